Background: an optimization exercise with open tools, aiming at small area. Do not read the settings as production practice. Function was checked by simulation only, so behaviour that the tests miss may differ from the original. Runs are listed by start time; runs that overlapped did not see each other's results, and the first one shown may already differ from the original design. Not every run is shown, and edits may drop behaviour that the tests do not exercise. Power figures rest on the tool's default switching activity, not on a simulated workload.

===== design.v =====
module emtb_ctrl (
    input  wire        clk,
    input  wire        rst,             
    input  wire        ev_valid,
    output wire        ev_ready,
    input  wire        ev_tick,         
    input  wire [31:0] ev_now,          
    input  wire [39:0] ev_payload,      
    input  wire        snap_valid,
    input  wire [15:0] snap_duty,
    output reg         tx_valid,
    output reg  [7:0]  tx_data,
    input  wire        tx_ready,
    output reg  [1:0]  mode,
    output reg         interlock_done,
    output reg         cruise_latched,
    output reg         link_fresh
);
    localparam [31:0] TIMEOUT_WINDOW     = 32'd100;
    localparam [31:0] WAIT_FOR_SEND      = 32'd2000;
    localparam [15:0] CRUISE_MIN_DUTY    = 16'd50;
    localparam [7:0]  THROTTLE_FULL      = 8'd127;
    localparam [7:0]  MARKER_SHORT       = 8'h02;
    localparam [7:0]  TERM               = 8'h03;
    localparam [7:0]  ID_GET_VALUES      = 8'h04;
    localparam [7:0]  ID_SET_DUTY        = 8'h05;
    localparam [7:0]  ID_SET_CURRENT     = 8'h06;
    localparam [7:0]  ID_SET_CURRENT_BRK = 8'h07;
    localparam [15:0] CRC_POLY           = 16'h1021;
    localparam [1:0]  M_IDLE    = 2'd0;
    localparam [1:0]  M_CRUISE  = 2'd1;
    localparam [1:0]  M_CURRENT = 2'd2;
    localparam [1:0]  M_NEUTRAL = 2'd3;
    function [15:0] crc16_byte;
        input [15:0] c_in;
        input [7:0]  b;
        reg   [15:0] c;
        integer      k;
        begin
            c = c_in ^ {b, 8'h00};
            for (k = 0; k < 8; k = k + 1)
                c = c[15] ? ({c[14:0], 1'b0} ^ CRC_POLY) : {c[14:0], 1'b0};
            crc16_byte = c;
        end
    endfunction
    function [31:0] round_div;
        input [31:0] a;
        input [31:0] b;
        begin
            round_div = (2 * a + b) / (2 * b);
        end
    endfunction
    reg signed [7:0] it_throttle;
    reg              it_cruise;
    reg        [7:0] it_deadband;
    reg        [7:0] it_amp_fwd;
    reg        [7:0] it_amp_break;
    reg       [31:0] last_rx;
    reg              cs_valid;         
    reg       [31:0] cs_time;
    reg              busy;
    reg        [1:0] n_cmd;            
    reg        [7:0] cmd_id  [0:1];
    reg       [31:0] cmd_val [0:1];
    reg        [1:0] fr_idx;           
    reg        [3:0] by_idx;           
    reg       [15:0] tx_crc;           
    assign ev_ready = !busy;
    wire take_radio = ev_valid && ev_ready && !ev_tick;
    wire take_tick  = ev_valid && ev_ready &&  ev_tick;
    wire [31:0] since_rx = ev_now - last_rx;
    wire        stale    = !link_fresh || (since_rx > TIMEOUT_WINDOW);
    wire signed [7:0] eff_throttle = stale ? 8'sd0 : it_throttle;
    wire              eff_cruise   = stale ? 1'b0  : it_cruise;
    wire signed [9:0] thr_s  = {{2{eff_throttle[7]}}, eff_throttle};
    wire signed [9:0] db_s   = {2'b00, it_deadband};
    wire        [8:0] thr_abs = eff_throttle[7] ? (9'd0 - {eff_throttle[7], eff_throttle})
                                                : {1'b0, eff_throttle};
    wire        centered = !stale && (thr_abs <= {1'b0, it_deadband});
    wire [31:0] cs_start   = cs_valid ? cs_time : ev_now;
    wire        wait_done  = centered && ((ev_now - cs_start) >= WAIT_FOR_SEND);
    wire        ilk_after  = interlock_done || wait_done;
    wire [7:0]  thr_mag    = (thr_abs > {1'b0, THROTTLE_FULL}) ? THROTTLE_FULL : thr_abs[7:0];
    wire        fwd        = (thr_s >  db_s);
    wire        brk        = (thr_s < -db_s);
    wire [31:0] fwd_val    = round_div({24'd0, thr_mag} * {24'd0, it_amp_fwd} * 32'd500, 32'd127);
    wire [31:0] brk_val    = round_div({24'd0, thr_mag} * {24'd0, it_amp_break} * 32'd100, 32'd127);
    wire [31:0] duty_val   = $signed({{16{snap_duty[15]}}, snap_duty}) * 32'sd100;
    wire        can_latch  = !cruise_latched && snap_valid &&
                             ($signed(snap_duty) > $signed(CRUISE_MIN_DUTY));
    wire        fr_is_cmd = (fr_idx < n_cmd);
    wire [3:0]  fr_plen   = fr_is_cmd ? 4'd5 : 4'd1;
    wire [3:0]  fr_last   = fr_plen + 4'd4;
    wire [7:0]  cur_id    = fr_is_cmd ? cmd_id[fr_idx[0]] : ID_GET_VALUES;
    wire [31:0] cur_val   = cmd_val[fr_idx[0]];
    reg  [7:0]  byte_out;
    reg         byte_is_payload;
    always @(*) begin
        byte_is_payload = 1'b0;
        if (by_idx == 4'd0)
            byte_out = MARKER_SHORT;
        else if (by_idx == 4'd1)
            byte_out = {4'd0, fr_plen};
        else if (by_idx < fr_plen + 4'd2) begin
            byte_is_payload = 1'b1;
            case (by_idx)
                4'd2:    byte_out = cur_id;
                4'd3:    byte_out = cur_val[31:24];
                4'd4:    byte_out = cur_val[23:16];
                4'd5:    byte_out = cur_val[15:8];
                default: byte_out = cur_val[7:0];
            endcase
        end else if (by_idx == fr_plen + 4'd2)
            byte_out = tx_crc[15:8];
        else if (by_idx == fr_plen + 4'd3)
            byte_out = tx_crc[7:0];
        else
            byte_out = TERM;
    end
    always @(*) begin
        tx_valid = busy;
        tx_data  = busy ? byte_out : 8'h00;
    end
    wire tx_fire  = busy && tx_ready;
    wire fr_end   = (by_idx == fr_last);
    wire all_sent = fr_end && (fr_idx == n_cmd);
    always @(posedge clk) begin
        if (rst) begin
            it_throttle    <= 8'sd0;
            it_cruise      <= 1'b0;
            it_deadband    <= 8'd0;
            it_amp_fwd     <= 8'd0;
            it_amp_break   <= 8'd0;
            last_rx        <= 32'd0;
            link_fresh     <= 1'b0;
            cs_valid       <= 1'b0;
            cs_time        <= 32'd0;
            mode           <= M_IDLE;
            interlock_done <= 1'b0;
            cruise_latched <= 1'b0;
            busy           <= 1'b0;
            n_cmd          <= 2'd0;
            cmd_id[0]      <= 8'd0;
            cmd_id[1]      <= 8'd0;
            cmd_val[0]     <= 32'd0;
            cmd_val[1]     <= 32'd0;
            fr_idx         <= 2'd0;
            by_idx         <= 4'd0;
            tx_crc         <= 16'h0000;
        end else begin
            if (take_radio) begin
                it_throttle  <= ev_payload[39:32];
                it_cruise    <= (ev_payload[31:24] != 8'h00);
                it_deadband  <= ev_payload[23:16];
                it_amp_fwd   <= ev_payload[15:8];
                it_amp_break <= ev_payload[7:0];
                last_rx      <= ev_now;
                link_fresh   <= 1'b1;
            end
            if (take_tick) begin
                if (stale) begin
                    link_fresh  <= 1'b0;
                    it_throttle <= 8'sd0;
                    it_cruise   <= 1'b0;
                end
                if (!interlock_done) begin
                    if (!centered)
                        cs_valid <= 1'b0;
                    else if (wait_done) begin
                        interlock_done <= 1'b1;
                        cs_valid       <= 1'b0;
                    end else begin
                        cs_valid <= 1'b1;
                        cs_time  <= cs_start;
                    end
                end
                busy   <= 1'b1;
                fr_idx <= 2'd0;
                by_idx <= 4'd0;
                tx_crc <= 16'h0000;
                n_cmd  <= 2'd0;
                if (!ilk_after) begin
                    mode <= M_IDLE;
                end else if (stale) begin
                    mode           <= M_NEUTRAL;
                    cruise_latched <= 1'b0;
                    n_cmd          <= 2'd2;
                    cmd_id[0]      <= ID_SET_CURRENT;
                    cmd_val[0]     <= 32'd0;
                    cmd_id[1]      <= ID_SET_CURRENT_BRK;
                    cmd_val[1]     <= 32'd0;
                end else if (eff_cruise) begin
                    mode <= M_CRUISE;
                    if (can_latch) begin
                        cruise_latched <= 1'b1;
                        n_cmd          <= 2'd1;
                        cmd_id[0]      <= ID_SET_DUTY;
                        cmd_val[0]     <= duty_val;
                    end
                end else begin
                    mode           <= M_CURRENT;
                    cruise_latched <= 1'b0;
                    if (fwd) begin
                        n_cmd      <= 2'd1;
                        cmd_id[0]  <= ID_SET_CURRENT;
                        cmd_val[0] <= fwd_val;
                    end else if (brk) begin
                        n_cmd      <= 2'd1;
                        cmd_id[0]  <= ID_SET_CURRENT_BRK;
                        cmd_val[0] <= brk_val;
                    end else begin
                        n_cmd      <= 2'd2;
                        cmd_id[0]  <= ID_SET_CURRENT;
                        cmd_val[0] <= 32'd0;
                        cmd_id[1]  <= ID_SET_CURRENT_BRK;
                        cmd_val[1] <= 32'd0;
                    end
                end
            end
            if (tx_fire) begin
                if (byte_is_payload)
                    tx_crc <= crc16_byte(tx_crc, byte_out);
                if (all_sent) begin
                    busy <= 1'b0;
                end else if (fr_end) begin
                    fr_idx <= fr_idx + 2'd1;
                    by_idx <= 4'd0;
                    tx_crc <= 16'h0000;
                end else begin
                    by_idx <= by_idx + 4'd1;
                end
            end
        end
    end
endmodule

===== run.sh =====
#!/bin/bash
# synth_recipe.tcl (not shown) runs the flow's synth.tcl, then flattens the netlist and writes it again
# the make line also repeats each setting of config.mk as NAME=value (left out here)
make -C /OpenROAD-flow-scripts/flow DESIGN_CONFIG=/design/flow/config.mk WORK_HOME=/design/flow/orfs CLKGATE_MAP_FILE= SYNTH_SCRIPT=/design/flow/synth_recipe.tcl finish

===== config.mk =====
export PLATFORM = sky130hd
export DESIGN_NAME = emtb_ctrl
export DESIGN_NICKNAME = emtb_ctrl
export VERILOG_FILES = /design/flow/design.v
export SDC_FILE = /design/flow/constraint.sdc
export NUM_CORES = 4
export LEC_CHECK = 0
export CAP_MARGIN = 20
export CORE_MARGIN = 2
export CORE_UTILIZATION = 40
export PLACE_DENSITY = 0.6
export SLEW_MARGIN = 20

===== constraint.sdc =====
create_clock -name core_clock -period 50.0 [get_ports {clk}]
set_input_delay 10.0000 -clock core_clock [delete_from_list [all_inputs] [get_ports {clk}]]
set_output_delay 10.0000 -clock core_clock [all_outputs]
set_load 0.01 [all_outputs]

==> results by group, run 1 <==
Placed design
  • Area of placed instances: 41100 um^2
  • Placer Congestion: 0.959
  • PortBufs: 108
  • Dpl hpwl: 104000 um
  • Dpl ws: 7.44 ns

STA
  • TNS Setup: 0 ns
  • Worst-margin pin slew: 1.14 ns
  • Setup violators final: 0
  • Tcrit/Tclk final: 0.852
  • Max frequency: 23.5 MHz
  • Fin. Hold Viols: 0
  • Clock skew: 0.0249 ns
  • Setup ws final: 7.40 ns
  • Slew Viols, Final: 0
  • Crit path time final: 42.60 ns
  • RSZ-0062 raised after global routing: no
  • Slew headroom: 0.237

Global route
  • Number of global-route vias before repair: 38200
  • GRT Total Usage: 0.249
  • Number of antenna violations at the first check in global routing: 6
  • Largest net degree at the start of global routing: 88
  • First-pass GRT wire length: 204000 um
  • GRT overflow: 0

Synth
  • Yosys warning count: 3
  • Synth unique cells: 156
  • Syn Inst Count: 5369
  • Mapped Area: 38900 um^2
  • Most used DFF post-synth: dfxtp_1
  • Synthesized flop and latch total: 156
  • Sequential fraction of the synthesis area: 0.0803
  • Async SR Flop Fraction: 0
  • Syn_area_per_cell: 7.24 um^2
  • EDFF count, synth: 0

Worst setup path
  • FF-to-FF setup slack: 17.12 ns
  • R2R depth: 98
  • Worst r2r dst: cmd_val[0][0]
  • R2r startpoint: last_rx[16]
  • Critical Path Max Stage Delay: 0.91 ns
  • Worst-path fanout max: 15
  • Worst Path Required: 50.40 ns
  • Crit path DAT: 43.00 ns
  • Buf/Inv on CP: 8
  • Startpoint Class: input pin
  • Critical Path Start: ev_now[8]
  • Crit path kind: in2reg
  • Worst Setup End Kind: register
  • Worst path slowest cell: a41oi_2
  • CP top delay family: compound AO/OA/AOI/OAI gates
  • CP most frequent cell: fa_1

Clock tree
  • Num CTS Buffers: 17
  • Clock transition at path regs: 0.08 ns
  • CTS max path bufs: 2
  • H-tree levels: 4
  • CTS tree: done
  • Clk Latency, worst-skew pair: 0.47 ns
  • Post-CTS Hold Fix Bufs: 0
  • Clk root buf: clkbuf_16
  • CTS sink cnt: 156
  • Post-CTS Resized: 0
  • Setup Buffers After CTS: 0

Layout
  • Syn-to-layout area delta: 7.25%
  • Antenna diodes: 0
  • Util after Layout: 0.432
  • Share of layout cells above drive strength 1: 0.0623
  • Most common cell after layout, fill and taps aside: nand2_1
  • Final Net Count: 5936
  • Most frequent cells in the layout: 524 x nand2_1, 484 x nor2_1, 395 x a21oi_1
  • Final Cell Area: 41700 um^2

Floorplan
  • # IOs: 109
  • Die W: 316 um
  • Core Footprint: 96600 um^2
  • Die height: 316 um
  • Full die area: 99700 um^2
  • Core Rows: 114
  • Initial Utilization: 0.403

Min path
  • Hold Path Depth: 2
  • Worst-case hold path end point: last_rx[27]
  • Hold Crit Start: last_rx[27]
  • Hold Crit Class: reg2reg

Status
  • Status: finished clean

Detailed routing
  • Vias: 40800
  • DR vias/cell: 6.14
  • WL final: 128000 um
  • Pre-antenna DRT Iters: 6
  • Antenna viol nets, final: 0
  • DR WL/cell: 19.2 um
  • Initial drt markers: 3270
  • Post-route DRC: 0

Job
  • Max-cap viol count: 0
[cell type report]
type	count	area [um^2]
fillers	10100	54900
multi-input cells	4648	33500
flip-flops and latches	156	3120
well taps	1276	1600
inverters	391	1470
repair buffers	153	1410
clock buffers	19	443
clock inverters	12	128
[synthesized netlist by cell type (all sizes together), types with 21 or more instances]
| library cell | count | area share |
|---|---|---|
| nand4 | 86 | 0.014 |
| a21oi | 409 | 0.054 |
| a221oi | 29 | 0.0075 |
| a21o | 89 | 0.017 |
| fa | 143 | 0.074 |
| or3 | 58 | 0.0096 |
| o21bai | 28 | 0.0055 |
| nand2b | 76 | 0.012 |
| xor2 | 101 | 0.023 |
| a211o | 33 | 0.0075 |
| and3 | 87 | 0.014 |
| o22ai | 34 | 0.0056 |
| o2111ai | 29 | 0.0072 |
| mux2 | 23 | 0.0068 |
| a311oi | 23 | 0.0055 |
| o31ai | 46 | 0.0094 |
| nor3b | 22 | 0.0044 |
| a22oi | 36 | 0.0072 |
| or2 | 48 | 0.0077 |
| o21a | 55 | 0.011 |
| nor4 | 79 | 0.016 |
| or4 | 34 | 0.0070 |
| xnor2 | 226 | 0.052 |
| o21ai | 283 | 0.038 |
| o211a | 24 | 0.0062 |
| inv | 389 | 0.038 |
| buf | 72 | 0.011 |
| a2111oi | 21 | 0.0083 |
| a21boi | 27 | 0.0059 |
| nor3 | 178 | 0.024 |
| nand3 | 174 | 0.023 |
| ha | 332 | 0.11 |
| clkbuf | 116 | 0.012 |
| nor2 | 487 | 0.047 |
| mux2i | 77 | 0.020 |
| nand2 | 528 | 0.051 |
| and2 | 142 | 0.023 |
| and4 | 22 | 0.0050 |
| nor2b | 39 | 0.0063 |
| o211ai | 73 | 0.014 |
| dfxtp | 156 | 0.080 |
| a31oi | 67 | 0.012 |
| a211oi | 70 | 0.015 |
[logic make-up (layout without fill, tap and decap cells)]
| kind of cell | Yosys count | after routing | synth area share |
|---|---|---|---|
| AOI/OAI and AO/OA | 1595 | 1595 | 0.294 |
| xor gates and xnor gates | 327 | 327 | 0.0748 |
| adders and majority gates | 476 | 476 | 0.181 |
| buffers and inverters | 579 | 575 | 0.0604 |
| DFF | 156 | 156 | 0.0803 |
| muxes | 100 | 100 | 0.0266 |
| other | 2 | 16 | 0.000193 |
| and+or+nand+nor | 2134 | 2134 | 0.283 |
[metrics by stage]
step / hold WS (ns) / cells
after global placement: 0.442 / 6622
after floorplan: 0.432 / 5383
after CTS: 0.456 / 6655
after global routing: 0.474 / 6655
final: 0.453 / 6655
after detailed placement: 0.446 / 6624
[how the worst max path moves through the flow]
stage / slack, ns / endpoint / cells after the start
final: 7.40 / cmd_val[0][0] / 98
after global routing: 4.87 / cmd_val[0][0] / 100
after CTS: 7.84 / cmd_val[0][0] / 100
after detailed placement: 7.44 / cmd_val[0][0] / 101
after global placement: 7.28 / cmd_val[0][0] / 98
after floorplan: 13.77 / cmd_val[0][0] / 110
[worst register-to-register path: cells and delay by family, from the launching register on]
| family | cells | cell delay (ns) |
|---|---|---|
| AOI/OAI and AO/OA | 45 | 15.63 |
| buffers and inverters | 8 | 1.07 |
| xor gates and xnor gates | 5 | 2.03 |
| muxes | 2 | 0.57 |
| and+or+nand+nor | 26 | 7.78 |
| adders and majority gates | 12 | 5.41 |
| DFF | 1 | 0.33 |
[per-layer routing]
layer  vias up  global-route usage  part of all wire
met1     19600               0.339              0.46
met5         -                   0           0.00037
li1      19700                   -                 -
met4         8              0.0769             0.031
met3       216              0.0277             0.057
met2      1290               0.411              0.45
[registers in the layout, summed over array words and instances, names as in the netlist, 8 cells and up]
signal        cells
it_throttle       8
last_rx          32
cs_time          32
it_amp_break      8
it_deadband       8
cmd_val          24
it_amp_fwd        8
tx_crc           16
Power of run 1 is not shown: default switching activity piles up to over one toggle a cycle in this logic, so the estimate is an artifact.
==> inputs of run 2 (changes only) <==
==> design.v (replaced) <==
module emtb_ctrl (
    input  wire        clk,
    input  wire        rst,             
    input  wire        ev_valid,
    output wire        ev_ready,
    input  wire        ev_tick,         
    input  wire [31:0] ev_now,          
    input  wire [39:0] ev_payload,      
    input  wire        snap_valid,
    input  wire [15:0] snap_duty,
    output reg         tx_valid,
    output reg  [7:0]  tx_data,
    input  wire        tx_ready,
    output reg  [1:0]  mode,
    output reg         interlock_done,
    output reg         cruise_latched,
    output reg         link_fresh
);
    localparam [1:0]  M_IDLE    = 2'd0;
    localparam [1:0]  M_CRUISE  = 2'd1;
    localparam [1:0]  M_CURRENT = 2'd2;
    localparam [1:0]  M_NEUTRAL = 2'd3;
    localparam [1:0]  F_CMD0 = 2'd0;    
    localparam [1:0]  F_CMD1 = 2'd1;    
    localparam [1:0]  F_GV   = 2'd2;    
    localparam [1:0]  F_NONE = 2'd3;    
    function [15:0] crc16_byte;
        input [15:0] c_in;
        input [7:0]  b;
        reg   [15:0] c;
        integer      k;
        begin
            c = c_in ^ {b, 8'h00};
            for (k = 0; k < 8; k = k + 1)
                c = c[15] ? ({c[14:0], 1'b0} ^ 16'h1021) : {c[14:0], 1'b0};
            crc16_byte = c;
        end
    endfunction
    reg        i_out;           
    reg        i_neg;           
    reg        i_cruise;
    reg [31:0] last_rx;
    reg        cs_valid;
    reg [31:0] r;               
    reg [1:0]  fr;
    reg [3:0]  by;
    wire busy = (fr != F_NONE);
    assign ev_ready = !busy;
    wire take_radio = ev_valid && !busy && !ev_tick;
    wire take_tick  = ev_valid && !busy &&  ev_tick;
    wire [7:0] p_thr = ev_payload[39:32];
    wire [7:0] p_db  = ev_payload[23:16];
    wire       p_neg = p_thr[7];
    wire [6:0] p_x   = p_neg ? ~p_thr[6:0] : p_thr[6:0];    
    wire       p_out = {p_x, p_neg} > {p_db, 1'b0};
    wire [6:0] p_t   = (p_neg && p_x != 7'd127) ? p_x + 7'd1 : p_x;
    wire [7:0] p_amp = p_neg ? ev_payload[7:0] : ev_payload[15:8];
    wire [31:0] since_rx;
    wire [31:0] since_cs;
    rca #(32) u_srx (.a(ev_now), .b(~last_rx), .ci(1'b1), .s(since_rx), .co());
    rca #(32) u_scs (.a(ev_now), .b(~r),       .ci(1'b1), .s(since_cs), .co());
    wire        stale    = !link_fresh || (|since_rx[31:7]) || (since_rx[6:0] > 7'd100);
    wire        centered = !stale && !i_out;
    wire        wait_done = centered && cs_valid &&
                            ((|since_cs[31:11]) || (since_cs[10:0] >= 11'd2000));
    wire        ilk_after = interlock_done || wait_done;
    wire        cruise_on = !stale && i_cruise;
    wire        can_latch = !cruise_latched && snap_valid &&
                            ($signed(snap_duty) > $signed(16'sd50));
    wire        is_duty = (mode == M_CRUISE);
    wire [7:0]  pp [0:6];
    wire [7:0]  acc [0:6];
    wire [6:0]  pbit;
    genvar gi;
    generate
        for (gi = 0; gi < 7; gi = gi + 1) begin : g_pp
            assign pp[gi] = r[7:0] & {8{r[8 + gi]}};
        end
    endgenerate
    assign acc[0] = {1'b0, pp[0][7:1]};
    assign pbit[0] = pp[0][0];
    generate
        for (gi = 1; gi < 7; gi = gi + 1) begin : g_row
            wire [7:0] s;
            wire       co;
            rca #(8) u_add (.a(acc[gi-1]), .b(pp[gi]), .ci(1'b0), .s(s), .co(co));
            assign pbit[gi] = s[0];
            assign acc[gi] = {co, s[7:1]};
        end
    endgenerate
    wire [14:0] prod = {acc[6], pbit};
    wire [16:0] p4 = i_neg ? 17'd0 : {prod, 2'b00};
    wire [17:0] p5;
    rca #(17) u_p5 (.a({2'b00, prod}), .b(p4), .ci(1'b0), .s(p5[16:0]), .co(p5[17]));
    wire [17:0] x = is_duty ? {3'd0, r[14:0]} : p5;
    wire [21:0] x9, x25;
    rca #(21) u_x9  (.a({3'd0, x}), .b({x, 3'd0}), .ci(1'b0), .s(x9[20:0]), .co(x9[21]));
    rca #(22) u_x25 (.a(x9), .b({x[17:0], 4'd0}), .ci(1'b0), .s(x25), .co());
    wire [23:0] y = {x25, 2'b00};
    wire [23:0] n = {x25 + 22'd15, 2'b11};
    wire [16:0] a1 = n[23:7];
    wire [17:0] s1;
    rca #(17) u_s1 (.a(a1), .b({10'd0, n[6:0]}), .ci(1'b0), .s(s1[16:0]), .co(s1[17]));
    wire [10:0] c1 = s1[17:7];
    wire [11:0] s2;
    rca #(11) u_s2 (.a(c1), .b({4'd0, s1[6:0]}), .ci(1'b0), .s(s2[10:0]), .co(s2[11]));
    wire [4:0]  e1 = s2[11:7];
    wire [7:0]  s3;
    rca #(7) u_s3 (.a({2'd0, e1}), .b(s2[6:0]), .ci(1'b0), .s(s3[6:0]), .co(s3[7]));
    wire [16:0] qa;
    rca #(17) u_qa (.a(a1), .b({6'd0, c1}), .ci(s3 >= 8'd127), .s(qa), .co());
    wire [16:0] q;
    rca #(17) u_q (.a(qa), .b({12'd0, e1}), .ci(1'b0), .s(q), .co());
    wire [23:0] v  = is_duty ? y : {7'd0, q};
    wire       two  = (mode == M_NEUTRAL) || (mode == M_CURRENT && !i_out);
    wire       gv   = (fr == F_GV);
    wire [7:0] id   = {5'b00000, 1'b1, !is_duty,
                       is_duty || fr == F_CMD1 || (mode == M_CURRENT && i_neg && i_out)};
    always @(*) begin
        tx_valid = busy;
        case (by)
            4'd0:    tx_data = 8'h02;
            4'd1:    tx_data = gv ? 8'h01 : 8'h05;
            4'd2:    tx_data = gv ? 8'h04 : id;
            4'd3:    tx_data = 8'h00;
            4'd4:    tx_data = v[23:16];
            4'd5:    tx_data = v[15:8];
            4'd6:    tx_data = v[7:0];
            4'd7:    tx_data = gv ? 8'h40 : r[31:24];
            4'd8:    tx_data = gv ? 8'h84 : r[23:16];
            default: tx_data = 8'h03;
        endcase
    end
    wire tx_fire = busy && tx_ready;
    always @(posedge clk) begin
        if (rst) begin
            link_fresh     <= 1'b0;
            cs_valid       <= 1'b0;
            mode           <= M_IDLE;
            interlock_done <= 1'b0;
            cruise_latched <= 1'b0;
            fr             <= F_NONE;
        end else begin
            if (take_radio) begin
                i_out      <= p_out;
                i_neg      <= p_neg;
                i_cruise   <= (ev_payload[31:24] != 8'h00);
                last_rx    <= ev_now;
                link_fresh <= 1'b1;
                if (interlock_done)
                    r[14:0] <= {p_t, p_amp};
            end
            if (take_tick) begin
                if (stale)
                    link_fresh <= 1'b0;
                if (!interlock_done) begin
                    cs_valid <= centered;
                    if (wait_done)
                        interlock_done <= 1'b1;
                    else if (centered && !cs_valid)
                        r <= ev_now;
                end
                by <= 4'd0;
                fr <= F_GV;
                if (!ilk_after) begin
                    mode <= M_IDLE;
                end else if (stale) begin
                    mode           <= M_NEUTRAL;
                    cruise_latched <= 1'b0;
                    fr             <= F_CMD0;
                    r[14:0]        <= 15'd0;
                end else if (cruise_on) begin
                    mode <= M_CRUISE;
                    if (can_latch) begin
                        cruise_latched <= 1'b1;
                        fr             <= F_CMD0;
                        r[14:0]        <= snap_duty[14:0];
                    end
                end else begin
                    mode           <= M_CURRENT;
                    cruise_latched <= 1'b0;
                    fr             <= F_CMD0;
                    if (!i_out)
                        r[14:0] <= 15'd0;
                end
            end
            if (tx_fire) begin
                if (!gv && by >= 4'd2 && by <= 4'd6)
                    r[31:16] <= crc16_byte((by == 4'd2) ? 16'h0000 : r[31:16], tx_data);
                if (by == 4'd9) begin
                    by <= 4'd0;
                    if (fr == F_CMD0 && two)
                        fr <= F_CMD1;
                    else
                        fr <= fr + 2'd1 + {1'b0, fr == F_CMD0};
                end else if (gv && by == 4'd2)
                    by <= 4'd7;
                else
                    by <= by + 4'd1;
            end
        end
    end
endmodule
module rca #(parameter W = 8) (
    input  wire [W-1:0] a,
    input  wire [W-1:0] b,
    input  wire         ci,
    output wire [W-1:0] s,
    output wire         co
);
    wire [W:0] c;
    assign c[0] = ci;
    genvar i;
    generate
        for (i = 0; i < W; i = i + 1) begin : g
            assign s[i]   = a[i] ^ b[i] ^ c[i];
            assign c[i+1] = (a[i] & b[i]) | (c[i] & (a[i] ^ b[i]));
        end
    endgenerate
    assign co = c[W];
endmodule
--- a/config.mk
+++ b/config.mk
@@ -5,6 +5,7 @@
 export SDC_FILE = /design/flow/constraint.sdc
 export NUM_CORES = 4
 export LEC_CHECK = 0
+export ABC_AREA = 1
 export CAP_MARGIN = 20
 export CORE_MARGIN = 2
 export CORE_UTILIZATION = 40
==> run 2 against run 1 <==
Compared with the run above: die area fell by 70%; non-clock buffer count fell by 42; first-iteration DRC count down 80%; clock skew fell by 0.013 ns; synthesized area shrank 70%.
==> results by group, run 2 <==
Status
  • Status: finished clean

Worst setup path
  • Startpoint Class: register
  • Worst Setup End Kind: output port
  • Buf/Inv on CP: 12
  • Critical Path Max Stage Delay: 0.57 ns
  • Crit path DAT: 23.22 ns
  • FF-to-FF setup slack: 26.67 ns
  • Worst r2r dst: r[24]
  • Crit path kind: reg2out
  • Worst-path fanout max: 11
  • Worst path slowest cell: edfxtp_1
  • CP most frequent cell: fa_1
  • Worst Path Required: 40.00 ns
  • Setup crit end: tx_data[0]
  • R2r startpoint: r[0]
  • R2R depth: 80
  • Critical Path Start: r[0]
  • Stages on worst setup path: 79
  • CP top delay family: adder cells

Global route
  • Largest net degree at the start of global routing: 38
  • Number of antenna violations at the first check in global routing: 0
  • First-pass GRT wire length: 50700 um
  • GRT Total Usage: 0.212
  • Number of global-route vias before repair: 9624
  • GRT overflow: 0

STA
  • Tcrit/Tclk final: 0.664
  • Worst-margin pin slew: 0.956 ns
  • Slew headroom: 0.362
  • Fin. Hold Viols: 0
  • Slew Viols, Final: 0
  • Crit path time final: 33.22 ns
  • Clock skew: 0.0117 ns
  • Setup violators final: 0
  • RSZ-0062 raised after global routing: no
  • TNS Setup: 0 ns
  • Max frequency: 30.1 MHz

Floorplan
  • # IOs: 109
  • Die height: 174 um
  • Die W: 174 um
  • Core Rows: 62
  • Full die area: 30400 um^2
  • Initial Utilization: 0.406
  • Core Footprint: 28600 um^2

Synth
  • Mapped Area: 11600 um^2
  • Async SR Flop Fraction: 0
  • Count leader, synth: inv_1
  • Syn Inst Count: 1377
  • Sequential fraction of the synthesis area: 0.197
  • Share of the synthesized area in the top cell type: 0.296
  • Synth unique cells: 59
  • Syn_area_per_cell: 8.44 um^2
  • Post-synth top cells: 296 x inv_1, 259 x nand2_1, 172 x fa_1
  • Most used DFF post-synth: edfxtp_1
  • Largest cells by area after synthesis: fa_1 30%, edfxtp_1 18%, inv_1 9.6%, nand2_1 8.4%, ha_1 7.3%
  • EDFF count, synth: 71
  • Synth area leader: fa_1
  • Synthesized flop and latch total: 79
  • Yosys warning count: 1

Layout
  • Final Net Count: 1793
  • Share of layout cells above drive strength 1: 0.0540
  • Antenna diodes: 0
  • Most common cell after layout, fill and taps aside: inv_1
  • Syn-to-layout area delta: 14.8%
  • Regs by FF count: last_rx (32), r (32), by (4)
  • Most frequent cells in the layout: 296 x inv_1, 259 x nand2_1, 172 x fa_1

Job
  • Max-cap viol count: 0

Min path
  • Hold Crit Class: reg2reg

Detailed routing
  • Pre-antenna DRT Iters: 5
  • Antenna viol nets, final: 0
  • Vias: 9316
  • DR WL/cell: 16.9 um
  • DR vias/cell: 5.04
  • Initial drt markers: 651
  • WL final: 31200 um
  • Post-route DRC: 0

Clock tree
  • Clk Latency, worst-skew pair: 0.34 ns
  • Post-CTS Hold Fix Bufs: 0
  • CTS sink cnt: 79
  • Num CTS Buffers: 9
  • H-tree levels: 3
  • Post-CTS Resized: 0
  • Setup Buffers After CTS: 0
  • CTS tree: done
  • CTS max path bufs: 2
  • Clk root buf: clkbuf_16
  • Clock transition at path regs: 0.06 ns

Placed design
  • PortBufs: 108
  • Placer Congestion: 0.916
  • Dpl hpwl: 26500 um
run 2: stage by stage:
step,utilization,instances,worst slack [ns],area (um^2),hold slack [ns]
after floorplan,-,1377,18.45,11600,0.481
after global placement,0.455,1831,17.38,13000,0.482
after detailed placement,0.455,1831,17.01,13000,0.491
after CTS,0.465,1846,16.65,13300,0.499
after global routing,0.466,1847,15.68,13300,0.531
final,0.466,1847,16.78,13300,0.498
run 2: cell type report:
class | count | area [um^2]
fillers | 2785 | 15300
multi-input cells | 948 | 8000
inverters | 310 | 1160
clock buffers | 10 | 229
well taps | 384 | 480
repair buffers | 111 | 1120
clock inverters | 5 | 50.0
flip-flops and latches | 79 | 2290
run 2: worst min path at each step:
| stage | end | cells past startpoint | startpoint | slack, ns |
|---|---|---|---|---|
| final | cruise_latched | 2 | cruise_latched | 0.50 |
| after global routing | cruise_latched | 2 | cruise_latched | 0.53 |
| after CTS | cruise_latched | 2 | cruise_latched | 0.50 |
| after detailed placement | cruise_latched | 2 | cruise_latched | 0.49 |
| after global placement | cruise_latched | 2 | cruise_latched | 0.48 |
| after floorplan | link_fresh | 2 | link_fresh | 0.48 |
run 2: metal layers:
layer / part of all wire / vias to the layer above / global-route usage
li1: - / 4486 / -
met1: 0.45 / 4515 / 0.290
met2: 0.48 / 275 / 0.360
met3: 0.051 / 40 / 0.0269
met4: 0.019 / 0 / 0.0469
met5: 0 / - / 0
run 2: cells by family (layout without fill, tap and decap cells):
| family | after synthesis | in the layout | share of synthesized area |
|---|---|---|---|
| flip-flops | 79 | 79 | 0.197 |
| XOR/XNOR | 40 | 40 | 0.0326 |
| adder cells (fa/ha/maj) | 240 | 240 | 0.370 |
| AND/OR/NAND/NOR | 512 | 512 | 0.207 |
| buffers and inverters | 350 | 436 | 0.116 |
| AO/OA/AOI/OAI | 156 | 156 | 0.0782 |
run 2: tightest hold or removal path: cells and delay by family, from the launching register on:
kind	cells	cell delay, ns
DFF	1	0.32
buffers and inverters	1	0.07
AOI/OAI and AO/OA	1	0.06
Power of run 2 is left out for the same reason.
==> inputs of run 3 (changes only) <==
==> design.v (replaced) <==
module emtb_ctrl (
    input  wire        clk,
    input  wire        rst,             
    input  wire        ev_valid,
    output wire        ev_ready,
    input  wire        ev_tick,         
    input  wire [31:0] ev_now,          
    input  wire [39:0] ev_payload,      
    input  wire        snap_valid,
    input  wire [15:0] snap_duty,
    output reg         tx_valid,
    output reg  [7:0]  tx_data,
    input  wire        tx_ready,
    output reg  [1:0]  mode,
    output reg         interlock_done,
    output reg         cruise_latched,
    output reg         link_fresh
);
    localparam [1:0]  M_IDLE    = 2'd0;
    localparam [1:0]  M_CRUISE  = 2'd1;
    localparam [1:0]  M_CURRENT = 2'd2;
    localparam [1:0]  M_NEUTRAL = 2'd3;
    localparam [1:0]  F_CMD0 = 2'd0;    
    localparam [1:0]  F_CMD1 = 2'd1;    
    localparam [1:0]  F_GV   = 2'd2;    
    localparam [1:0]  F_NONE = 2'd3;    
    function [15:0] crc16_byte;
        input [15:0] c_in;
        input [7:0]  b;
        reg   [15:0] c;
        integer      k;
        begin
            c = c_in ^ {b, 8'h00};
            for (k = 0; k < 8; k = k + 1)
                c = c[15] ? ({c[14:0], 1'b0} ^ 16'h1021) : {c[14:0], 1'b0};
            crc16_byte = c;
        end
    endfunction
    reg        i_out;           
    reg        i_neg;           
    reg        i_cruise;
    reg [31:0] last_rx;
    reg        x;               
    reg [31:0] r;               
    reg [2:0]  st;              
    reg [1:0]  fr;
    reg [3:0]  by;
    wire        cs_valid = x;
    wire [21:0] q   = {r[21:17], x, r[15:0]};
    wire [6:0]  rem = r[28:22];
    wire busy = (fr != F_NONE);
    assign ev_ready = !busy;
    wire take_radio = ev_valid && !busy && !ev_tick;
    wire take_tick  = ev_valid && !busy &&  ev_tick;
    wire [7:0]  p_thr = ev_payload[39:32];
    wire [7:0]  p_db  = ev_payload[23:16];
    wire        p_neg = p_thr[7];
    wire [6:0]  p_x   = p_neg ? ~p_thr[6:0] : p_thr[6:0];    
    wire        p_le;
    rca #(9) u_cmp (.a({p_db, 1'b0}), .b(~{1'b0, p_x, p_neg}), .ci(1'b1), .s(), .co(p_le));
    wire        p_out = !p_le;
    wire [6:0]  p_t;
    inc #(7) u_inc (.a(p_x), .ci(p_neg && p_x != 7'd127), .s(p_t));
    wire [7:0]  p_amp = p_neg ? ev_payload[7:0] : ev_payload[15:8];
    wire [7:0]  pp  [0:6];
    wire [7:0]  acc [0:6];
    wire [6:0]  pbit;
    genvar gi;
    generate
        for (gi = 0; gi < 7; gi = gi + 1) begin : g_pp
            assign pp[gi] = p_amp & {8{p_t[gi]}};
        end
    endgenerate
    assign acc[0]  = {1'b0, pp[0][7:1]};
    assign pbit[0] = pp[0][0];
    generate
        for (gi = 1; gi < 7; gi = gi + 1) begin : g_row
            wire [7:0] s;
            wire       co;
            rca #(8) u_add (.a(acc[gi-1]), .b(pp[gi]), .ci(1'b0), .s(s), .co(co));
            assign pbit[gi] = s[0];
            assign acc[gi]  = {co, s[7:1]};
        end
    endgenerate
    wire [14:0] p_prod = {acc[6], pbit};
    wire [31:0] since_rx;
    wire [31:0] since_cs;
    rca #(32) u_srx (.a(ev_now), .b(~last_rx), .ci(1'b1), .s(since_rx), .co());
    rca #(32) u_scs (.a(ev_now), .b(~r),       .ci(1'b1), .s(since_cs), .co());
    wire        stale    = !link_fresh || (|since_rx[31:7]) || (since_rx[6:0] > 7'd100);
    wire        centered = !stale && !i_out;
    wire        wait_done = centered && cs_valid &&
                            ((|since_cs[31:11]) || (since_cs[10:0] >= 11'd2000));
    wire        ilk_after = interlock_done || wait_done;
    wire        cruise_on = !stale && i_cruise;
    wire        can_latch = !cruise_latched && snap_valid &&
                            ($signed(snap_duty) > $signed(16'sd50));
    wire        m1   = st[2] && (st[1] || st[0]);      
    wire        m4   = (st == 3'd1);                    
    wire [9:0]  st_t;
    rca #(10) u_t (.a(m1 ? {2'b00, q[7:0]} : m4 ? 10'd63 : {3'b000, rem}),
                   .b(m1 ? {3'b000, rem} : {1'b0, rem, 2'b00}),
                   .ci(1'b0), .s(st_t), .co());
    wire [2:0]  st_h = st_t[9:7];
    wire [7:0]  st_u;
    rca #(7) u_u (.a(st_t[6:0]), .b({4'd0, st_h}), .ci(1'b0), .s(st_u[6:0]), .co(st_u[7]));
    wire        st_g = st_u[7] || (&st_u[6:0]);
    wire [6:0]  st_r = st_g ? {5'd0, st_u[1] ^ st_u[0], !st_u[0]} : st_u[6:0];
    wire [2:0]  st_k = st_h + {2'b00, st_g};            
    wire        k_b1 = st_k[2] || st_k[1];
    wire        k_b0 = st_k[2] || st_k[0];
    wire [21:0] st_q;
    rca #(22) u_q (.a(m4 ? 22'd0 : q),
                   .b({(m1 ? 20'd0 : q[19:0]), k_b1, k_b0}),
                   .ci(st_k[2]), .s(st_q), .co());
    wire       is_duty = (mode == M_CRUISE);
    wire       zero    = (mode == M_NEUTRAL) || (mode == M_CURRENT && !i_out);
    wire       gv      = (fr == F_GV);
    wire [7:0] id      = {5'b00000, 1'b1, !is_duty,
                          is_duty || fr == F_CMD1 || (mode == M_CURRENT && i_neg && i_out)};
    wire [15:0] crc_id = is_duty ? 16'hfff5 : id[0] ? 16'h9997 : 16'haaa6;
    always @(*) begin
        tx_valid = busy;
        case (by)
            4'd0:    tx_data = 8'h02;
            4'd1:    tx_data = gv ? 8'h01 : 8'h05;
            4'd2:    tx_data = gv ? 8'h04 : id;
            4'd3:    tx_data = 8'h00;
            4'd4:    tx_data = zero ? 8'h00 : is_duty ? {2'b00, q[21:16]} : {7'd0, x};
            4'd5:    tx_data = zero ? 8'h00 : q[15:8];
            4'd6:    tx_data = zero ? 8'h00 : q[7:0];
            4'd7:    tx_data = gv ? 8'h40 : r[31:24];
            4'd8:    tx_data = gv ? 8'h84 : r[23:16];
            default: tx_data = 8'h03;
        endcase
    end
    wire tx_fire = busy && tx_ready;
    always @(posedge clk) begin
        if (rst) begin
            link_fresh     <= 1'b0;
            x              <= 1'b0;
            mode           <= M_IDLE;
            interlock_done <= 1'b0;
            cruise_latched <= 1'b0;
            st             <= 3'd0;
            fr             <= F_NONE;
        end else begin
            if (st != 3'd0) begin
                {r[21:17], x, r[15:0]} <= st_q;
                r[28:22]               <= st_r;
                st                     <= (st == 3'd5) ? 3'd4 : (st == 3'd6) ? 3'd3 : st - 3'd1;
            end
            if (take_radio) begin
                i_out      <= p_out;
                i_neg      <= p_neg;
                i_cruise   <= (ev_payload[31:24] != 8'h00);
                last_rx    <= ev_now;
                link_fresh <= 1'b1;
                if (interlock_done) begin
                    {r[21:17], x, r[15:0]} <= {14'd0, p_prod[14:7]};
                    r[28:22]               <= p_prod[6:0];
                    st                     <= p_neg ? 3'd6 : 3'd5;
                end
            end
            if (take_tick) begin
                if (stale)
                    link_fresh <= 1'b0;
                if (!interlock_done) begin
                    x <= centered;
                    if (wait_done)
                        interlock_done <= 1'b1;
                    else if (centered && !cs_valid)
                        r <= ev_now;
                end
                by <= 4'd0;
                fr <= F_GV;
                if (!ilk_after) begin
                    mode <= M_IDLE;
                end else if (stale) begin
                    mode           <= M_NEUTRAL;
                    cruise_latched <= 1'b0;
                    fr             <= F_CMD0;
                end else if (cruise_on) begin
                    mode <= M_CRUISE;
                    if (can_latch) begin
                        cruise_latched         <= 1'b1;
                        fr                     <= F_CMD0;
                        {r[21:17], x, r[15:0]} <= {7'd0, snap_duty[14:0]};
                        r[28:22]               <= 7'd0;
                        st                     <= 3'd3;
                    end
                end else begin
                    mode           <= M_CURRENT;
                    cruise_latched <= 1'b0;
                    fr             <= F_CMD0;
                end
            end
            if (tx_fire) begin
                if (!gv && by >= 4'd4 && by <= 4'd6)
                    r[31:16] <= crc16_byte((by == 4'd4) ? crc_id : r[31:16], tx_data);
                if (by == 4'd9) begin
                    by <= 4'd0;
                    if (fr == F_CMD0 && zero)
                        fr <= F_CMD1;
                    else
                        fr <= fr + 2'd1 + {1'b0, fr == F_CMD0};
                end else if (gv && by == 4'd2)
                    by <= 4'd7;
                else
                    by <= by + 4'd1;
            end
        end
    end
endmodule
module rca #(parameter W = 8) (
    input  wire [W-1:0] a,
    input  wire [W-1:0] b,
    input  wire         ci,
    output wire [W-1:0] s,
    output wire         co
);
    wire [W:0] c;
    assign c[0] = ci;
    genvar i;
    generate
        for (i = 0; i < W; i = i + 1) begin : g
            assign s[i]   = a[i] ^ b[i] ^ c[i];
            assign c[i+1] = (a[i] & b[i]) | (c[i] & (a[i] ^ b[i]));
        end
    endgenerate
    assign co = c[W];
endmodule
module inc #(parameter W = 8) (
    input  wire [W-1:0] a,
    input  wire         ci,
    output wire [W-1:0] s
);
    wire [W:0] c;
    assign c[0] = ci;
    genvar i;
    generate
        for (i = 0; i < W; i = i + 1) begin : g
            assign s[i]   = a[i] ^ c[i];
            assign c[i+1] = a[i] & c[i];
        end
    endgenerate
endmodule
--- a/config.mk
+++ b/config.mk
@@ -5,7 +5,6 @@
 export SDC_FILE = /design/flow/constraint.sdc
 export NUM_CORES = 4
 export LEC_CHECK = 0
-export ABC_AREA = 1
 export CAP_MARGIN = 20
 export CORE_MARGIN = 2
 export CORE_UTILIZATION = 40
==> run 3 against run 2 <==
Compared with the run above: highest routed layer unchanged; sequential share of layout area is 3.6 points higher; synthesized cell count is 31% lower; first-iteration DRC count is 13% lower; critical path depth is 34 lower; flip-flop and latch count is 3 higher; clock skew is 0.0025 ns higher; largest cell class unchanged; final area is 15% lower; count of clock-buffer cells in the layout is 1 lower.
==> results by group, run 3 <==
Status
  • Status: finished clean

Synth
  • Yosys warning count: 1
  • Sequential fraction of the synthesis area: 0.242
  • Synthesized flop and latch total: 82
  • Syn_area_per_cell: 10.1 um^2
  • Syn Inst Count: 956
  • Post-synth top cells: 130 x fa_1, 101 x inv_1, 76 x nor2_1
  • EDFF count, synth: 71
  • Most used DFF post-synth: edfxtp_1
  • Count leader, synth: fa_1
  • Mapped Area: 9700 um^2
  • Largest cells by area after synthesis: fa_1 27%, edfxtp_1 22%, ha_1 4.9%, inv_1 3.9%, nor2b_1 3.2%
  • Synth area leader: fa_1
  • Share of the synthesized area in the top cell type: 0.268
  • Async SR Flop Fraction: 0
  • Synth unique cells: 83

Power and ir drop
  • Peak VDD IR: 0.0294 mV
  • Combinational power share: 0.702
  • Switch Pwr: 310 uW
  • Int Pwr: 367 uW
  • Sw frac: 0.458
  • Clock power frac: 0.097
  • P_leak: 0.00446 uW
  • Sequential fraction of design power: 0.201
  • Pwr dens: 59.7 nW/um^2

Clock tree
  • Clk Latency, worst-skew pair: 0.36 ns
  • Num CTS Buffers: 9
  • CTS sink cnt: 82
  • CTS tree: done
  • Setup Buffers After CTS: 0
  • Post-CTS Hold Fix Bufs: 0
  • Clock transition at path regs: 0.07 ns
  • Post-CTS Resized: 0
  • CTS max path bufs: 2
  • Clk root buf: clkbuf_16
  • H-tree levels: 3

STA
  • Slew headroom: 0.384
  • Max frequency: 40.8 MHz
  • Worst-margin pin slew: 0.921 ns
  • RSZ-0062 raised after global routing: no
  • Clock skew: 0.0142 ns
  • Setup violators final: 0
  • Slew Viols, Final: 0
  • TNS Setup: 0 ns
  • Tcrit/Tclk final: 0.490
  • Fin. Hold Viols: 0
  • Crit path time final: 24.49 ns

Floorplan
  • Initial Utilization: 0.411
  • # IOs: 109
  • Die W: 160 um
  • Die height: 160 um
  • Core Footprint: 23600 um^2
  • Full die area: 25500 um^2
  • Core Rows: 56

Worst setup path
  • Critical Path Max Stage Delay: 0.54 ns
  • CP top delay family: adder cells
  • FF-to-FF setup slack: 32.66 ns
  • Crit path kind: in2reg
  • Buf/Inv on CP: 7
  • Worst-path fanout max: 24
  • Worst path slowest cell: or3_1
  • Worst Setup End Kind: register
  • CP most frequent cell: fa_1
  • Crit path DAT: 24.59 ns
  • R2r startpoint: st[1]
  • Worst r2r dst: r[20]
  • Worst Path Required: 50.10 ns
  • Startpoint Class: input pin
  • R2R depth: 54

Min path
  • Hold Path Depth: 2
  • Hold Crit Start: link_fresh
  • Hold Crit Class: reg2reg
  • Worst-case hold path end point: link_fresh

Placed design
  • Dpl hpwl: 22100 um
  • Placer Congestion: 0.897
  • Area of placed instances: 11000 um^2
  • PortBufs: 108
  • Placed cells: 1348

Layout
  • Util after Layout: 0.480
  • Regs by FF count: last_rx (32), r (32), by (4)
  • Share of layout cells above drive strength 1: 0.0603
  • Final Cell Area: 11300 um^2
  • Register area: 2350 um^2
  • Syn-to-layout area delta: 16.8%
  • Antenna diodes: 0
  • Multi-input gate area: 6770 um^2
  • Most common cell after layout, fill and taps aside: fa_1
  • Most frequent cells in the layout: 130 x fa_1, 108 x clkdlybuf4s50_1, 101 x inv_1
  • Non-Filler Instances: 1364
  • Final Net Count: 1302
  • Filler cell count: 2273

Global route
  • Number of global-route vias before repair: 7579
  • Largest net degree at the start of global routing: 43
  • GRT Total Usage: 0.221
  • First-pass GRT wire length: 43900 um
  • Number of antenna violations at the first check in global routing: 0
  • GRT overflow: 0

Detailed routing
  • DR WL/cell: 20.2 um
  • Antenna viol nets, final: 0
  • DR vias/cell: 5.59
  • Post-route DRC: 0
  • Initial drt markers: 566
  • Pre-antenna DRT Iters: 7
  • Vias: 7619
  • WL final: 27500 um

Job
  • Max-cap viol count: 0
==> run 3: changes by cell type in the layout (fill, tap and decap cells not counted), moves of 31 or more <==
cell / before / now
nand2_1: 259 / 63
fa_1: 172 / 130
nor2b_1: 0 / 49
o21ai_0: 60 / 27
ha_1: 68 / 37
nand2b_1: 0 / 31
nand3_1: 56 / 12
inv_1: 296 / 101
==> run 3: cell families after synthesis <==
| logic type | count (synthesis) | share of synthesized area |
|---|---|---|
| simple gates | 319 | 0.174 |
| buf+inv | 145 | 0.0611 |
| mux | 23 | 0.0250 |
| flops | 82 | 0.242 |
| xor+xnor | 40 | 0.0437 |
| compound gates | 179 | 0.136 |
| fa+ha+maj | 168 | 0.317 |
==> run 3: power by group through the flow <==
stage | Sequential, uW | Combinational [uW] | Clock (uW)
floorplan | 119 | 364 | 0
global placement | 137 | 468 | 0
CTS | 135 | 480 | 65.9
global route | 137 | 555 | 69.2
finish | 136 | 475 | 65.6
detailed placement | 136 | 477 | 0
==> run 3: final cells by class <==
| type | instances | share of cell area |
|---|---|---|
| clock buffer | 9 | 0.0199 |
| clock inverter | 7 | 0.00475 |
| inverter | 101 | 0.0335 |
| multi-input combinational | 729 | 0.598 |
| sequential | 82 | 0.208 |
| tap | 319 | 0.0352 |
| timing repair buffer | 117 | 0.101 |
==> run 3: per-layer routing <==
layer  vias to the layer above  track usage  wire, um  share of wire
met3                        27       0.0353      1870          0.068
li1                       3486            -         -              -
met5                         -            0         0              0
met4                         0       0.0558       523          0.019
met2                       279        0.364     13100           0.48
met1                      3827        0.306     12000           0.44
==> run 3: worst max path at each step <==
stage / from / end / slack (ns) / cells past startpoint
2_1_floorplan: ev_now[0] / r[29] / 27.07 / 45
3_3_place_gp: ev_now[0] / r[6] / 25.52 / 45
3_5_place_dp: ev_now[0] / r[6] / 25.26 / 45
4_1_cts: ev_now[0] / r[6] / 25.59 / 45
5_1_grt: ev_now[0] / r[10] / 24.68 / 44
6_report: ev_now[0] / r[6] / 25.51 / 45
==> run 3: tightest hold or removal path, cell delays in order (launching register included) <==
cell and delay [ns]:
dfxtp_1 0.34, inv_1 0.06, a221oi_1 0.06
==> run 3: through the flow <==
step	hold WS (ns)	setup WS (ns)	total power, uW
6_report	0.516	25.51	676
5_1_grt	0.551	24.68	761
4_1_cts	0.519	25.59	681
3_5_place_dp	0.511	25.26	613
3_3_place_gp	0.497	25.52	605
2_1_floorplan	0.493	27.07	483
==> inputs of run 4 (changes only) <==
--- a/design.v
+++ b/design.v
@@ -83,36 +83,40 @@
         end
     endgenerate
     wire [14:0] p_prod = {acc[6], pbit};
-    wire [31:0] since_rx;
-    wire [31:0] since_cs;
-    rca #(32) u_srx (.a(ev_now), .b(~last_rx), .ci(1'b1), .s(since_rx), .co());
-    rca #(32) u_scs (.a(ev_now), .b(~r),       .ci(1'b1), .s(since_cs), .co());
-    wire        stale    = !link_fresh || (|since_rx[31:7]) || (since_rx[6:0] > 7'd100);
+    wire [31:0] n_since_rx;
+    wire [31:0] n_since_cs;
+    rca #(32) u_srx (.a(~ev_now), .b(last_rx), .ci(1'b0), .s(n_since_rx), .co());
+    rca #(32) u_scs (.a(~ev_now), .b(r),       .ci(1'b0), .s(n_since_cs), .co());
+    wire        stale    = !link_fresh || !(&n_since_rx[31:7]) || (n_since_rx[6:0] < 7'd27);
     wire        centered = !stale && !i_out;
     wire        wait_done = centered && cs_valid &&
-                            ((|since_cs[31:11]) || (since_cs[10:0] >= 11'd2000));
+                            (!(&n_since_cs[31:11]) || (n_since_cs[10:0] <= 11'd47));
     wire        ilk_after = interlock_done || wait_done;
     wire        cruise_on = !stale && i_cruise;
     wire        can_latch = !cruise_latched && snap_valid &&
                             ($signed(snap_duty) > $signed(16'sd50));
     wire        m1   = st[2] && (st[1] || st[0]);      
     wire        m4   = (st == 3'd1);                    
-    wire [9:0]  st_t;
-    rca #(10) u_t (.a(m1 ? {2'b00, q[7:0]} : m4 ? 10'd63 : {3'b000, rem}),
-                   .b(m1 ? {3'b000, rem} : {1'b0, rem, 2'b00}),
+    wire        m5   = !m1 && !m4;                      
+    wire [10:0] st_t;
+    rca #(11) u_t (.a(m1 ? {1'b0, q[9:0]} : m4 ? 11'd63 : {4'd0, rem}),
+                   .b(m5 ? {2'b00, rem, 2'b00} : {4'd0, rem}),
                    .ci(1'b0), .s(st_t), .co());
-    wire [2:0]  st_h = st_t[9:7];
+    wire [3:0]  st_h = st_t[10:7];
     wire [7:0]  st_u;
-    rca #(7) u_u (.a(st_t[6:0]), .b({4'd0, st_h}), .ci(1'b0), .s(st_u[6:0]), .co(st_u[7]));
+    rca #(7) u_u (.a(st_t[6:0]), .b({3'd0, st_h}), .ci(1'b0), .s(st_u[6:0]), .co(st_u[7]));
     wire        st_g = st_u[7] || (&st_u[6:0]);
-    wire [6:0]  st_r = st_g ? {5'd0, st_u[1] ^ st_u[0], !st_u[0]} : st_u[6:0];
-    wire [2:0]  st_k = st_h + {2'b00, st_g};            
+    wire [3:0]  st_u1;
+    inc #(4) u_u1 (.a(st_u[3:0]), .ci(1'b1), .s(st_u1));
+    wire [6:0]  st_r = st_g ? {3'd0, st_u1} : st_u[6:0];
+    wire [3:0]  st_k;                                   
+    inc #(4) u_k (.a(st_h), .ci(st_g), .s(st_k));
     wire        k_b1 = st_k[2] || st_k[1];
     wire        k_b0 = st_k[2] || st_k[0];
     wire [21:0] st_q;
-    rca #(22) u_q (.a(m4 ? 22'd0 : q),
-                   .b({(m1 ? 20'd0 : q[19:0]), k_b1, k_b0}),
-                   .ci(st_k[2]), .s(st_q), .co());
+    rca #(22) u_q (.a(q),
+                   .b(m5 ? {q[19:0], k_b1, k_b0} : {18'd0, st_k}),
+                   .ci(m5 && st_k[2]), .s(st_q), .co());
     wire       is_duty = (mode == M_CRUISE);
     wire       zero    = (mode == M_NEUTRAL) || (mode == M_CURRENT && !i_out);
     wire       gv      = (fr == F_GV);
@@ -157,8 +161,8 @@
                 last_rx    <= ev_now;
                 link_fresh <= 1'b1;
                 if (interlock_done) begin
-                    {r[21:17], x, r[15:0]} <= {14'd0, p_prod[14:7]};
-                    r[28:22]               <= p_prod[6:0];
+                    {r[21:17], x, r[15:0]} <= {12'd0, p_prod[14:5]};
+                    r[28:22]               <= {p_prod[4:0], 2'b00};
                     st                     <= p_neg ? 3'd6 : 3'd5;
                 end
             end
@@ -185,7 +189,7 @@
                     if (can_latch) begin
                         cruise_latched         <= 1'b1;
                         fr                     <= F_CMD0;
-                        {r[21:17], x, r[15:0]} <= {7'd0, snap_duty[14:0]};
+                        {r[21:17], x, r[15:0]} <= {5'd0, snap_duty[14:0], 2'b00};
                         r[28:22]               <= 7'd0;
                         st                     <= 3'd3;
                     end
==> flow/run.sh (new file) <==
#!/bin/bash
# The standard layout with two changes that only pick smaller cells:
#  - the port buffers are buf_1 instead of ORFS's default buffer cell (every
#    port still gets its own buffer);
#  - right after floorplanning, every logic cell gets the smallest drive
#    strength of its own function (flow/downsize.tcl); the standard repair
#    steps that follow upsize or buffer again where slew, load or timing
#    needs it.
set -euo pipefail
here=$(pwd)
export BUFFER_PORTS_ARGS="-buffer_cell sky130_fd_sc_hd__buf_1"
export POST_FLOORPLAN_TCL="$here/flow/downsize.tcl"
bash standard.sh finish > orfs_flow.log 2>&1
==> flow/downsize.tcl (new file) <==
# Give each logic cell the smallest-area variant of its own function (same
# cell name with another drive-strength suffix). The repair steps that follow
# upsize or buffer again wherever slew, capacitance or timing needs it.
set db [ord::get_db]
set block [ord::get_db_block]
set dont_use {}
if { [info exists ::env(DONT_USE_CELLS)] } { set dont_use $::env(DONT_USE_CELLS) }
proc ds_is_dont_use { name patterns } {
  foreach p $patterns { if { [string match $p $name] } { return 1 } }
  return 0
}
set n 0
set saved 0
foreach inst [$block getInsts] {
  set m [$inst getMaster]
  if { [$m getType] != "CORE" } { continue }
  set name [$m getName]
  if { ![regexp {^(sky130_fd_sc_hd__[a-z0-9]+)_([0-9]+)$} $name -> base drive] } { continue }
  set best $m
  set best_area [expr { [$m getWidth] * [$m getHeight] }]
  foreach d {0 1 2 3 4 6 8 12 16} {
    set cname ${base}_$d
    if { $cname == $name || [ds_is_dont_use $cname $dont_use] } { continue }
    set cand [$db findMaster $cname]
    if { $cand == "NULL" } { continue }
    set a [expr { [$cand getWidth] * [$cand getHeight] }]
    if { $a < $best_area } { set best $cand; set best_area $a }
  }
  if { $best != $m } {
    set saved [expr { $saved + [$m getWidth] * [$m getHeight] - $best_area }]
    $inst swapMaster $best
    incr n
  }
}
puts "downsize: $n instances, [expr { $saved / 1e6 }] um^2"
==> standard.sh (new file) <==
#!/bin/bash
# synth_recipe.tcl (not shown) runs the flow's synth.tcl, then flattens the netlist and writes it again
# the make line also repeats each setting of config.mk as NAME=value (left out here)
make -C /OpenROAD-flow-scripts/flow DESIGN_CONFIG=/design/flow/config.mk WORK_HOME=/design/flow/orfs CLKGATE_MAP_FILE= SYNTH_SCRIPT=/design/flow/synth_recipe.tcl "${@:-finish}"
--- a/config.mk
+++ b/config.mk
@@ -8,5 +8,6 @@
 export CAP_MARGIN = 20
 export CORE_MARGIN = 2
 export CORE_UTILIZATION = 40
+export CTS_BUF_LIST = sky130_fd_sc_hd__clkbuf_8
 export PLACE_DENSITY = 0.6
 export SLEW_MARGIN = 20
removed: run.sh
==> run 4 against run 3 <==
Compared with the run above: sequential power about the same; wire length shrank 5.9%; power rose by 4.5%; critical path depth is 1 higher; sequential share of layout area increased by 2.0 points; flip-flop and latch count did not move; critical path type unchanged.
==> results by group, run 4 <==
Detailed routing
  • Pre-antenna DRT Iters: 5
  • WL final: 25900 um
  • Antenna viol nets, final: 0
  • Initial drt markers: 626
  • DR vias/cell: 5.32
  • DR WL/cell: 19.2 um
  • Vias: 7168
  • Post-route DRC: 0

Clock tree
  • Num CTS Buffers: 9
  • CTS max path bufs: 2
  • Post-CTS Resized: 0
  • Post-CTS Hold Fix Bufs: 0
  • Clk root buf: clkbuf_8
  • H-tree levels: 3
  • Clock transition at path regs: 0.08 ns
  • Clk Latency, worst-skew pair: 0.39 ns
  • CTS sink cnt: 82
  • Setup Buffers After CTS: 0
  • CTS tree: done

Worst setup path
  • Startpoint Class: input pin
  • CP top delay family: adder cells
  • Worst r2r dst: r[21]
  • FF-to-FF setup slack: 31.80 ns
  • Crit path DAT: 24.88 ns
  • R2R depth: 61
  • R2r startpoint: st[0]
  • Worst path slowest cell: nor4b_2
  • Crit path kind: in2reg
  • Worst Setup End Kind: register
  • Worst-path fanout max: 18
  • Worst Path Required: 50.13 ns
  • Critical Path Max Stage Delay: 0.79 ns
  • CP most frequent cell: fa_1
  • Buf/Inv on CP: 7

Min path
  • Hold Path Depth: 2
  • Hold Crit Start: mode[0]
  • Worst-case hold path end point: mode[0]
  • Hold Crit Class: reg2reg

Synth
  • Yosys warning count: 1
  • Synth area leader: fa_1
  • Mapped Area: 9480 um^2
  • Synthesized flop and latch total: 82
  • Syn_area_per_cell: 10.1 um^2
  • Synth unique cells: 74
  • Async SR Flop Fraction: 0
  • Sequential fraction of the synthesis area: 0.248
  • Post-synth top cells: 134 x fa_1, 109 x inv_1, 75 x nand2_1
  • Count leader, synth: fa_1
  • Largest cells by area after synthesis: fa_1 28%, edfxtp_1 22%, ha_1 4.9%, inv_1 4.3%, nand2_1 3.0%
  • Share of the synthesized area in the top cell type: 0.283
  • EDFF count, synth: 71
  • Syn Inst Count: 934
  • Most used DFF post-synth: edfxtp_1

STA
  • Slew Viols, Final: 0
  • RSZ-0062 raised after global routing: no
  • Slew headroom: 0.346
  • Max frequency: 40.4 MHz
  • Hold WS: 0.529 ns
  • Tcrit/Tclk final: 0.495
  • Fin. Hold Viols: 0
  • Setup violators final: 0
  • Crit path time final: 24.75 ns
  • TNS Setup: 0 ns
  • Setup ws final: 25.25 ns
  • Worst-margin pin slew: 0.981 ns
  • Clock skew: 0.0157 ns

Layout
  • Syn-to-layout area delta: 8.94%
  • Final Net Count: 1290
  • Regs by FF count: last_rx (32), r (32), by (4)
  • Share of layout cells above drive strength 1: 0.0418
  • Most frequent cells in the layout: 134 x fa_1, 109 x inv_1, 108 x buf_1
  • Antenna diodes: 0
  • Filler cell count: 2292
  • Multi-input gate area: 6500 um^2
  • Register area: 2350 um^2
  • Final Cell Area: 10300 um^2
  • Most common cell after layout, fill and taps aside: fa_1

Power and ir drop
  • Tot Pwr: 707 uW
  • P_leak: 0.00417 uW
  • Pwr dens: 68.5 nW/um^2
  • Peak VDD IR: 0.0389 mV

Global route
  • Met1 Track Usage GR: 0.305
  • GRT busiest layer: met2
  • Number of global-route vias before repair: 7109
  • First-pass GRT wire length: 40500 um
  • Number of antenna violations at the first check in global routing: 0
  • M2 GR Usage: 0.351
  • Global-route met3 utilization: 0.0378
  • Largest net degree at the start of global routing: 54
  • GRT overflow: 0
  • GRT Total Usage: 0.218

Status
  • Status: finished clean

Placed design
  • Dpl hpwl: 21200 um
  • PortBufs: 108
  • Area of placed instances: 10100 um^2
  • Placer Congestion: 0.908
  • Dpl ws: 25.01 ns

Floorplan
  • Core Footprint: 23300 um^2
  • # IOs: 109
  • Die height: 158 um
  • Core Rows: 56
  • Die W: 158 um
  • Initial Utilization: 0.406
  • Full die area: 24900 um^2

Job
  • Max-cap viol count: 0
-- run 4: cell families (layout without fill, tap and decap cells) --
group / after synthesis / count (layout) / share of synthesized area
and+or+nand+nor: 286 / 286 / 0.156
adders and majority gates: 171 / 171 / 0.332
xor gates and xnor gates: 41 / 41 / 0.0434
AOI/OAI and AO/OA: 182 / 182 / 0.132
muxes: 26 / 26 / 0.0284
DFF: 82 / 82 / 0.248
buffers and inverters: 146 / 241 / 0.0601
-- run 4: worst max-delay path by stage --
stage                         start  endpoint  slack (ns)  cells past startpoint
final                     ev_now[0]      r[9]       25.25                     46
after global routing      ev_now[0]      r[9]       24.56                     46
after CTS                 ev_now[0]      r[9]       25.40                     46
after detailed placement  ev_now[0]      r[9]       25.01                     46
after global placement    ev_now[0]      r[9]       25.15                     46
after floorplan           ev_now[0]     r[26]       26.62                     44
-- run 4: tightest hold or removal path, stage by stage (launching register included) --
cell	delay, ns
dfxtp_1	0.36
nand2_1	0.07
a21oi_1	0.05
-- run 4: metrics by stage --
| step | utilization | cells |
|---|---|---|
| final | 0.442 | 1348 |
| after global routing | 0.442 | 1348 |
| after CTS | 0.442 | 1348 |
| after detailed placement | 0.434 | 1333 |
| after global placement | 0.434 | 1333 |
| after floorplan | - | 934 |
-- run 4: power by group --
part	leakage, uW	internal [uW]	switching (uW)	total, uW
registers	0.000758	102	34.5	137
logic	0.00332	241	280	521
clock network	0.0000933	23.0	26.7	49.7
-- run 4: cell type report --
cell class                      instances  share of cell area
Sequential cell                        82               0.228
Clock buffer                            9              0.0120
Clock inverter                          6             0.00654
Inverter                              110              0.0400
Timing Repair Buffer                  116              0.0451
Tap cell                              319              0.0387
Multi-Input combinational cell        706               0.630
-- run 4: layer usage --
layer	wire (um)	share of wire
met1	11500	0.45
met2	12100	0.47
met3	1740	0.067
met4	554	0.021
met5	0	0
==> inputs of run 5 (changes only) <==
--- a/design.v
+++ b/design.v
@@ -86,7 +86,6 @@
     wire [31:0] n_since_rx;
     wire [31:0] n_since_cs;
     rca #(32) u_srx (.a(~ev_now), .b(last_rx), .ci(1'b0), .s(n_since_rx), .co());
-    rca #(32) u_scs (.a(~ev_now), .b(r),       .ci(1'b0), .s(n_since_cs), .co());
     wire        stale    = !link_fresh || !(&n_since_rx[31:7]) || (n_since_rx[6:0] < 7'd27);
     wire        centered = !stale && !i_out;
     wire        wait_done = centered && cs_valid &&
@@ -113,10 +112,11 @@
     inc #(4) u_k (.a(st_h), .ci(st_g), .s(st_k));
     wire        k_b1 = st_k[2] || st_k[1];
     wire        k_b0 = st_k[2] || st_k[0];
-    wire [21:0] st_q;
-    rca #(22) u_q (.a(q),
-                   .b(m5 ? {q[19:0], k_b1, k_b0} : {18'd0, st_k}),
-                   .ci(m5 && st_k[2]), .s(st_q), .co());
+    wire [21:0] st_q = n_since_cs[21:0];
+    rca #(32) u_scs (.a(interlock_done ? {10'd0, (m5 ? {q[19:0], k_b1, k_b0} : {18'd0, st_k})}
+                                       : ~ev_now),
+                     .b(interlock_done ? {10'd0, q} : r),
+                     .ci(interlock_done && m5 && st_k[2]), .s(n_since_cs), .co());
     wire       is_duty = (mode == M_CRUISE);
     wire       zero    = (mode == M_NEUTRAL) || (mode == M_CURRENT && !i_out);
     wire       gv      = (fr == F_GV);
@@ -140,6 +140,41 @@
     end
     wire tx_fire = busy && tx_ready;
     always @(posedge clk) begin
+        if (st != 3'd0) begin
+            {r[21:17], r[15:0]} <= {st_q[21:17], st_q[15:0]};
+            r[28:22]            <= st_r;
+        end
+        if (take_radio) begin
+            i_out    <= p_out;
+            i_neg    <= p_neg;
+            i_cruise <= (ev_payload[31:24] != 8'h00);
+            last_rx  <= ev_now;
+            if (interlock_done) begin
+                {r[21:17], r[15:0]} <= {5'd0, 6'd0, p_prod[14:5]};
+                r[28:22]            <= {p_prod[4:0], 2'b00};
+            end
+        end
+        if (take_tick) begin
+            if (!interlock_done && !wait_done && centered && !cs_valid)
+                r <= ev_now;
+            by <= 4'd0;
+            if (ilk_after && !stale && cruise_on && can_latch) begin
+                {r[21:17], r[15:0]} <= {5'd0, snap_duty[13:0], 2'b00};
+                r[28:22]            <= 7'd0;
+            end
+        end
+        if (tx_fire) begin
+            if (!gv && by >= 4'd4 && by <= 4'd6)
+                r[31:16] <= crc16_byte((by == 4'd4) ? crc_id : r[31:16], tx_data);
+            if (by == 4'd9)
+                by <= 4'd0;
+            else if (gv && by == 4'd2)
+                by <= 4'd7;
+            else
+                by <= by + 4'd1;
+        end
+    end
+    always @(posedge clk) begin
         if (rst) begin
             link_fresh     <= 1'b0;
             x              <= 1'b0;
@@ -150,20 +185,14 @@
             fr             <= F_NONE;
         end else begin
             if (st != 3'd0) begin
-                {r[21:17], x, r[15:0]} <= st_q;
-                r[28:22]               <= st_r;
-                st                     <= (st == 3'd5) ? 3'd4 : (st == 3'd6) ? 3'd3 : st - 3'd1;
+                x  <= st_q[16];
+                st <= (st == 3'd5) ? 3'd4 : (st == 3'd6) ? 3'd3 : st - 3'd1;
             end
             if (take_radio) begin
-                i_out      <= p_out;
-                i_neg      <= p_neg;
-                i_cruise   <= (ev_payload[31:24] != 8'h00);
-                last_rx    <= ev_now;
                 link_fresh <= 1'b1;
                 if (interlock_done) begin
-                    {r[21:17], x, r[15:0]} <= {12'd0, p_prod[14:5]};
-                    r[28:22]               <= {p_prod[4:0], 2'b00};
-                    st                     <= p_neg ? 3'd6 : 3'd5;
+                    x  <= 1'b0;
+                    st <= p_neg ? 3'd6 : 3'd5;
                 end
             end
             if (take_tick) begin
@@ -173,10 +202,7 @@
                     x <= centered;
                     if (wait_done)
                         interlock_done <= 1'b1;
-                    else if (centered && !cs_valid)
-                        r <= ev_now;
                 end
-                by <= 4'd0;
                 fr <= F_GV;
                 if (!ilk_after) begin
                     mode <= M_IDLE;
@@ -187,11 +213,10 @@
                 end else if (cruise_on) begin
                     mode <= M_CRUISE;
                     if (can_latch) begin
-                        cruise_latched         <= 1'b1;
-                        fr                     <= F_CMD0;
-                        {r[21:17], x, r[15:0]} <= {5'd0, snap_duty[14:0], 2'b00};
-                        r[28:22]               <= 7'd0;
-                        st                     <= 3'd3;
+                        cruise_latched <= 1'b1;
+                        fr             <= F_CMD0;
+                        x              <= snap_duty[14];
+                        st             <= 3'd3;
                     end
                 end else begin
                     mode           <= M_CURRENT;
@@ -199,19 +224,11 @@
                     fr             <= F_CMD0;
                 end
             end
-            if (tx_fire) begin
-                if (!gv && by >= 4'd4 && by <= 4'd6)
-                    r[31:16] <= crc16_byte((by == 4'd4) ? crc_id : r[31:16], tx_data);
-                if (by == 4'd9) begin
-                    by <= 4'd0;
-                    if (fr == F_CMD0 && zero)
-                        fr <= F_CMD1;
-                    else
-                        fr <= fr + 2'd1 + {1'b0, fr == F_CMD0};
-                end else if (gv && by == 4'd2)
-                    by <= 4'd7;
+            if (tx_fire && by == 4'd9) begin
+                if (fr == F_CMD0 && zero)
+                    fr <= F_CMD1;
                 else
-                    by <= by + 4'd1;
+                    fr <= fr + 2'd1 + {1'b0, fr == F_CMD0};
             end
         end
     end
==> flow/run.sh (replaced) <==
#!/bin/bash
# The standard layout with changes that only pick smaller cells:
#  - the port buffers are buf_1 instead of ORFS's default buffer cell (every
#    port still gets its own buffer);
#  - right after floorplanning, every logic cell gets the smallest drive
#    strength of its own function (flow/downsize.tcl); the standard repair
#    steps that follow upsize or buffer again where slew, load or timing
#    needs it;
#  - the clock tree uses clkbuf_8 and no dummy loads.
set -euo pipefail
here=$(pwd)
export BUFFER_PORTS_ARGS="-buffer_cell sky130_fd_sc_hd__buf_1"
export POST_FLOORPLAN_TCL="$here/flow/downsize.tcl"
export CTS_ARGS="-sink_clustering_enable -repair_clock_nets -buf_list sky130_fd_sc_hd__clkbuf_8 -dont_use_dummy_load"
bash standard.sh finish > orfs_flow.log 2>&1
==> run 5 against run 4 <==
Compared with the run above: critical path type unchanged; via count rose by 2.8%; count of clock-buffer cells in the layout is the same; worst hold slack lost 0.0070 ns; non-clock buffer count grew 2; register-to-register slack worse by 5.1 ns; still clean on timing, DRC and antenna; core utilization about the same; largest cell class unchanged; cell count fell by 3.5%.
==> results by group, run 5 <==
Power and ir drop
  • Switch Pwr: 292 uW
  • Sequential fraction of design power: 0.198
  • P_leak: 0.00396 uW
  • Peak VDD IR: 0.0312 mV
  • Sw frac: 0.487
  • Combinational power share: 0.736
  • Pwr dens: 62.0 nW/um^2
  • Int Pwr: 307 uW
  • Clock power frac: 0.066

Clock tree
  • Clk root buf: clkbuf_8
  • Post-CTS Hold Fix Bufs: 0
  • Setup Buffers After CTS: 0
  • CTS max path bufs: 2
  • H-tree levels: 3
  • Clock transition at path regs: 0.08 ns
  • CTS sink cnt: 82
  • Num CTS Buffers: 9
  • Post-CTS Resized: 0
  • CTS tree: done
  • Clk Latency, worst-skew pair: 0.38 ns

Synth
  • Syn Inst Count: 941
  • Count leader, synth: fa_1
  • Synth area leader: fa_1
  • Share of the synthesized area in the top cell type: 0.257
  • Sequential fraction of the synthesis area: 0.229
  • Post-synth top cells: 114 x fa_1, 92 x inv_1, 64 x nand2_1
  • Most used DFF post-synth: dfxtp_1
  • Yosys warning count: 1
  • Synth unique cells: 72
  • Synthesized flop and latch total: 82
  • EDFF count, synth: 39
  • Largest cells by area after synthesis: fa_1 26%, edfxtp_1 13%, dfxtp_1 9.7%, ha_1 5.1%, inv_1 3.9%
  • Async SR Flop Fraction: 0
  • Syn_area_per_cell: 9.44 um^2
  • Mapped Area: 8880 um^2

Placed design
  • Dpl hpwl: 21400 um
  • Dpl ws: 23.95 ns
  • Placer Congestion: 0.942
  • PortBufs: 108

Min path
  • Worst-case hold path end point: mode[0]
  • Hold Path Depth: 2
  • Hold Crit Start: mode[0]
  • Hold Crit Class: reg2reg

Floorplan
  • Die height: 153 um
  • Initial Utilization: 0.407
  • Full die area: 23400 um^2
  • Die W: 153 um
  • Core Rows: 54
  • # IOs: 109
  • Core Footprint: 21800 um^2

Worst setup path
  • R2r startpoint: st[0]
  • Crit path DAT: 25.89 ns
  • Critical Path Max Stage Delay: 0.64 ns
  • Buf/Inv on CP: 6
  • Worst path slowest cell: or3_1
  • CP top delay family: adder cells
  • Worst Setup End Kind: register
  • CP most frequent cell: fa_1
  • R2R depth: 72
  • Crit path kind: in2reg
  • FF-to-FF setup slack: 26.67 ns
  • Worst Path Required: 50.22 ns
  • Startpoint Class: input pin
  • Worst-path fanout max: 15
  • Worst r2r dst: r[25]

Layout
  • Final Net Count: 1267
  • Share of layout cells above drive strength 1: 0.0333
  • Regs by FF count: last_rx (32), r (32), by (4)
  • Most frequent cells in the layout: 114 x fa_1, 108 x buf_1, 92 x inv_1
  • Syn-to-layout area delta: 8.76%
  • Most common cell after layout, fill and taps aside: fa_1
  • Antenna diodes: 0

Detailed routing
  • DR WL/cell: 20.4 um
  • WL final: 26500 um
  • Antenna viol nets, final: 0
  • DR vias/cell: 5.66
  • Post-route DRC: 0
  • Initial drt markers: 780
  • Pre-antenna DRT Iters: 7
  • Vias: 7366

STA
  • RSZ-0062 raised after global routing: no
  • Setup ws final: 24.33 ns
  • Worst-margin pin slew: 1.04 ns
  • Setup violators final: 0
  • Max frequency: 39.0 MHz
  • Clock skew: 0.0290 ns
  • Fin. Hold Viols: 0
  • TNS Setup: 0 ns
  • Crit path time final: 25.67 ns
  • Slew headroom: 0.304
  • Tcrit/Tclk final: 0.513
  • Slew Viols, Final: 0

Status
  • Status: finished clean

Global route
  • First-pass GRT wire length: 42000 um
  • Number of antenna violations at the first check in global routing: 0
  • Number of global-route vias before repair: 7385
  • GRT overflow: 0
  • Largest net degree at the start of global routing: 51
  • GRT Total Usage: 0.231

Job
  • Max-cap viol count: 0
run 5: cell count changes after synthesis, moves of 16 or more:
cell,delta
dfxtp_1,+32
o21ai_0,-19
fa_1,-20
inv_1,-17
o21ai_1,+20
a21oi_1,+16
edfxtp_1,-32
run 5: area by class of cell:
cell class                 instances  area [um^2]
sequential                        82         2030
multi-input combinational        718         6320
inverter                          94          353
fill                            2192        12200
tap                              280          350
clock buffer                       9          124
timing repair buffer             118          480
run 5: power by group through the flow:
stage                     clock network, uW  logic [uW]  registers [uW]
after floorplan                           0         329             104
after global placement                    0         435             118
after detailed placement                  0         440             119
after CTS                              40.2         444             117
after global routing                   42.5         498             120
final                                  39.5         441             119
run 5: worst min-delay path, stage by stage (launching register included):
cell     delay [ns]
dfxtp_1        0.36
nand2_1        0.07
a21oi_1        0.05
run 5: worst max path at each step:
stage	startpoint	to	slack [ns]	cells past startpoint
2_1_floorplan	ev_now[0]	r[11]	25.39	45
3_3_place_gp	ev_now[0]	r[25]	24.22	44
3_5_place_dp	ev_now[0]	r[25]	23.95	44
4_1_cts	ev_now[0]	r[22]	24.26	44
5_1_grt	ev_now[0]	r[22]	23.61	44
6_report	ev_now[0]	r[22]	24.33	44
run 5: per-layer routing:
layer  share of wire  global-route usage  vias up
li1                -                   -     3418
met1            0.44               0.328     3581
met2            0.46               0.365      326
met3           0.082              0.0465       41
met4           0.020              0.0547        0
met5               0                   0        -
run 5: logic make-up (layout without fill, tap and decap cells):
family                   Yosys count  in the layout  synth area share
XOR/XNOR                          42             42            0.0440
multiplexers                      39             39            0.0454
flip-flops                        82             82             0.229
AO/OA/AOI/OAI                    195            195             0.143
adder cells (fa/ha/maj)          150            150             0.308
AND/OR/NAND/NOR                  292            292             0.169
buffers and inverters            141            221            0.0617
run 5: per-stage QoR:
stage | instances | instance area (um^2) | hold slack (ns) | total power (uW) | util
2_1_floorplan | 941 | 8880 | 0.503 | 433 | -
3_3_place_gp | 1292 | 9540 | 0.493 | 553 | 0.437
3_5_place_dp | 1292 | 9540 | 0.514 | 559 | 0.437
4_1_cts | 1301 | 9660 | 0.528 | 601 | 0.443
5_1_grt | 1301 | 9660 | 0.548 | 661 | 0.443
6_report | 1301 | 9660 | 0.522 | 599 | 0.443
==> inputs of run 6 (changes only) <==
--- a/flow/run.sh
+++ b/flow/run.sh
@@ -1,5 +1,9 @@
 #!/bin/bash
 # The standard layout with changes that only pick smaller cells:
+#  - synthesis is the standard flow's own script (synth_recipe.tcl), except that Yosys's
+#    final ABC mapping uses flow/abc_area.script, an area-oriented ABC script
+#    (flow/abc_hook.tcl); the flip-flops are mapped before that call, so the
+#    registers are those of the standard synthesis;
 #  - the port buffers are buf_1 instead of ORFS's default buffer cell (every
 #    port still gets its own buffer);
 #  - right after floorplanning, every logic cell gets the smallest drive
@@ -9,7 +13,11 @@
 #  - the clock tree uses clkbuf_8 and no dummy loads.
 set -euo pipefail
 here=$(pwd)
+export FLOW_ABC_SCRIPT="$here/flow/abc_area.script"
 export BUFFER_PORTS_ARGS="-buffer_cell sky130_fd_sc_hd__buf_1"
 export POST_FLOORPLAN_TCL="$here/flow/downsize.tcl"
 export CTS_ARGS="-sink_clustering_enable -repair_clock_nets -buf_list sky130_fd_sc_hd__clkbuf_8 -dont_use_dummy_load"
-bash standard.sh finish > orfs_flow.log 2>&1
+cat flow/abc_hook.tcl synth_recipe.tcl > flow_synth.tcl
+sed "s#SYNTH_SCRIPT=[^ ]*#SYNTH_SCRIPT=$here/flow_synth.tcl#" standard.sh > flow_standard.sh
+grep -q "SYNTH_SCRIPT=$here/flow_synth.tcl" flow_standard.sh
+bash flow_standard.sh finish > orfs_flow.log 2>&1
==> flow/abc_area.script (new file) <==
&get -n
&deepsyn -T 60
&put
amap
topo
==> flow/abc_hook.tcl (new file) <==
# Run Yosys's final ABC mapping (the call that passes -script) with
# $::env(FLOW_ABC_SCRIPT) instead of ORFS's script. Only the mapping of the
# combinational logic changes; the flip-flops are mapped before this call.
proc abc {args} {
  set i [lsearch $args -script]
  if { $i >= 0 && [info exists ::env(FLOW_ABC_SCRIPT)] } {
    lset args [expr {$i + 1}] $::env(FLOW_ABC_SCRIPT)
  }
  yosys abc {*}$args
}
==> run 6 against run 5 <==
Compared with the run above: synthesized cell count down 8.2%; highest routed layer unchanged; wire length decreased by 5.8%; worst hold slack better by 0.037 ns; setup slack got worse by 1.8 ns; critical path depth grew 7; largest cell class unchanged; flip-flop and latch count unchanged; combinational power is 4% higher; core utilization is 1.3 points higher; sequential share of layout area up 1.8 points; power is 2.2% higher; register-to-register slack worse by 2.7 ns.
==> results by group, run 6 <==
Clock tree
  • CTS sink cnt: 82
  • Num CTS Buffers: 9
  • Clk root buf: clkbuf_8
  • CTS max path bufs: 2
  • Post-CTS Resized: 0
  • CTS tree: done
  • Post-CTS Hold Fix Bufs: 0
  • H-tree levels: 3
  • Setup Buffers After CTS: 0
  • Clock transition at path regs: 0.08 ns
  • Clk Latency, worst-skew pair: 0.38 ns

Layout
  • Final Net Count: 1234
  • Most frequent cells in the layout: 161 x clkinv_1, 118 x nor2_1, 114 x fa_1
  • Antenna diodes: 0
  • Share of layout cells above drive strength 1: 0.0172
  • Final Cell Area: 8890 um^2
  • Regs by FF count: last_rx (32), r (32), by (4)
  • Multi-input gate area: 5340 um^2
  • Filler cell count: 1993
  • Most common cell after layout, fill and taps aside: clkinv_1
  • Register area: 2030 um^2
  • Syn-to-layout area delta: 11.6%

Synth
  • Synth unique cells: 45
  • Yosys warning count: 1
  • Synth area leader: fa_1
  • Sequential fraction of the synthesis area: 0.255
  • EDFF count, synth: 39
  • Share of the synthesized area in the top cell type: 0.286
  • Count leader, synth: clkinv_1
  • Post-synth top cells: 161 x clkinv_1, 119 x nor2_1, 114 x fa_1
  • Most used DFF post-synth: dfxtp_1
  • Largest cells by area after synthesis: fa_1 29%, edfxtp_1 15%, dfxtp_1 11%, clkinv_1 7.6%, ha_1 5.7%
  • Syn_area_per_cell: 9.23 um^2
  • Synthesized flop and latch total: 82
  • Mapped Area: 7970 um^2
  • Syn Inst Count: 864
  • Async SR Flop Fraction: 0

STA
  • Setup violators final: 0
  • TNS Setup: 0 ns
  • RSZ-0062 raised after global routing: no
  • Setup ws final: 22.58 ns
  • Max frequency: 36.5 MHz
  • Hold WS: 0.559 ns
  • Tcrit/Tclk final: 0.548
  • Clock skew: 0.0170 ns
  • Slew Viols, Final: 0
  • Fin. Hold Viols: 0
  • Slew headroom: 0.386
  • Worst-margin pin slew: 0.921 ns
  • Crit path time final: 27.42 ns

Floorplan
  • # IOs: 109
  • Die W: 145 um
  • Core Footprint: 19500 um^2
  • Die height: 145 um
  • Core Rows: 51
  • Initial Utilization: 0.408
  • Full die area: 21100 um^2

Global route
  • GRT Total Usage: 0.240
  • Largest net degree at the start of global routing: 37
  • Number of global-route vias before repair: 6879
  • Number of antenna violations at the first check in global routing: 0
  • GRT overflow: 0
  • First-pass GRT wire length: 39100 um

Detailed routing
  • Antenna viol nets, final: 0
  • Initial drt markers: 775
  • Post-route DRC: 0
  • DR WL/cell: 19.9 um
  • DR vias/cell: 5.71
  • Vias: 7157
  • WL final: 24900 um
  • Pre-antenna DRT Iters: 8

Power and ir drop
  • Pwr dens: 68.8 nW/um^2
  • Peak VDD IR: 0.0420 mV
  • P_leak: 0.00321 uW

Placed design
  • Placer Congestion: 1.01
  • Dpl hpwl: 20700 um
  • Dpl ws: 22.30 ns
  • PortBufs: 108
  • Area of placed instances: 8770 um^2

Worst setup path
  • Worst-path fanout max: 19
  • Worst Path Required: 50.24 ns
  • Worst path slowest cell: nor3_1
  • Crit path DAT: 27.67 ns
  • Worst Setup End Kind: register
  • Startpoint Class: input pin
  • Critical Path Max Stage Delay: 0.64 ns
  • CP most frequent cell: fa_1
  • Crit path kind: in2reg

Status
  • Status: finished clean

Min path
  • Hold Crit Class: reg2reg

Job
  • Max-cap viol count: 0
==> run 6: changes by cell type after synthesis, sizes merged, moves of 17 or more <==
cell / before / now
o21ai: 42 / 64
a21oi: 56 / 39
mux2i: 29 / 0
a222oi: 4 / 21
clkbuf: 38 / 0
nand3: 28 / 4
xor2: 19 / 2
nor2b: 41 / 2
nand2b: 18 / 1
o22ai: 8 / 31
inv: 94 / 0
nor2: 59 / 119
clkinv: 0 / 161
xnor2: 22 / 3
==> run 6: worst paths after layout <==
check / startpoint / slack (ns) / end / depth (start not counted)
max: ev_now[0] / 22.58 / r[22] / 51
min: cruise_latched / 0.56 / cruise_latched / 2
max reg2reg: st[0] / 23.94 / r[25] / 81
min reg2reg: cruise_latched / 0.56 / cruise_latched / 2
==> run 6: routing by layer <==
layer | GRT usage | wire [um] | vias to the layer above
met5 | 0 | 0 | -
met4 | 0.0858 | 834 | 0
met3 | 0.0346 | 2060 | 47
met2 | 0.395 | 11600 | 348
met1 | 0.324 | 10500 | 3480
li1 | - | - | 3282
==> run 6: layout make-up <==
type                       count  share of cell area
clock buffer                   9              0.0139
sequential                    82               0.229
tap                          265              0.0373
inverter                     161              0.0680
multi-input combinational    621               0.601
timing repair buffer         115              0.0515
==> run 6: power breakdown <==
| part | internal (uW) | switching [uW] |
|---|---|---|
| clock | 16.1 | 23.8 |
| sequential | 88.4 | 26.8 |
| combinational | 196 | 261 |
==> run 6: stage by stage <==
| stage | utilization | total power (uW) | std cells |
|---|---|---|---|
| after floorplan | - | 431 | 864 |
| after global placement | 0.449 | 563 | 1244 |
| after detailed placement | 0.449 | 569 | 1244 |
| after CTS | 0.455 | 611 | 1253 |
| after global routing | 0.455 | 675 | 1253 |
| final | 0.455 | 612 | 1253 |
==> run 6: cell families after synthesis <==
logic type	after synthesis	share of synthesized area
simple gates	241	0.133
compound gates	225	0.188
buf+inv	161	0.0758
fa+ha+maj	150	0.343
flops	82	0.255
xor+xnor	5	0.00549
==> run 6: critical path, delay by kind of cell <==
| kind | cells | cell delay, ns |
|---|---|---|
| compound gates | 3 | 0.70 |
| fa+ha+maj | 31 | 12.90 |
| buf+inv | 9 | 1.55 |
| simple gates | 8 | 2.50 |
==> inputs of run 7 (changes only) <==
--- a/config.mk
+++ b/config.mk
@@ -9,5 +9,6 @@
 export CORE_MARGIN = 2
 export CORE_UTILIZATION = 40
 export CTS_BUF_LIST = sky130_fd_sc_hd__clkbuf_8
+export GPL_TIMING_DRIVEN = 0
 export PLACE_DENSITY = 0.6
 export SLEW_MARGIN = 20
==> run 7 against run 6 <==
Compared with the run above: sequential share of layout area rose by 0.052 points; largest cell class unchanged; via count fell by 2.6%; flip-flop and latch count did not move; setup slack got worse by 0.58 ns; register-to-register slack got worse by 0.11 ns; global-route usage fell by 0.50 points; first-iteration DRC count fell by 13%; still clean; clock power barely moved; worst hold slack got worse by 0.028 ns; synthesized area did not move.
==> results by group, run 7 <==
Status
  • Status: finished clean

Worst setup path
  • Worst path slowest cell: nor3_1
  • Critical Path Max Stage Delay: 0.72 ns
  • CP most frequent cell: fa_1
  • FF-to-FF setup slack: 23.83 ns
  • Worst r2r dst: r[25]
  • Critical Path Start: ev_now[0]
  • R2R depth: 81
  • R2r startpoint: st[0]
  • Crit path kind: in2reg
  • Worst Setup End Kind: register
  • Crit path DAT: 28.24 ns
  • Startpoint Class: input pin
  • Worst Path Required: 50.24 ns
  • Worst-path fanout max: 19

Synth
  • Sequential fraction of the synthesis area: 0.255
  • Async SR Flop Fraction: 0
  • Count leader, synth: clkinv_1
  • Post-synth top cells: 161 x clkinv_1, 119 x nor2_1, 114 x fa_1
  • Mapped Area: 7970 um^2
  • Syn_area_per_cell: 9.23 um^2
  • Yosys warning count: 1
  • Synth area leader: fa_1
  • Most used DFF post-synth: dfxtp_1
  • Synthesized flop and latch total: 82
  • Share of the synthesized area in the top cell type: 0.286
  • Synth unique cells: 45
  • EDFF count, synth: 39
  • Largest cells by area after synthesis: fa_1 29%, edfxtp_1 15%, dfxtp_1 11%, clkinv_1 7.6%, ha_1 5.7%
  • Syn Inst Count: 864

Clock tree
  • Post-CTS Resized: 0
  • H-tree levels: 3
  • Clk root buf: clkbuf_8
  • Post-CTS Hold Fix Bufs: 0
  • CTS max path bufs: 2
  • CTS tree: done
  • CTS sink cnt: 82
  • Clk Latency, worst-skew pair: 0.38 ns
  • Clock transition at path regs: 0.08 ns
  • Num CTS Buffers: 9
  • Setup Buffers After CTS: 0

Power and ir drop
  • Sw frac: 0.508
  • Peak VDD IR: 0.0974 mV
  • Sequential fraction of design power: 0.188
  • Int Pwr: 298 uW
  • Switch Pwr: 308 uW
  • Clock power frac: 0.066
  • P_leak: 0.00318 uW
  • Combinational power share: 0.746
  • Pwr dens: 68.4 nW/um^2

Placed design
  • Placer Congestion: 0.995
  • Placed cells: 1238
  • Dpl hpwl: 20200 um
  • Area of placed instances: 8740 um^2
  • PortBufs: 108

Detailed routing
  • DR vias/cell: 5.59
  • Post-route DRC: 0
  • Vias: 6973
  • Initial drt markers: 671
  • Antenna viol nets, final: 0
  • WL final: 24200 um
  • Pre-antenna DRT Iters: 5
  • DR WL/cell: 19.4 um

Global route
  • GRT Total Usage: 0.235
  • Largest net degree at the start of global routing: 29
  • GRT overflow: 0
  • First-pass GRT wire length: 38000 um
  • Number of global-route vias before repair: 6792
  • Number of antenna violations at the first check in global routing: 0

STA
  • Max frequency: 35.7 MHz
  • Tcrit/Tclk final: 0.560
  • Slew Viols, Final: 0
  • Setup violators final: 0
  • TNS Setup: 0 ns
  • Slew headroom: 0.278
  • RSZ-0062 raised after global routing: no
  • Worst-margin pin slew: 1.08 ns
  • Crit path time final: 28.00 ns
  • Fin. Hold Viols: 0
  • Clock skew: 0.0199 ns

Layout
  • Most common cell after layout, fill and taps aside: clkinv_1
  • Syn-to-layout area delta: 11.3%
  • Final Net Count: 1228
  • Antenna diodes: 0
  • Regs by FF count: last_rx (32), r (32), by (4)
  • Non-Filler Instances: 1247
  • Share of layout cells above drive strength 1: 0.0132
  • Final Cell Area: 8870 um^2
  • Most frequent cells in the layout: 161 x clkinv_1, 117 x nor2_1, 114 x fa_1

Min path
  • Hold Crit Class: reg2reg
  • Hold Path Depth: 2
  • Worst-case hold path end point: r[16]
  • Hold Crit Start: r[16]

Floorplan
  • Die height: 145 um
  • Die W: 145 um
  • Initial Utilization: 0.408
  • Full die area: 21100 um^2
  • Core Rows: 51
  • # IOs: 109
  • Core Footprint: 19500 um^2

Job
  • Max-cap viol count: 0
==> run 7: layout make-up <==
class | instances | area, um^2
clock buffers | 9 | 124
fillers | 1970 | 10700
inverters | 161 | 604
multi-input cells | 621 | 5360
flip-flops and latches | 82 | 2030
well taps | 265 | 332
repair buffers | 109 | 425
==> run 7: worst max path at each step <==
stage          slack (ns)  depth (start not counted)    end
2_1_floorplan       23.88                         48  r[23]
3_3_place_gp        20.40                         49  r[23]
3_5_place_dp        21.63                         51  r[21]
4_1_cts             21.97                         51  r[22]
5_1_grt             21.08                         51  r[21]
6_report            22.00                         51  r[22]
==> run 7: power by group through the flow <==
stage	logic (uW)	clock network (uW)	registers, uW
2_1_floorplan	328	0	103
3_3_place_gp	441	0	115
3_5_place_dp	447	0	115
4_1_cts	450	40.5	113
5_1_grt	516	43.4	115
6_report	452	39.9	114
==> run 7: cells by family (layout without fill, tap and decap cells) <==
| logic type | Yosys count | after routing | share of synthesized area |
|---|---|---|---|
| AOI/OAI and AO/OA | 225 | 225 | 0.188 |
| and+or+nand+nor | 241 | 241 | 0.133 |
| xor gates and xnor gates | 5 | 5 | 0.00549 |
| DFF | 82 | 82 | 0.255 |
| adders and majority gates | 150 | 150 | 0.343 |
| buffers and inverters | 161 | 279 | 0.0758 |
==> run 7: per-stage QoR <==
stage	setup slack (ns)	power, uW	util	hold slack, ns
floorplan	23.88	431	-	0.469
global placement	20.40	556	0.446	0.523
detailed placement	21.63	562	0.448	0.521
CTS	21.97	604	0.454	0.537
global route	21.08	674	0.454	0.569
finish	22.00	606	0.454	0.531
==> run 7: routing by layer <==
layer | GRT usage | share of wire | up-vias | wire length, um
li1 | - | - | 3278 | -
met1 | 0.308 | 0.42 | 3356 | 10200
met2 | 0.392 | 0.47 | 293 | 11400
met3 | 0.0465 | 0.077 | 46 | 1880
met4 | 0.0750 | 0.029 | 0 | 704
met5 | 0 | 0 | - | 0
==> run 7: critical path: cells and delay by family <==
family,cells,cell delay (ns)
and+or+nand+nor,8,2.81
adders and majority gates,31,12.95
AOI/OAI and AO/OA,3,0.79
buffers and inverters,9,1.68

separate check: timing with driven ports:
No port has a modelled driver above. Below, the same layouts with a new extraction and two added sets of constraints.
Step 1 assumes that a clkbuf_16 drives the clock port and a buf_2 every other input.
Step 2 also shifts input and output timing later by t, the mid clock arrival at the registers, as if the neighbouring blocks saw the same clock.
Three values: ideal ports, drivers, drivers and shift; two values: the first two.
run | t (ns) | setup slack, ns | hold slack, ns | worst data-port slew with drivers (ns)
run 1 | 0.518 | 7.398 / 7.440 / 6.922 | 0.453 / 0.453 / 0.453 | 0.10
run 2 | 0.382 | 16.783 / 16.739 / 17.121 | 0.498 / 0.498 / 0.498 | 0.06
run 3 | 0.399 | 25.510 / 25.533 / 25.134 | 0.516 / 0.516 / 0.516 | 0.04
run 4 | 0.417 | 25.253 / 25.269 / 24.852 | 0.529 / 0.529 / 0.529 | 0.05
run 5 | 0.404 | 24.331 / 24.351 / 23.947 | 0.522 / 0.522 / 0.522 | 0.06
run 6 | 0.409 | 22.579 / 22.593 / 22.184 | 0.559 / 0.559 / 0.559 | 0.04
run 7 | 0.406 | 21.997 / 22.016 / 21.610 | 0.531 / 0.531 / 0.531 | 0.04
After both steps setup and hold are still met in every run listed. The setup slack of run 1, which loses most, moves by +0.042 ns with the drivers and by -0.476 ns with both steps.
